Background: an optimization exercise with open tools, aiming at small area, a short achievable clock period and few clock cycles. Do not read the settings as production practice. RTL that was checked went through simulation tests only; none was proved equivalent to the original. Runs are listed by start time; runs that overlapped did not see each other's results, and the first one shown may already differ from the original design. Not every run is shown, and edits may drop behaviour that the tests do not exercise. For run 1, only the layout was checked, not whether the RTL still works.

### flow/run.sh
#!/bin/bash
# synth_recipe.tcl (not shown) runs the flow's synth.tcl, then flattens the netlist and writes it again
# the make line also repeats each setting of config.mk as NAME=value (left out here)
make -C /OpenROAD-flow-scripts/flow DESIGN_CONFIG=/design/flow/config.mk WORK_HOME=/design/flow/orfs CLKGATE_MAP_FILE= SYNTH_SCRIPT=/design/flow/synth_recipe.tcl finish
### flow/config.mk
export PLATFORM = sky130hd
export DESIGN_NAME = xxtea_core
export DESIGN_NICKNAME = xxtea_core
export VERILOG_FILES = /design/flow/design.v
export SDC_FILE = /design/flow/constraint.sdc
export NUM_CORES = 4
export LEC_CHECK = 0
export CAP_MARGIN = 20
export CORE_MARGIN = 2
export CORE_UTILIZATION = 40
export SLEW_MARGIN = 20
### flow/constraint.sdc
create_clock -name core_clock -period 12.0 [get_ports {clk}]
set_input_delay 2.4000 -clock core_clock [delete_from_list [all_inputs] [get_ports {clk}]]
set_output_delay 2.4000 -clock core_clock [all_outputs]
set_load 0.01 [all_outputs]
### flow/design.v
module xxtea_core (
    input  wire         clk,
    input  wire         rst,
    input  wire         start,
    input  wire         decrypt,
    input  wire [2:0]   nm1,
    input  wire [127:0] key,
    input  wire [255:0] din,
    output reg          done,
    output wire [255:0] dout
);
    localparam [31:0] DELTA = 32'h9E3779B9;
    function [5:0] rounds_for;
        input [2:0] n_m1;
        begin
            case (n_m1)
                3'd0: rounds_for = 6'd58;
                3'd1: rounds_for = 6'd32;
                3'd2: rounds_for = 6'd23;
                3'd3: rounds_for = 6'd19;
                3'd4: rounds_for = 6'd16;
                3'd5: rounds_for = 6'd14;
                3'd6: rounds_for = 6'd13;
                default: rounds_for = 6'd12;
            endcase
        end
    endfunction
    function [31:0] dec_sum0;
        input [2:0] n_m1;
        begin
            case (n_m1)
                3'd0: dec_sum0 = 32'd58 * DELTA;
                3'd1: dec_sum0 = 32'd32 * DELTA;
                3'd2: dec_sum0 = 32'd23 * DELTA;
                3'd3: dec_sum0 = 32'd19 * DELTA;
                3'd4: dec_sum0 = 32'd16 * DELTA;
                3'd5: dec_sum0 = 32'd14 * DELTA;
                3'd6: dec_sum0 = 32'd13 * DELTA;
                default: dec_sum0 = 32'd12 * DELTA;
            endcase
        end
    endfunction
    reg  [31:0] v [0:7];
    reg  [31:0] k [0:3];
    reg         busy;
    reg         dec;
    reg  [2:0]  n;       
    reg  [2:0]  p;       
    reg  [5:0]  rnd;     
    reg  [31:0] sum;
    wire [2:0]  p_next = (p == n) ? 3'd0 : p + 3'd1;
    wire [2:0]  p_prev = (p == 3'd0) ? n : p - 3'd1;
    wire [31:0] y  = v[p_next];
    wire [31:0] z  = v[p_prev];
    wire [1:0]  e  = sum[3:2];
    wire [31:0] kw = k[p[1:0] ^ e];
    wire [31:0] mx = (((z >> 5) ^ (y << 2)) + ((y >> 3) ^ (z << 4)))
                   ^ ((sum ^ y) + (kw ^ z));
    wire [31:0] v_new = dec ? (v[p] - mx) : (v[p] + mx);
    wire last_in_round = dec ? (p == 3'd0) : (p == n);
    wire last_update   = last_in_round && (rnd == 6'd1);
    integer i;
    always @(posedge clk) begin
        if (rst) begin
            busy <= 1'b0;
            done <= 1'b0;
        end else begin
            done <= 1'b0;
            if (!busy) begin
                if (start) begin
                    for (i = 0; i < 8; i = i + 1)
                        v[i] <= din[32*i +: 32];
                    for (i = 0; i < 4; i = i + 1)
                        k[i] <= key[32*i +: 32];
                    dec  <= decrypt;
                    n    <= nm1;
                    rnd  <= rounds_for(nm1);
                    sum  <= decrypt ? dec_sum0(nm1) : DELTA;
                    p    <= decrypt ? nm1 : 3'd0;
                    busy <= 1'b1;
                end
            end else begin
                v[p] <= v_new;
                if (last_update) begin
                    busy <= 1'b0;
                    done <= 1'b1;
                end else if (last_in_round) begin
                    rnd <= rnd - 6'd1;
                    if (dec) begin
                        sum <= sum - DELTA;
                        p   <= n;
                    end else begin
                        sum <= sum + DELTA;
                        p   <= 3'd0;
                    end
                end else begin
                    p <= dec ? p - 3'd1 : p + 3'd1;
                end
            end
        end
    end
    genvar g;
    generate
        for (g = 0; g < 8; g = g + 1) begin : g_dout
            assign dout[32*g +: 32] = v[g];
        end
    endgenerate
endmodule
==> flow_summary.toml, run 1 <==
[sta]
slew_violations = 0
finalSetupTns_ps = 0
min_period_ps = 11090
rsz0062_at_grt = "no"
max_slew.worst_pin.slew_ps = 1190
skew_ps = 30.1
setup_viol_count_final = 0
slew_headroom_pct = 18.5
max_clock_freq_ghz = 0.0901
hold_viol_final = 0
finalCritPeriodShare_pct = 92.4

[detailed_routing]
wl_mm = 143
drc = 0
drtIter0Drc = 3233
vias = 28442
drtAntennaViolNets = 0
via_per_inst = 6.26
wl_per_cell_um = 31.5
dr.pass1.iters = 6

[clocking]
cts_tree = "done"
clock-root-buffer = "clkbuf_16"
path_clk_slew_ps = 60
clock_latency_ps = 620
cts.sinks = 434
cts_setup_buffers = 0
clk_path_buf_depth = 3
cts_buffers = 50
cts.repair.resized = 0
cts.htree.levels = 2
postCtsHoldBufs = 0

[die]
dieArea_mm2 = 0.0819
die_h_um = 286
design.core.area_mm2 = 0.0789
start_util_pct = 40.4
ios = 648
dieWidth_um = 286
placement_rows = 103

[setup_path]
endpoint = "v[2][30]"
crit_path_end_kind = "flip-flop"
critPathKind = "reg -> reg"
ff2ff_setup_slack_ps = 910
required_ps = 12340
r2r-start = "p[0]"
slowest_stage = "edfxtp_1"
cp_max_fo = 67
worst_setup_path_start_kind = "flip-flop"
critical_path.max_stage_delay_ps = 840
reg2reg_to = "v[2][30]"
arrival_ps = 11430
reg2regPathDepth = 31
critPathLaunch = "p[0]"

[grt]
grt_pass1_wl_mm = 202
antenna_found_initial = 7
track_usage_pct = 34.0
overflow = 0
grt_pass1_vias = 28394
grt_max_degree = 85

[job]
cap_violations = 0

[placed_design]
hpwl_mm = 110
io_buffers = 647
gp_congestion = 0.973
dp_cells = 4451

[layout]
drive_above_1_share_pct = 15.1
syn2layout_area_growth_pct = 29.5
fin_cells = 4544
layout.nets = 3982
regArea_mm2 = 0.0130
multi_input_comb_area_mm2 = 0.0182
final_util_pct = 52.3
fill_cells = 6994

[synth]
muxShareOfSynthArea_pct = 18.3
ys_async_sr_fraction_pct = 0
synth.yosys.seq_area_share_pct = 40.7
syn_inst = 2859
syn_nets = 3388
synth_warnings = 2
synth_area_mm2 = 0.0319
yosys_register_bits = 434
synth_comb_area_leader = "multiplexers"
ys.flop_type = "edfxtp_1"
synthXorXnorAreaFrac_pct = 8.30
synth_compound_area_share_pct = 13.8
synth_fa_ha_area_share_pct = 5.51
avgSynthCellArea_um2 = 11.1
synth_edf_count = 429
synth-simple-area-share_pct = 10.6
yosysUniqueCellTypes = 108

[worst_hold_path]
hp-class = "reg -> reg"

[run_status]
status = "timing/DRC/antenna clean"
-- flip-flops by register name (all words and copies together) (netlist names), 3 cells and up, named ones only --
signal / count
v: 256
k: 128
sum: 32
rnd: 6
n: 3
p: 3
-- cells in the mapped netlist (all sizes together) (62+ instances only) --
| library cell | instances | area, µm² |
|---|---|---|
| o21ai | 200 | 1010 |
| mux2 | 163 | 1840 |
| ha | 134 | 1680 |
| edfxtp | 429 | 12900 |
| nor2 | 96 | 363 |
| mux4 | 160 | 3600 |
| xnor2 | 179 | 1600 |
| xor2 | 112 | 1000 |
| nand3 | 90 | 450 |
| nand2 | 357 | 1350 |
| a21oi | 150 | 777 |
| nor3 | 62 | 327 |
| clkbuf | 126 | 474 |
-- per-layer routing --
metal	routed length [µm]	vias to the layer above	track usage, %
li1	-	12167	-
met1	56100	14230	44.7
met2	67500	1767	55.6
met3	13500	274	6.85
met4	6070	4	13.0
met5	23	-	0
-- worst min path at each step --
stage | from | end | slack, ps | cells after the start
3_3_place_gp | rnd[0] | rnd[0] | 650 | 1
4_1_cts | rnd[0] | rnd[0] | 660 | 1
5_1_grt | rnd[0] | rnd[0] | 720 | 1
2_1_floorplan | rnd[0] | rnd[0] | 600 | 1
3_5_place_dp | rnd[0] | rnd[0] | 650 | 1
6_report | rnd[0] | rnd[0] | 670 | 1
-- metrics by stage --
step	instance area, µm²	setup slack (ps)	hold slack [ps]
after floorplan	31900	3080	604
final	41300	907	670
after CTS	41200	1080	659
after global routing	41300	315	719
after global placement	39600	1300	648
after detailed placement	39600	1160	651
-- logic make-up (layout without fill, tap and decap cells) --
family                   Yosys count  in the layout
AO/OA/AOI/OAI                    674            674
buffers and inverters            221            852
adder cells (fa/ha/maj)          138            138
XOR/XNOR                         293            293
multiplexers                     363            363
other                              0              4
flip-flops                       434            434
AND/OR/NAND/NOR                  736            736
-- critical path, delay by kind of cell (launching register included) --
| family | cells | cell delay [ps] |
|---|---|---|
| compound gates | 10 | 3390 |
| xor+xnor | 5 | 1710 |
| fa+ha+maj | 2 | 890 |
| buf+inv | 3 | 790 |
| flops | 1 | 840 |
| simple gates | 11 | 3120 |
-- area by class of cell --
cell class | count | area share, %
tap | 1050 | 3.18
timing repair buffer | 702 | 16.7
clock inverter | 30 | 0.761
sequential | 434 | 31.5
clock buffer | 59 | 3.17
inverter | 61 | 0.561
multi-input combinational | 2204 | 44.1
antenna | 4 | 0.0243
-- placed cells by master, fill, tap and decap left out, types with 14 or more instances in the layout --
cell,instances
clkdlybuf4s50_1,647
edfxtp_1,429
nand2_1,340
o21ai_0,176
xnor2_1,173
mux4_2,160
mux2_2,155
a21oi_1,145
ha_1,134
xor2_1,109
nor2_1,94
nand3_1,88
nor3_1,60
inv_1,56
a221oi_1,54
buf_4,54
clkbuf_16,51
a21o_1,50
a31oi_1,43
mux2i_1,37
o21a_1,23
o211ai_1,22
nor2b_1,21
o21ai_1,21
and3_1,17
o21bai_1,17
or3_1,16
nand2b_1,15
o31ai_1,14
a211oi_1,14
Power of run 1 is left out: the tool's default activity adds up to more than one toggle a clock period on the data nets, which glitch-free logic cannot reach.
==> inputs of run 2 (changes only) <==
==> flow/design.v (replaced) <==
module xxtea_core (
    input  wire         clk,
    input  wire         rst,
    input  wire         start,
    input  wire         decrypt,
    input  wire [2:0]   nm1,
    input  wire [127:0] key,
    input  wire [255:0] din,
    output reg          done,
    output wire [255:0] dout
);
    localparam [31:0] DELTA = 32'h9E3779B9;
    function [5:0] rounds_for;
        input [2:0] n_m1;
        begin
            case (n_m1)
                3'd0: rounds_for = 6'd58;
                3'd1: rounds_for = 6'd32;
                3'd2: rounds_for = 6'd23;
                3'd3: rounds_for = 6'd19;
                3'd4: rounds_for = 6'd16;
                3'd5: rounds_for = 6'd14;
                3'd6: rounds_for = 6'd13;
                default: rounds_for = 6'd12;
            endcase
        end
    endfunction
    function [31:0] dec_sum0;
        input [2:0] n_m1;
        begin
            case (n_m1)
                3'd0: dec_sum0 = 32'd58 * DELTA;
                3'd1: dec_sum0 = 32'd32 * DELTA;
                3'd2: dec_sum0 = 32'd23 * DELTA;
                3'd3: dec_sum0 = 32'd19 * DELTA;
                3'd4: dec_sum0 = 32'd16 * DELTA;
                3'd5: dec_sum0 = 32'd14 * DELTA;
                3'd6: dec_sum0 = 32'd13 * DELTA;
                default: dec_sum0 = 32'd12 * DELTA;
            endcase
        end
    endfunction
    reg  [31:0] w [0:7];
    reg  [31:0] k [0:3];
    reg         busy;    
    reg         rot;     
    reg         post;    
    reg         dec;
    reg  [2:0]  n;       
    reg  [2:0]  p;       
    reg  [5:0]  rnd;     
    reg  [31:0] sum;
    reg  [7:0]  zsel;    
    reg         n0;      
    reg  [3:0]  ksel;    
    wire [31:0] cur = w[0];
    wire [31:0] yv  = n0 ? w[0] : w[1];
    reg  [31:0] z;
    reg  [31:0] kw;
    integer i;
    always @(*) begin
        z = 32'd0;
        for (i = 0; i < 8; i = i + 1)
            z = z | (w[i] & {32{zsel[i]}});
        kw = 32'd0;
        for (i = 0; i < 4; i = i + 1)
            kw = kw | (k[i] & {32{ksel[i]}});
    end
    function [31:0] fadd;
        input [31:0] a, b;
        input        ci;
        reg   [31:0] g, p, x;
        integer i, j;
        begin
            x = a ^ b;
            g = a & b;
            p = x;
            g[0] = g[0] | (p[0] & ci);
            for (i = 1; i < 32; i = i * 2)
                for (j = 0; j < 32; j = j + 1)
                    if ((j / i) % 2 == 1) begin
                        g[j] = g[j] | (p[j] & g[(j/i)*i-1]);
                        p[j] = p[j] & p[(j/i)*i-1];
                    end
            fadd = x ^ {g[30:0], ci};
        end
    endfunction
    wire [31:0] mx = fadd(((z >> 5) ^ (yv << 2)), ((yv >> 3) ^ (z << 4)), 1'b0)
                   ^ fadd((sum ^ yv), (kw ^ z), 1'b0);
    wire [31:0] dmask = {32{dec}};
    wire [31:0] v_new = fadd(cur, mx ^ dmask, dec);
    wire last_in_round = dec ? (p == 3'd0) : (p == n);
    wire last_update   = last_in_round && (rnd == 6'd1);
    wire turn_left     = !dec || last_update;
    reg  [2:0]  p_nx;
    reg  [31:0] sum_nx;
    always @(*) begin
        p_nx   = p;
        sum_nx = sum;
        if (!busy && !rot) begin
            p_nx   = decrypt ? nm1 : 3'd0;
            sum_nx = decrypt ? dec_sum0(nm1) : DELTA;
        end else if (busy) begin
            if (last_in_round) begin
                p_nx   = dec ? n : 3'd0;
                sum_nx = dec ? sum - DELTA : sum + DELTA;
            end else begin
                p_nx   = dec ? p - 3'd1 : p + 3'd1;
            end
        end
    end
    wire [1:0] kidx = p_nx[1:0] ^ sum_nx[3:2];
    always @(posedge clk) begin
        p    <= p_nx;
        sum  <= sum_nx;
        for (i = 0; i < 4; i = i + 1)
            ksel[i] <= (kidx == i);
        if (rst) begin
            busy <= 1'b0;
            rot  <= 1'b0;
            done <= 1'b0;
        end else begin
            done <= 1'b0;
            if (rot) begin
                rot <= 1'b0;
                if (post) done <= 1'b1;
                else      busy <= 1'b1;
            end else if (busy) begin
                if (last_update) begin
                    busy <= 1'b0;
                    if (dec && !n0) begin
                        rot  <= 1'b1;
                        post <= 1'b1;
                    end else begin
                        done <= 1'b1;
                    end
                end else if (last_in_round) begin
                    rnd <= rnd - 6'd1;
                end
            end else if (start) begin
                for (i = 0; i < 4; i = i + 1)
                    k[i] <= key[32*i +: 32];
                dec  <= decrypt;
                n    <= nm1;
                n0   <= (nm1 == 3'd0);
                for (i = 0; i < 8; i = i + 1)
                    zsel[i] <= (nm1 == i);
                rnd  <= rounds_for(nm1);
                post <= 1'b0;
                if (decrypt && nm1 != 3'd0) rot  <= 1'b1;
                else                        busy <= 1'b1;
            end
        end
    end
    always @(posedge clk) begin
        if (!busy && !rot) begin
            for (i = 0; i < 8; i = i + 1)
                w[i] <= din[32*i +: 32];
        end else if (rot) begin
            w[0] <= z;
            w[1] <= w[0];
            for (i = 2; i < 8; i = i + 1)
                w[i] <= w[i-1];
        end else if (turn_left) begin
            for (i = 0; i < 7; i = i + 1)
                w[i] <= (i >= n) ? v_new : w[i+1];
            w[7] <= v_new;
        end else begin
            w[0] <= n0 ? v_new : z;
            w[1] <= v_new;
            for (i = 2; i < 8; i = i + 1)
                w[i] <= w[i-1];
        end
    end
    genvar g;
    generate
        for (g = 0; g < 8; g = g + 1) begin : g_dout
            assign dout[32*g +: 32] = w[g];
        end
    endgenerate
endmodule
==> flow/flow/run.sh (new file) <==
#!/bin/bash
# The standard layout, with two changes to how it is made:
#  - ports are buffered with buf_1 instead of the 10 um2 delay buffer that
#    buffer_ports picks by default (every port still gets its buffer)
#  - timing repair aims for 7 ns of setup slack instead of 0, so the layout
#    is optimised for speed; the constraints (SDC) are unchanged
# Each tool's output goes to standard.log (ORFS keeps per-step logs too).
export BUFFER_PORTS_ARGS="-buffer_cell sky130_fd_sc_hd__buf_1"
export SETUP_SLACK_MARGIN=7
bash standard.sh > standard.log 2>&1
==> flow/standard.sh (new file) <==
#!/bin/bash
# synth_recipe.tcl (not shown) runs the flow's synth.tcl, then flattens the netlist and writes it again
# the make line also repeats each setting of config.mk as NAME=value (left out here)
make -C /OpenROAD-flow-scripts/flow DESIGN_CONFIG=/design/flow/config.mk WORK_HOME=/design/flow/orfs CLKGATE_MAP_FILE= SYNTH_SCRIPT=/design/flow/synth_recipe.tcl "${@:-finish}"
--- a/flow/config.mk
+++ b/flow/config.mk
@@ -7,2 +7,3 @@
 export LEC_CHECK = 0
+export ABC_AREA = 1
 export CAP_MARGIN = 20
@@ -10,2 +11,3 @@
 export CORE_UTILIZATION = 40
+export CTS_BUF_LIST = sky130_fd_sc_hd__clkbuf_4 sky130_fd_sc_hd__clkbuf_8
 export SLEW_MARGIN = 20
removed: flow/run.sh
==> flow_summary.toml, run 2 <==
[grt]
grt_max_degree = 108
gr-max-usage-layer = "met2"
grt_pass1_vias = 30026
gr-usage-met1_pct = 46.8
met2_usage_pct = 55.2
antenna_found_initial = 7
overflow = 0
grt_pass1_wl_mm = 201
track_usage_pct = 36.0
grt_use_met3_pct = 8.00

[clocking]
cts_buffers = 83
cts_tree = "done"
postCtsHoldBufs = 0
cts.htree.levels = 3
path_clk_slew_ps = 60
cts.sinks = 445
clock_latency_ps = 740
clock-root-buffer = "clkbuf_8"
clk_path_buf_depth = 3

[synth]
yosys_register_bits = 445
ys_async_sr_fraction_pct = 0
avgSynthCellArea_um2 = 7.40
synth_area_leaders = "dfxtp_1, edfxtp_1, nand2_1, o21ai_0, a21oi_1"
synth_common_cells = "nand2_1, o21ai_0, a21oi_1"
synth_edf_count = 178
synth_largest_area_cell = "dfxtp_1"
synth_area_mm2 = 0.0294
yosysUniqueCellTypes = 57
synth_warnings = 3
synth.yosys.seq_area_share_pct = 36.4
syn_nets = 4500
synth.most_common_cell = "nand2_1"
syn_inst = 3971
ys.flop_type = "dfxtp_1"
synth_top_area_share_pct = 18.2

[detailed_routing]
drc = 0
drtIter0Drc = 4295
vias = 33922
wl_mm = 146
drtAntennaViolNets = 0
dr.pass1.iters = 6
via_per_inst = 5.87
wl_per_cell_um = 25.3

[setup_path]
cp_max_fo = 8
worst_setup_path_start_kind = "flip-flop"
required_ps = 12590
slowest_stage = "edfxtp_1"
cp_common_cell = "buf_4"
crit_path_end_kind = "flip-flop"
critical_path.max_stage_delay_ps = 520
arrival_ps = 6260
critPathKind = "reg -> reg"
ff2ff_setup_slack_ps = 6330

[layout]
stdcell_area_mm2 = 0.0394
final_util_pct = 54.1
largest_reg_flops = 256
syn2layout_area_growth_pct = 34.2
top_regs = "w (256), k (128), sum (32)"
layout_common_cells = "nand2_1, buf_1, a21oi_1"
final_common_cell = "nand2_1"
fill_cells = 6959
layout.nets = 5281
top_register = "w"
drive_above_1_share_pct = 19.1

[sta]
finalCritPeriodShare_pct = 47.2
skew_ps = 61.3
hold_viol_final = 0
slew_violations = 0
min_period_ps = 5670
max_clock_freq_ghz = 0.176
setup_viol_count_final = 0
max_slew.worst_pin.slew_ps = 1160
slew_headroom_pct = 21.8
finalSetupTns_ps = 0
rsz0062_at_grt = "yes"

[die]
die_h_um = 275
design.core.area_mm2 = 0.0728
ios = 648
start_util_pct = 40.3
dieArea_mm2 = 0.0756
dieWidth_um = 275
placement_rows = 99

[placed_design]
io_buffers = 647
hpwl_mm = 104
gp_congestion = 0.997
placed_area_mm2 = 0.0326

[job]
cap_violations = 0

[worst_hold_path]
hp-class = "reg -> reg"

[run_status]
status = "timing/DRC/antenna clean"
-- run 2: cell types whose count changed after synthesis, moves of 251 or more --
cell,before,now
a21oi_1,145,424
o21ai_0,177,466
nand2_1,355,820
inv_1,58,341
edfxtp_1,429,178
dfxtp_1,5,267
-- run 2: worst max-delay path, delay by kind of cell (launching register included) --
family | cells | cell delay (ps)
AO/OA/AOI/OAI | 6 | 760
AND/OR/NAND/NOR | 11 | 1780
XOR/XNOR | 3 | 570
flip-flops | 1 | 520
buffers and inverters | 11 | 1230
adder cells (fa/ha/maj) | 2 | 650
-- run 2: timing repair --
item | CTS | global route
pin swaps | 131 | 204
setup buffers | 117 | 85
setup endpoints to repair | 240 | 224
cloned | 9 | 5
resized for setup | 401 | 440
-- run 2: cell type report --
class | instances | area, µm² | area share, %
Multi-Input combinational cell | 2961 | 19200 | 48.7
Sequential cell | 445 | 10700 | 27.1
Timing Repair Buffer | 903 | 5110 | 13.0
Clock buffer | 126 | 1550 | 3.92
Inverter | 357 | 1410 | 3.59
Tap cell | 959 | 1200 | 3.04
Clock inverter | 20 | 226 | 0.575
Timing Repair inverter | 1 | 11.3 | 0.0286
Antenna cell | 4 | 10.0 | 0.0254
-- run 2: metrics by stage --
step,hold slack (ps),std cells,setup WS [ps]
CTS,498,5682,6560
detailed placement,477,5410,5200
floorplan,449,3971,5790
finish,501,5776,6330
global route,526,5774,6110
global placement,475,5409,5250
-- run 2: logic make-up (layout without fill, tap and decap cells) --
family                   Yosys count  count (layout)  share of synthesized area [%]
AO/OA/AOI/OAI                   1246            1246                           24.2
XOR/XNOR                         243             243                           7.30
adder cells (fa/ha/maj)          138             138                           6.31
buffers and inverters            572            1407                           7.69
flip-flops                       445             445                           36.4
other                              0               4                              0
AND/OR/NAND/NOR                 1327            1334                           18.1
-- run 2: path summary, 6_finish.rpt --
| check | startpoint | endpoint | cells after the start |
|---|---|---|---|
| hold / removal | post | busy | 1 |
| setup / recovery | zsel[4] | w[0][26] | 33 |
| setup reg to reg | zsel[4] | w[0][26] | 33 |
| hold reg to reg | post | busy | 1 |
-- run 2: routing by layer --
metal | up-vias | part of all wire [%] | wire length (µm)
met3 | 496 | 11 | 16500
met5 | - | 0.032 | 47
li1 | 15223 | - | -
met2 | 2262 | 43 | 63200
met1 | 15935 | 38 | 56100
met4 | 6 | 6.9 | 10000
Testbench counts for the RTL of run 2, summed over its fixed seeds: cycles 40,404.
Power of run 2 is left out for the same reason.
==> inputs of run 3 (changes only) <==
--- a/flow/design.v
+++ b/flow/design.v
@@ -56,3 +56,3 @@
     wire [31:0] cur = w[0];
-    wire [31:0] yv  = n0 ? w[0] : w[1];
+    wire [31:0] yv  = w[1];    
     reg  [31:0] z;
@@ -68,11 +68,10 @@
     end
-    function [31:0] fadd;
-        input [31:0] a, b;
+    function [31:0] pcarry;
+        input [31:0] pp, gg;
         input        ci;
-        reg   [31:0] g, p, x;
+        reg   [31:0] g, p;
         integer i, j;
         begin
-            x = a ^ b;
-            g = a & b;
-            p = x;
+            g = gg;
+            p = pp;
             g[0] = g[0] | (p[0] & ci);
@@ -84,9 +83,16 @@
                     end
-            fadd = x ^ {g[30:0], ci};
+            pcarry = {g[30:0], ci};
         end
     endfunction
-    wire [31:0] mx = fadd(((z >> 5) ^ (yv << 2)), ((yv >> 3) ^ (z << 4)), 1'b0)
-                   ^ fadd((sum ^ yv), (kw ^ z), 1'b0);
+    wire [31:0] a_p = ((z >> 5) ^ (z << 4)) ^ ((yv << 2) ^ (yv >> 3));
+    wire [31:0] a_g = ((z >> 5) ^ (yv << 2)) & ((yv >> 3) ^ (z << 4));
+    wire [31:0] a_s = a_p ^ pcarry(a_p, a_g, 1'b0);
+    wire [31:0] b_p = (sum ^ kw ^ yv) ^ z;
+    wire [31:0] b_g = (sum ^ yv) & (kw ^ z);
+    wire [31:0] b_s = b_p ^ pcarry(b_p, b_g, 1'b0);
+    wire [31:0] mx  = a_s ^ b_s;
     wire [31:0] dmask = {32{dec}};
-    wire [31:0] v_new = fadd(cur, mx ^ dmask, dec);
+    wire [31:0] f_p   = (cur ^ dmask) ^ mx;
+    wire [31:0] f_g   = cur & (mx ^ dmask);
+    wire [31:0] v_new = f_p ^ pcarry(f_p, f_g, dec);
     wire last_in_round = dec ? (p == 3'd0) : (p == n);
@@ -158,2 +164,3 @@
                 w[i] <= din[32*i +: 32];
+            if (nm1 == 3'd0) w[1] <= din[31:0];
         end else if (rot) begin
==> flow_summary.toml, run 3 <==
[setup_path]
slowest_stage = "edfxtp_1"
worst_setup_path_start_kind = "flip-flop"
ff2ff_setup_slack_ps = 6910
crit_path_end_kind = "flip-flop"
cp_common_cell = "nand2_2"
critical_path.max_stage_delay_ps = 400
arrival_ps = 5640
critPathKind = "reg -> reg"
required_ps = 12550
cp_max_fo = 16

[synth]
synth.most_common_cell = "nand2_1"
ys.flop_type = "dfxtp_1"
synth_largest_area_cell = "nand2_1"
synth_area_leaders = "nand2_1, dfxtp_1, edfxtp_1, a21oi_1, nor2_1"
synth.yosys.seq_area_share_pct = 32.2
yosysUniqueCellTypes = 71
synth_warnings = 3
avgSynthCellArea_um2 = 6.57
synth_edf_count = 178
yosys_register_bits = 445
synth_area_mm2 = 0.0332
syn_nets = 5507
synth_common_cells = "nand2_1, nor2_1, a21oi_1"
ys_async_sr_fraction_pct = 0
synth_top_area_share_pct = 18.2
syn_inst = 5064

[layout]
largest_reg_flops = 256
top_register = "w"
top_regs = "w (256), k (128), sum (32)"
syn2layout_area_growth_pct = 24.8
layout.nets = 6192
fill_cells = 8582
final_common_cell = "nand2_1"
layout_common_cells = "nand2_1, buf_1, nor2_1"
drive_above_1_share_pct = 15.7
multi_input_comb_area_mm2 = 0.0214
regArea_mm2 = 0.0107

[detailed_routing]
dr.pass1.iters = 6
drc = 0
wl_per_cell_um = 23.7
wl_mm = 163
via_per_inst = 5.64
vias = 38861
drtIter0Drc = 3595
drtAntennaViolNets = 0

[die]
die_h_um = 292
placement_rows = 105
dieWidth_um = 292
design.core.area_mm2 = 0.0822
ios = 648
dieArea_mm2 = 0.0854
start_util_pct = 40.4

[grt]
met2_usage_pct = 59.2
grt_pass1_vias = 35865
grt_max_degree = 181
overflow = 0
grt_pass1_wl_mm = 230
track_usage_pct = 36.0
gr-usage-met1_pct = 43.2
gr-max-usage-layer = "met2"
antenna_found_initial = 10
grt_use_met3_pct = 6.50

[clocking]
clk_path_buf_depth = 3
cts.htree.levels = 3
cts_buffers = 86
cts.sinks = 445
cts_tree = "done"
clock-root-buffer = "clkbuf_8"
clock_latency_ps = 720
path_clk_slew_ps = 60

[placed_design]
gp_congestion = 0.986
io_buffers = 647
hpwl_mm = 121

[sta]
hold_viol_final = 0
rsz0062_at_grt = "yes"
min_period_ps = 5090
slew_violations = 0
setup_viol_count_final = 0
max_slew.worst_pin.slew_ps = 1160
finalCritPeriodShare_pct = 42.5
skew_ps = 60.3
finalSetupTns_ps = 0
finalHoldWorstSlack_ps = 475
max_clock_freq_ghz = 0.196
slew_headroom_pct = 22.7

[worst_hold_path]
hp-class = "reg -> reg"

[job]
cap_violations = 0

[run_status]
status = "timing/DRC/antenna clean"
run 3: changes by cell type after synthesis, sizes merged, moves of 68 or more:
cell    delta
nand2    +897
inv       +68
a221oi    -82
nand3    +186
ha        -72
o21ai    -161
nor2     +181
run 3: worst max-delay path, delay by kind of cell, from the launching register on:
family,cells,cell delay [ps]
buffers and inverters,6,480
adders and majority gates,3,400
DFF,1,400
AOI/OAI and AO/OA,5,700
xor gates and xnor gates,4,770
and+or+nand+nor,20,2150
run 3: area by class of cell:
cell class / instances / share of cell area (%)
well taps: 1070 / 3.23
inverters: 426 / 3.98
flip-flops and latches: 445 / 25.8
repair buffers: 849 / 11.0
diodes: 7 / 0.0422
multi-input cells: 3941 / 51.7
clock inverters: 29 / 0.579
clock buffers: 128 / 3.75
run 3: kinds of logic (layout without fill, tap and decap cells):
group           Yosys count  in the layout  share of synthesized area, %
compound gates         1042           1042                          17.8
xor+xnor                185            185                          4.99
fa+ha+maj                52             52                          2.02
buf+inv                 680           1432                          8.76
flops                   445            445                          32.2
mux                       1              1                        0.0301
other cells               0              7                             0
simple gates           2659           2661                          34.3
run 3: per-stage QoR:
| stage | setup WS [ps] | util [%] | instances | instance area [µm²] |
|---|---|---|---|---|
| 3_3_place_gp | 6070 | 44.0 | 6582 | 36200 |
| 2_1_floorplan | 7060 | - | 5064 | 33200 |
| 6_report | 6910 | 50.4 | 6895 | 41500 |
| 4_1_cts | 6960 | 47.3 | 6781 | 38900 |
| 3_5_place_dp | 5990 | 44.0 | 6582 | 36200 |
| 5_1_grt | 6720 | 50.4 | 6894 | 41500 |
run 3: timing repair:
action,in CTS,in global routing
setup buffers,36,99
hold buffers,0,0
endpoints found under the setup margin,235,203
resized for setup,98,436
gates cloned,6,8
pin swaps,17,193
run 3: worst paths after layout:
kind                 from  depth (start not counted)       end
hold / removal       post                          1      busy
setup / recovery  zsel[1]                         38  w[0][17]
hold reg to reg      post                          1      busy
setup reg to reg  zsel[1]                         38  w[0][17]
run 3: metal layers:
layer / up-vias / wire length, µm
met5: - / 30
met2: 2050 / 75100
li1: 18100 / -
met4: 4 / 12400
met1: 18161 / 60800
met3: 546 / 14800
Testbench counts for the RTL of run 3, summed over its fixed seeds: cycles 40,404.
Power of run 3 is left out for the same reason.
==> inputs of run 4 (changes only) <==
--- a/flow/design.v
+++ b/flow/design.v
@@ -160,22 +160,25 @@
     end
+    reg  [7:0]  ge_n;    
+    reg  [7:0]  take_new;
+    reg  [31:0] other [0:7];
+    always @(*) begin
+        for (i = 0; i < 8; i = i + 1) begin
+            if (turn_left)
+                take_new[i] = busy && ge_n[i];
+            else
+                take_new[i] = busy && (i == 1 || (i == 0 && n0));
+            if (!busy && !rot)
+                other[i] = (i == 1 && nm1 == 3'd0) ? din[31:0] : din[32*i +: 32];
+            else if (busy && turn_left)
+                other[i] = w[(i+1)%8];
+            else
+                other[i] = (i == 0) ? z : w[(i+7)%8];
+        end
+    end
     always @(posedge clk) begin
-        if (!busy && !rot) begin
+        if (!busy && !rot && start)
             for (i = 0; i < 8; i = i + 1)
-                w[i] <= din[32*i +: 32];
-            if (nm1 == 3'd0) w[1] <= din[31:0];
-        end else if (rot) begin
-            w[0] <= z;
-            w[1] <= w[0];
-            for (i = 2; i < 8; i = i + 1)
-                w[i] <= w[i-1];
-        end else if (turn_left) begin
-            for (i = 0; i < 7; i = i + 1)
-                w[i] <= (i >= n) ? v_new : w[i+1];
-            w[7] <= v_new;
-        end else begin
-            w[0] <= n0 ? v_new : z;
-            w[1] <= v_new;
-            for (i = 2; i < 8; i = i + 1)
-                w[i] <= w[i-1];
-        end
+                ge_n[i] <= (i >= nm1);
+        for (i = 0; i < 8; i = i + 1)
+            w[i] <= take_new[i] ? v_new : other[i];
     end
==> flow_summary.toml, run 4 <==
[clocking]
clock-root-buffer = "clkbuf_8"
clock_latency_ps = 710
cts_tree = "done"
path_clk_slew_ps = 60
cts.sinks = 452
cts.htree.levels = 3
clk_path_buf_depth = 3
cts_buffers = 85
postCtsHoldBufs = 0

[synth]
synth_largest_area_cell = "nand2_1"
synth_area_leaders = "nand2_1, edfxtp_1, dfxtp_1, o21ai_0, nand3_1"
yosys_register_bits = 452
syn_nets = 5372
ys_async_sr_fraction_pct = 0
synth_common_cells = "nand2_1, o21ai_0, nor2_1"
ys.flop_type = "dfxtp_1"
syn_inst = 4929
avgSynthCellArea_um2 = 6.60
synth_top_area_share_pct = 19.6
synth_edf_count = 185
synth_area_mm2 = 0.0325
synth_warnings = 4
synth.most_common_cell = "nand2_1"
synth.yosys.seq_area_share_pct = 33.5
yosysUniqueCellTypes = 67

[layout]
layout.nets = 5954
final_util_pct = 48.2
drive_above_1_share_pct = 10.1
top_regs = "w (256), k (128), sum (32)"
final_common_cell = "nand2_1"
largest_reg_flops = 256
top_register = "w"
syn2layout_area_growth_pct = 19.3
layout_common_cells = "nand2_1, buf_1, o21ai_0"

[sta]
hold_viol_final = 0
max_clock_freq_ghz = 0.204
setup_viol_count_final = 0
finalSetupTns_ps = 0
max_slew.worst_pin.slew_ps = 1230
slew_headroom_pct = 18.0
skew_ps = 47.8
rsz0062_at_grt = "yes"
slew_violations = 0
finalCritPeriodShare_pct = 40.9
min_period_ps = 4910

[placed_design]
gp_congestion = 0.995
hpwl_mm = 114
io_buffers = 647

[die]
placement_rows = 104
die_h_um = 289
start_util_pct = 40.4
design.core.area_mm2 = 0.0805
dieArea_mm2 = 0.0836
dieWidth_um = 289
ios = 648

[grt]
gr-usage-met1_pct = 42.3
overflow = 0
track_usage_pct = 34.9
met2_usage_pct = 57.4
grt_pass1_vias = 33832
gr-max-usage-layer = "met2"
antenna_found_initial = 9
grt_max_degree = 132
grt_pass1_wl_mm = 216
grt_use_met3_pct = 6.92

[setup_path]
crit_path_end_kind = "flip-flop"
reg2regPathDepth = 32
cp_max_fo = 50
critPathKind = "in -> reg"
required_ps = 12600
critPathLaunch = "nm1[2]"
worst_setup_path_start_kind = "primary input"
r2r-start = "zsel[4]"
arrival_ps = 5510

[run_status]
status = "timing/DRC/antenna clean"

[worst_hold_path]
hp-class = "reg -> reg"
hp-start = "post"
hold_depth = 1

[detailed_routing]
wl_mm = 154
dr.pass1.iters = 8
vias = 37088
drtAntennaViolNets = 0
drtIter0Drc = 3662
drc = 0
via_per_inst = 5.59
wl_per_cell_um = 23.2

[job]
cap_violations = 0
run 4: cell count changes in the layout (fill, tap and decap cells not counted), moves of 29 or more:
| cell | change |
|---|---|
| a21oi_1 | -262 |
| buf_4 | -88 |
| nand2_1 | +171 |
| nand2_2 | -87 |
| nand2_4 | -36 |
| nand3_1 | +115 |
| nand4_1 | -33 |
| nor2_1 | -85 |
| o211ai_1 | -29 |
| o21ai_0 | +106 |
| o22ai_1 | +52 |
run 4: repair_timing:
| item | in CTS | in global routing |
|---|---|---|
| setup buffers | 9 | 36 |
| resized for setup | 47 | 168 |
| cloned | 1 | 6 |
| setup endpoints to repair | 251 | 237 |
| pin swaps | 5 | 52 |
run 4: critical path, stage by stage:
cell,delay [ps]
buf_1,440
nor2_1,250
inv_1,190
nor2_4,40
buf_4,340
inv_2,620
nand3_1,330
o31ai_1,470
xnor2_1,220
inv_1,100
nor2_1,90
run 4: layout make-up:
class | count | area [µm²]
multi-input combinational | 3812 | 19800
clock inverter | 30 | 239
tap | 1060 | 1330
timing repair buffer | 737 | 3420
antenna | 4 | 10.0
fill | 8565 | 41800
inverter | 422 | 1630
sequential | 452 | 10900
clock buffer | 118 | 1470
timing repair inverter | 1 | 5.00
run 4: worst paths after layout:
check | endpoint | slack [ps]
worst max register to register | w[5][27] | 7170
worst min register to register | busy | 480
worst min-delay path | busy | 480
worst max-delay path | ksel[3] | 7090
run 4: per-stage QoR:
| stage | hold slack, ps | setup slack, ps | area (µm²) | cells |
|---|---|---|---|---|
| 2_1_floorplan | 449 | 5790 | 32500 | 4929 |
| 3_3_place_gp | 466 | 6030 | 35600 | 6431 |
| 3_5_place_dp | 471 | 6140 | 35600 | 6432 |
| 4_1_cts | 486 | 6950 | 37600 | 6590 |
| 5_1_grt | 508 | 6930 | 38800 | 6635 |
| 6_report | 485 | 7090 | 38800 | 6636 |
run 4: kinds of logic (layout without fill, tap and decap cells):
family / Yosys count / in the layout / synth area share [%]
simple gates: 2674 / 2674 / 34.9
flops: 452 / 452 / 33.5
compound gates: 880 / 880 / 15.6
xor+xnor: 206 / 206 / 5.64
buf+inv: 665 / 1308 / 8.28
other cells: 0 / 4 / 0
fa+ha+maj: 52 / 52 / 2.07
run 4: routing by layer:
metal,part of all wire [%],vias up,wire [µm]
met5,0.036,-,56
met4,6.7,8,10400
met3,9.1,483,14000
met2,46,1998,71300
met1,38,17239,58500
li1,-,17360,-
Testbench counts for the RTL of run 4, summed over its fixed seeds: cycles 40,404.
Power of run 4 is left out for the same reason.
==> inputs of run 5 (changes only) <==
--- a/flow/flow/run.sh
+++ b/flow/flow/run.sh
@@ -4,3 +4,3 @@
 #    buffer_ports picks by default (every port still gets its buffer)
-#  - timing repair aims for 7 ns of setup slack instead of 0, so the layout
+#  - timing repair aims for 8 ns of setup slack instead of 0, so the layout
 #    is optimised for speed; the constraints (SDC) are unchanged
@@ -8,3 +8,3 @@
 export BUFFER_PORTS_ARGS="-buffer_cell sky130_fd_sc_hd__buf_1"
-export SETUP_SLACK_MARGIN=7
+export SETUP_SLACK_MARGIN=8
 bash standard.sh > standard.log 2>&1
==> flow_summary.toml, run 5 <==
[detailed_routing]
wl_mm = 170
drtAntennaViolNets = 0
wl_per_cell_um = 25.0
via_per_inst = 5.76
dr.pass1.iters = 9
drtIter0Drc = 4211
vias = 39191
drc = 0

[synth]
yosysUniqueCellTypes = 67
synth_area_leaders = "nand2_1, edfxtp_1, dfxtp_1, o21ai_0, nand3_1"
synth_area_mm2 = 0.0325
synth.most_common_cell = "nand2_1"
synth_largest_area_cell = "nand2_1"
avgSynthCellArea_um2 = 6.60
ys.flop_type = "dfxtp_1"
ys_async_sr_fraction_pct = 0
synth_edf_count = 185
synth.yosys.seq_area_share_pct = 33.5
synth_top_area_share_pct = 19.6
synth_warnings = 4
syn_inst = 4929
synth_common_cells = "nand2_1, o21ai_0, nor2_1"
syn_nets = 5372
yosys_register_bits = 452

[placed_design]
placed_area_mm2 = 0.0360
gp_congestion = 1.04
io_buffers = 647
hpwl_mm = 119

[grt]
overflow = 0
grt_pass1_vias = 35492
grt_pass1_wl_mm = 232
grt_max_degree = 196
track_usage_pct = 37.6
antenna_found_initial = 18

[layout]
final_common_cell = "nand2_1"
syn2layout_area_growth_pct = 31.8
layout.nets = 6106
largest_reg_flops = 256
drive_above_1_share_pct = 19.1
stdcell_area_mm2 = 0.0429
layout_common_cells = "nand2_1, buf_1, inv_1"
regArea_mm2 = 0.0109
top_register = "w"
multi_input_comb_area_mm2 = 0.0220
fill_cells = 8090
top_regs = "w (256), k (128), sum (32)"

[die]
dieArea_mm2 = 0.0836
placement_rows = 104
ios = 648
start_util_pct = 40.4
die_h_um = 289
design.core.area_mm2 = 0.0805
dieWidth_um = 289

[worst_hold_path]
hp-class = "reg -> reg"
hold_depth = 1

[clocking]
path_clk_slew_ps = 60
clk_path_buf_depth = 3
cts.htree.levels = 3
cts_buffers = 86
clock-root-buffer = "clkbuf_8"
clock_latency_ps = 760
cts.sinks = 452
cts_tree = "done"

[setup_path]
critPathKind = "reg -> reg"
arrival_ps = 5260
reg2regPathDepth = 35
slowest_stage = "edfxtp_1"
crit_cells = 35
crit_path_end_kind = "flip-flop"
critical_path.max_stage_delay_ps = 420
cp.buffers_inverters = 6
cp_max_fo = 8
cp_common_cell = "nand2_4"
required_ps = 12600
worst_setup_path_start_kind = "flip-flop"
path_delay_family = "simple AND/OR/NAND/NOR gates"

[sta]
finalHoldWorstSlack_ps = 478
slew_violations = 0
skew_ps = 79.3
min_period_ps = 4660
finalSetupTns_ps = 0
hold_viol_final = 0
max_clock_freq_ghz = 0.214
max_slew.worst_pin.slew_ps = 1180
finalCritPeriodShare_pct = 38.9
setup_viol_count_final = 0
rsz0062_at_grt = "yes"
slew_headroom_pct = 20.2

[job]
cap_violations = 0

[run_status]
status = "timing/DRC/antenna clean"
[run 5: cell counts after synthesis]
Identical to the previous run, type by type.
[run 5: routing by layer]
layer | wire (µm) | track usage [%]
met2 | 75400 | 59.6
met1 | 60600 | 44.8
met5 | 80 | 0
met4 | 14400 | 26.1
met3 | 19700 | 9.40
[run 5: logic make-up after synthesis]
logic type      share of synthesized area [%]
compound gates                           15.6
xor+xnor                                 5.64
fa+ha+maj                                2.07
flops                                    33.5
buf+inv                                  8.28
simple gates                             34.9
[run 5: path summary, 6_finish.rpt]
path / from / endpoint / slack (ps)
setup reg to reg: zsel[7] / w[1][17] / 7340
setup / recovery: zsel[7] / w[1][17] / 7340
hold / removal: post / busy / 480
hold reg to reg: post / busy / 480
[run 5: timing repair]
item                       in CTS  in global routing
setup endpoints to repair     372                350
setup buffers                  97                 82
hold buffers                    0                  0
pin swaps                     151                138
resized for setup             397                356
cloned                          9                  8
[run 5: area by class of cell]
class,count,area share (%)
timing repair buffer,885,11.6
sequential,452,25.5
timing repair inverter,3,0.0700
clock inverter,24,0.543
inverter,422,3.96
antenna,18,0.105
multi-input combinational,3813,51.4
tap,1060,3.09
clock buffer,130,3.71
[run 5: metrics by stage]
stage                     utilization [%]  cells  worst slack [ps]
after global routing                 53.2   6800              7190
after detailed placement             44.7   6439              6480
after floorplan                         -   4929              5790
final                                53.2   6807              7340
after global placement               44.7   6439              6520
after CTS                            50.3   6699              7400
Power of run 5 is left out for the same reason.
==> inputs of run 6 (changes only) <==
==> flow/flow/run.sh (replaced) <==
#!/bin/bash
# The standard layout, with these changes to how it is made:
#  - ports are buffered with buf_1 instead of the 10 um2 delay buffer that
#    buffer_ports picks by default (every port still gets its buffer)
#  - timing repair up to clock-tree synthesis aims for 8 ns of setup slack
#    instead of 0, so the layout is optimised for speed; after it, repair
#    aims for 4 ns, to spend less area on buffers after global routing.
#    The constraints (SDC) are unchanged.
# Each tool's output goes to standard_*.log (ORFS keeps per-step logs too).
export BUFFER_PORTS_ARGS="-buffer_cell sky130_fd_sc_hd__buf_1"
export SETUP_SLACK_MARGIN=8
bash standard.sh cts > standard_cts.log 2>&1
export SETUP_SLACK_MARGIN=4
bash standard.sh > standard_finish.log 2>&1
==> flow_summary.toml, run 6 <==
[layout]
syn2layout_area_growth_pct = 24.8
fill_cells = 8314
drive_above_1_share_pct = 14.3
final_util_pct = 50.4
largest_reg_flops = 256
final_common_cell = "nand2_1"
layout.nets = 6016
top_regs = "w (256), k (128), sum (32)"
layout_common_cells = "nand2_1, buf_1, o21ai_0"
top_register = "w"

[clocking]
path_clk_slew_ps = 60
cts.htree.levels = 3
clock_latency_ps = 750
postCtsHoldBufs = 0
cts.sinks = 452
clock-root-buffer = "clkbuf_8"
clk_path_buf_depth = 3
cts_tree = "done"
cts_buffers = 86

[setup_path]
critPathLaunch = "zsel[6]"
critPathKind = "reg -> reg"
endpoint = "w[6][17]"
slowest_stage = "fa_2"
reg2reg_to = "w[6][17]"
critical_path.max_stage_delay_ps = 390
crit_path_end_kind = "flip-flop"
worst_setup_path_start_kind = "flip-flop"
r2r-start = "zsel[6]"
cp_common_cell = "nand2_1"
cp_max_fo = 8
reg2regPathDepth = 34
required_ps = 12590
arrival_ps = 5370
ff2ff_setup_slack_ps = 7230

[grt]
grt_pass1_vias = 35492
track_usage_pct = 37.6
grt_max_degree = 196
grt_pass1_wl_mm = 232
antenna_found_initial = 16
overflow = 0

[job]
cap_violations = 0

[sta]
finalCritPeriodShare_pct = 39.8
hold_viol_final = 0
min_period_ps = 4770
max_slew.worst_pin.slew_ps = 1200
rsz0062_at_grt = "no"
setup_ws_ps = 7230
finalSetupTns_ps = 0
slew_headroom_pct = 18.9
slew_violations = 0
max_clock_freq_ghz = 0.210
setup_viol_count_final = 0
skew_ps = 72.5

[synth]
yosysUniqueCellTypes = 67
synth_common_cells = "nand2_1, o21ai_0, nor2_1"
ys_async_sr_fraction_pct = 0
synth_largest_area_cell = "nand2_1"
synth_edf_count = 185
synth_area_leaders = "nand2_1, edfxtp_1, dfxtp_1, o21ai_0, nand3_1"
synth_area_mm2 = 0.0325
syn_inst = 4929
syn_nets = 5372
synth.yosys.seq_area_share_pct = 33.5
avgSynthCellArea_um2 = 6.60
synth.most_common_cell = "nand2_1"
ys.flop_type = "dfxtp_1"
synth_top_area_share_pct = 19.6
synth_warnings = 4
yosys_register_bits = 452

[detailed_routing]
wl_per_cell_um = 24.4
drc = 0
dr.pass1.iters = 6
drtAntennaViolNets = 0
vias = 38152
wl_mm = 164
drtIter0Drc = 3993
via_per_inst = 5.68

[placed_design]
hpwl_mm = 119
io_buffers = 647
place_ws_ps = 6480
gp_congestion = 1.04

[run_status]
status = "timing/DRC/antenna clean"

[die]
ios = 648
dieWidth_um = 289
dieArea_mm2 = 0.0836
placement_rows = 104
die_h_um = 289
design.core.area_mm2 = 0.0805
start_util_pct = 40.4

[worst_hold_path]
hp-class = "reg -> reg"
==> run 6: cell counts after synthesis <==
Identical to the previous run, type by type.
==> run 6: logic make-up after synthesis <==
| group | share of synthesized area, % |
|---|---|
| simple gates | 34.9 |
| compound gates | 15.6 |
| buf+inv | 8.28 |
| flops | 33.5 |
| xor+xnor | 5.64 |
| fa+ha+maj | 2.07 |
==> run 6: repair_timing <==
item                       4_1_cts  5_1_grt
setup endpoints to repair      372        0
setup buffers                   97        0
gates resized for setup        397        0
==> run 6: worst min-delay path by stage <==
stage	endpoint	depth (start not counted)	from	slack (ps)
2_1_floorplan	busy	1	post	450
3_3_place_gp	busy	1	post	470
3_5_place_dp	busy	1	post	470
4_1_cts	busy	1	post	480
5_1_grt	busy	1	post	500
6_report	busy	1	post	480
==> run 6: layout make-up <==
class                           count  area, µm²  area share (%)
Timing Repair Buffer              797       4020            9.91
Clock inverter                     24        233           0.574
Antenna cell                       21       52.6           0.130
Clock buffer                      130       1590            3.92
Multi-Input combinational cell   3813      20800            51.1
Timing Repair inverter              1       7.51          0.0185
Sequential cell                   452      10900            26.9
Inverter                          422       1660            4.10
Tap cell                         1060       1330            3.27
==> run 6: critical path, delay by kind of cell (launching register included) <==
kind | cells | cell delay [ps]
AOI/OAI and AO/OA | 1 | 60
buffers and inverters | 6 | 660
and+or+nand+nor | 21 | 2220
adders and majority gates | 3 | 750
DFF | 1 | 380
xor gates and xnor gates | 3 | 560
==> run 6: metrics by stage <==
step | cells | area (µm²) | hold slack, ps
final | 6720 | 40600 | 480
after floorplan | 4929 | 33000 | 449
after detailed placement | 6439 | 36000 | 471
after global placement | 6439 | 36000 | 465
after global routing | 6711 | 40600 | 503
after CTS | 6699 | 40500 | 479
==> run 6: metal layers <==
layer | up-vias | wire length (µm) | share of wire [%] | global-route usage [%]
met3 | 610 | 17400 | 11 | 9.40
met2 | 2172 | 73800 | 45 | 59.6
li1 | 17520 | - | - | -
met1 | 17844 | 59900 | 37 | 44.8
met5 | - | 40 | 0.024 | 0
met4 | 6 | 12900 | 7.8 | 26.1
Power of run 6 is left out for the same reason.
==> inputs of run 7 (changes only) <==
--- a/flow/design.v
+++ b/flow/design.v
@@ -53,16 +53,15 @@
     reg  [7:0]  zsel;    
+    reg         nle1;    
+    reg  [31:0] zr;      
     reg         n0;      
-    reg  [3:0]  ksel;    
     wire [31:0] cur = w[0];
     wire [31:0] yv  = w[1];    
-    reg  [31:0] z;
-    reg  [31:0] kw;
+    wire [31:0] z = zr;
+    reg  [31:0] wm1;     
+    reg  [31:0] kw;      
     integer i;
     always @(*) begin
-        z = 32'd0;
+        wm1 = 32'd0;
         for (i = 0; i < 8; i = i + 1)
-            z = z | (w[i] & {32{zsel[i]}});
-        kw = 32'd0;
-        for (i = 0; i < 4; i = i + 1)
-            kw = kw | (k[i] & {32{ksel[i]}});
+            wm1 = wm1 | (w[i] & {32{zsel[i]}});
     end
@@ -121,4 +120,6 @@
         sum  <= sum_nx;
-        for (i = 0; i < 4; i = i + 1)
-            ksel[i] <= (kidx == i);
+        if (!busy && !rot)
+            kw <= key[95:64];
+        else
+            kw <= k[kidx];
         if (rst) begin
@@ -152,6 +153,7 @@
                 for (i = 0; i < 8; i = i + 1)
-                    zsel[i] <= (nm1 == i);
+                    zsel[i] <= (nm1 == i + 1) || (nm1 == 3'd0 && i == 0);
+                nle1 <= (nm1[2:1] == 2'd0);
                 rnd  <= rounds_for(nm1);
                 post <= 1'b0;
-                if (decrypt && nm1 != 3'd0) rot  <= 1'b1;
+                if (decrypt) rot  <= 1'b1;
                 else                        busy <= 1'b1;
@@ -159,2 +161,10 @@
         end
+    end
+    always @(posedge clk) begin
+        if (!busy && !rot)
+            zr <= din[32*nm1 +: 32];
+        else if (busy && (turn_left || nle1))
+            zr <= v_new;
+        else
+            zr <= wm1;
     end
==> flow/flow/run.sh (replaced) <==
#!/bin/bash
# The standard layout, with two changes to how it is made:
#  - ports are buffered with buf_1 instead of the 10 um2 delay buffer that
#    buffer_ports picks by default (every port still gets its buffer)
#  - timing repair aims for 8 ns of setup slack instead of 0, so the layout
#    is optimised for speed; the constraints (SDC) are unchanged
# Each tool's output goes to standard.log (ORFS keeps per-step logs too).
export BUFFER_PORTS_ARGS="-buffer_cell sky130_fd_sc_hd__buf_1"
export SETUP_SLACK_MARGIN=8
bash standard.sh > standard.log 2>&1
==> flow_summary.toml, run 7 <==
[detailed_routing]
wl_per_cell_um = 24.9
wl_mm = 182
drtIter0Drc = 4921
dr.pass1.iters = 6
drtAntennaViolNets = 0
vias = 43316
via_per_inst = 5.92
drc = 0

[die]
dieWidth_um = 308
design.core.area_mm2 = 0.0915
die_h_um = 308
ios = 648
start_util_pct = 40.3
placement_rows = 111
dieArea_mm2 = 0.0946

[layout]
layout.nets = 6486
top_register = "w"
drive_above_1_share_pct = 15.6
layout_common_cells = "nand2_1, buf_1, o21ai_0"
syn2layout_area_growth_pct = 24.1
final_common_cell = "nand2_1"
top_regs = "w (256), k (128)"
final_util_pct = 50.0
largest_reg_flops = 256

[clocking]
clock_latency_ps = 810
cts.htree.levels = 3
clk_path_buf_depth = 3
cts.sinks = 513
path_clk_slew_ps = 70
clock-root-buffer = "clkbuf_8"
cts_buffers = 98
postCtsHoldBufs = 0
cts_tree = "done"

[grt]
overflow = 0
grt_pass1_vias = 39927
grt_max_degree = 234
grt_pass1_wl_mm = 255
track_usage_pct = 36.0
antenna_found_initial = 15

[synth]
synth_warnings = 4
synth.yosys.seq_area_share_pct = 32.9
syn_inst = 5425
synth_edf_count = 186
synth_common_cells = "nand2_1, o21ai_0, inv_1"
ys.flop_type = "dfxtp_1"
synth.most_common_cell = "nand2_1"
syn_nets = 5868
synth_area_leaders = "dfxtp_1, nand2_1, edfxtp_1, o21ai_0, inv_1"
synth_area_mm2 = 0.0369
yosys_register_bits = 513
yosysUniqueCellTypes = 70
synth_largest_area_cell = "dfxtp_1"
ys_async_sr_fraction_pct = 0
synth_top_area_share_pct = 17.8
avgSynthCellArea_um2 = 6.80

[setup_path]
arrival_ps = 4830
cp_max_fo = 8
crit_path_end_kind = "flip-flop"
critical_path.max_stage_delay_ps = 390
path_delay_family = "simple AND/OR/NAND/NOR gates"
slowest_stage = "dfxtp_4"
worst_setup_path_start_kind = "flip-flop"
cp.buffers_inverters = 10
required_ps = 12620
critPathKind = "reg -> reg"

[sta]
skew_ps = 83.1
max_slew.worst_pin.slew_ps = 1100
finalCritPeriodShare_pct = 35.1
max_clock_freq_ghz = 0.237
slew_headroom_pct = 26.4
setup_viol_count_final = 0
slew_violations = 0
hold_viol_final = 0
finalSetupTns_ps = 0
min_period_ps = 4220
rsz0062_at_grt = "yes"
finalHoldWorstSlack_ps = 509

[job]
cap_violations = 0

[placed_design]
hpwl_mm = 129
gp_congestion = 0.973
io_buffers = 647

[run_status]
status = "timing/DRC/antenna clean"

[worst_hold_path]
hp-class = "reg -> reg"
run 7: worst paths after layout:
| kind | startpoint | end | slack, ps | depth (start not counted) |
|---|---|---|---|---|
| setup reg to reg | zr[5] | w[1][27] | 7780 | 30 |
| setup / recovery | zr[5] | w[1][27] | 7780 | 30 |
| hold reg to reg | k[0][4] | kw[4] | 510 | 2 |
| hold / removal | k[0][4] | kw[4] | 510 | 2 |
run 7: tightest hold or removal path, stage by stage, from the launching register on:
cell and delay, ps:
edfxtp_1 330, o211ai_1 90, nand2_1 60
run 7: area by class of cell:
cell class | instances | area [µm²]
Timing Repair Buffer | 839 | 4620
Timing Repair inverter | 3 | 26.3
Tap cell | 1186 | 1480
Fill cell | 9310 | 45800
Antenna cell | 11 | 27.5
Sequential cell | 513 | 12300
Multi-Input combinational cell | 4053 | 23100
Clock inverter | 27 | 310
Inverter | 535 | 2140
Clock buffer | 146 | 1800
run 7: metal layers:
metal / vias to the layer above / wire length [µm] / global-route usage (%)
met5: - / 50 / 0
met4: 8 / 12900 / 21.0
met3: 714 / 17700 / 7.60
met2: 2536 / 83100 / 58.7
met1: 20474 / 68500 / 43.8
li1: 19584 / - / -
run 7: kinds of logic (layout without fill, tap and decap cells):
logic type,Yosys count,count (layout),share of synthesized area (%)
and+or+nand+nor,2354,2362,27.1
AOI/OAI and AO/OA,1374,1374,22.3
buffers and inverters,867,1550,9.38
DFF,513,513,32.9
xor gates and xnor gates,265,265,6.48
adders and majority gates,52,52,1.83
other,0,11,0
run 7: timing repair:
item / CTS / global route
setup endpoints to repair: 476 / 371
setup buffers: 81 / 56
cloned: 10 / 10
pin swaps: 75 / 88
gates resized for setup: 295 / 311
run 7: stage by stage:
| step | cell area [µm²] | instances | setup WS (ps) |
|---|---|---|---|
| 2_1_floorplan | 37200 | 5425 | 5770 |
| 3_3_place_gp | 40000 | 6972 | 5950 |
| 3_5_place_dp | 40000 | 6972 | 5870 |
| 4_1_cts | 44100 | 7236 | 7940 |
| 5_1_grt | 45800 | 7312 | 7640 |
| 6_report | 45800 | 7313 | 7780 |
Testbench counts for the RTL of run 7, summed over its fixed seeds: cycles 40,436.
Power of run 7 is left out for the same reason.
==> inputs of run 8 (changes only) <==
==> flow/flow/run.sh (replaced) <==
#!/bin/bash
# The standard layout, with these changes to how it is made:
#  - ports are buffered with buf_1 instead of the 10 um2 delay buffer that
#    buffer_ports picks by default (every port still gets its buffer)
#  - timing repair up to clock-tree synthesis aims for 8 ns of setup slack
#    instead of 0, so the layout is optimised for speed; after it, repair
#    aims for 0 ns (the standard target), to spend no more area on
#    buffers after global routing.
#    The constraints (SDC) are unchanged.
# Each tool's output goes to standard_*.log (ORFS keeps per-step logs too).
export BUFFER_PORTS_ARGS="-buffer_cell sky130_fd_sc_hd__buf_1"
export SETUP_SLACK_MARGIN=8
bash standard.sh cts > standard_cts.log 2>&1
export SETUP_SLACK_MARGIN=0
bash standard.sh > standard_finish.log 2>&1
==> flow_summary.toml, run 8 <==
[run_status]
status = "timing/DRC/antenna clean"

[synth]
ys_async_sr_fraction_pct = 0
synth_fa_ha_area_share_pct = 1.83
synth.most_common_cell = "nand2_1"
synth_compound_area_share_pct = 22.3
synthXorXnorAreaFrac_pct = 6.48
yosysUniqueCellTypes = 70
muxShareOfSynthArea_pct = 0
yosys_register_bits = 513
synth.yosys.seq_area_share_pct = 32.9
synth_common_cells = "nand2_1, o21ai_0, inv_1"
syn_inst = 5425
synth_area_mm2 = 0.0369
synth_area_leaders = "dfxtp_1, nand2_1, edfxtp_1, o21ai_0, inv_1"
syn_nets = 5868
synth_comb_area_leader = "simple AND/OR/NAND/NOR gates"
avgSynthCellArea_um2 = 6.80
synth_edf_count = 186
synth-simple-area-share_pct = 27.1
synth_warnings = 4
synth_largest_area_cell = "dfxtp_1"
synth_top_area_share_pct = 17.8
ys.flop_type = "dfxtp_1"

[clocking]
clk_path_buf_depth = 3
cts_tree = "done"
postCtsHoldBufs = 0
clock_latency_ps = 810
cts.sinks = 513
cts_buffers = 98
cts.htree.levels = 3
clock-root-buffer = "clkbuf_8"
path_clk_slew_ps = 60

[placed_design]
io_buffers = 647
hpwl_mm = 129
gp_congestion = 0.973

[grt]
grt_max_degree = 234
grt_use_met3_pct = 7.60
grt_pass1_wl_mm = 255
overflow = 0
gr-max-usage-layer = "met2"
antenna_found_initial = 15
track_usage_pct = 36.0
met2_usage_pct = 58.7
grt_pass1_vias = 39927
gr-usage-met1_pct = 43.8

[layout]
drive_above_1_share_pct = 12.2
multi_input_comb_area_mm2 = 0.0221
final_common_cell = "nand2_1"
top_regs = "w (256), k (128)"
fill_cells = 9473
layout.nets = 6420
top_register = "w"
layout_common_cells = "nand2_1, buf_1, o21ai_0"
regArea_mm2 = 0.0123
largest_reg_flops = 256
syn2layout_area_growth_pct = 19.6

[setup_path]
required_ps = 12670
critPathKind = "reg -> reg"
cp_max_fo = 7
cp_common_cell = "nand2_1"
worst_setup_path_start_kind = "flip-flop"
crit_path_end_kind = "flip-flop"
critical_path.max_stage_delay_ps = 370
slowest_stage = "dfxtp_4"
arrival_ps = 4850

[sta]
skew_ps = 79.4
max_slew.worst_pin.slew_ps = 1110
rsz0062_at_grt = "no"
max_clock_freq_ghz = 0.239
finalSetupTns_ps = 0
slew_headroom_pct = 25.7
finalCritPeriodShare_pct = 34.9
hold_viol_final = 0
slew_violations = 0
setup_viol_count_final = 0
min_period_ps = 4180

[detailed_routing]
drtAntennaViolNets = 0
drtIter0Drc = 4592
dr.pass1.iters = 7
wl_per_cell_um = 24.4
wl_mm = 177
vias = 42340
drc = 0
via_per_inst = 5.84

[die]
start_util_pct = 40.3
dieWidth_um = 308
placement_rows = 111
design.core.area_mm2 = 0.0915
die_h_um = 308
ios = 648
dieArea_mm2 = 0.0946

[job]
cap_violations = 0

[worst_hold_path]
hp-class = "reg -> reg"
[run 8: cell counts after synthesis]
No cell type changed its count.
[run 8: timing repair]
| action | CTS | global route |
|---|---|---|
| endpoints found under the setup margin | 476 | 0 |
| setup buffers | 81 | 0 |
| gates resized for setup | 295 | 0 |
[run 8: layout make-up]
cell class / instances / area share [%]
Multi-Input combinational cell: 4047 / 50.2
Tap cell: 1186 / 3.37
Inverter: 535 / 4.73
Clock buffer: 146 / 4.09
Clock inverter: 27 / 0.704
Sequential cell: 513 / 27.9
Antenna cell: 10 / 0.0568
Timing Repair inverter: 1 / 0.0142
Timing Repair Buffer: 781 / 9.01
[run 8: cells by family (layout without fill, tap and decap cells)]
logic type / Yosys count / after routing
buffers and inverters: 867 / 1490
XOR/XNOR: 265 / 265
AO/OA/AOI/OAI: 1374 / 1374
flip-flops: 513 / 513
other: 0 / 10
AND/OR/NAND/NOR: 2354 / 2356
adder cells (fa/ha/maj): 52 / 52
[run 8: per-layer routing]
layer,routed length (µm),vias to the layer above
li1,-,19430
met1,67800,20004
met2,81300,2308
met3,16500,588
met4,11200,10
met5,65,-
[run 8: worst max-delay path: cells and delay by family (launching register included)]
kind / cells / cell delay (ps)
AND/OR/NAND/NOR: 18 / 1800
AO/OA/AOI/OAI: 3 / 640
buffers and inverters: 5 / 480
XOR/XNOR: 2 / 410
flip-flops: 1 / 370
adder cells (fa/ha/maj): 2 / 330
[run 8: final timing paths]
path	from	endpoint	slack, ps	depth (start not counted)
setup reg to reg	w[1][3]	zr[17]	7820	30
hold / removal	k[0][4]	kw[4]	510	2
hold reg to reg	k[0][4]	kw[4]	510	2
setup / recovery	w[1][3]	zr[17]	7820	30
[run 8: metrics by stage]
stage	cells	setup WS, ps	utilization [%]	cell area [µm²]	hold slack [ps]
2_1_floorplan	5425	5770	-	37200	448
5_1_grt	7246	7510	48.2	44100	518
3_3_place_gp	6972	5950	43.7	40000	474
6_report	7246	7820	48.2	44100	510
4_1_cts	7236	7940	48.1	44100	515
3_5_place_dp	6972	5870	43.7	40000	480
Power of run 8 is left out for the same reason.
==> inputs of run 9 (changes only) <==
--- a/flow/config.mk
+++ b/flow/config.mk
@@ -10,3 +10,3 @@
 export CORE_MARGIN = 2
-export CORE_UTILIZATION = 40
+export CORE_UTILIZATION = 55
 export CTS_BUF_LIST = sky130_fd_sc_hd__clkbuf_4 sky130_fd_sc_hd__clkbuf_8
==> flow_summary.toml, run 9 <==
[detailed_routing]
drtAntennaViolNets = 0
drc = 0
via_per_inst = 6.18
dr.pass1.iters = 9
wl_per_cell_um = 23.5
wl_mm = 162
drtIter0Drc = 5289
vias = 42598

[synth]
yosysUniqueCellTypes = 70
synthXorXnorAreaFrac_pct = 6.48
synth_edf_count = 186
synth_area_mm2 = 0.0369
synth_common_cells = "nand2_1, o21ai_0, inv_1"
synth.yosys.seq_area_share_pct = 32.9
muxShareOfSynthArea_pct = 0
synth_top_area_share_pct = 17.8
syn_nets = 5868
synth-simple-area-share_pct = 27.1
synth_area_leaders = "dfxtp_1, nand2_1, edfxtp_1, o21ai_0, inv_1"
ys.flop_type = "dfxtp_1"
syn_inst = 5425
ys_async_sr_fraction_pct = 0
avgSynthCellArea_um2 = 6.80
synth.most_common_cell = "nand2_1"
synth_compound_area_share_pct = 22.3
yosys_register_bits = 513
synth_warnings = 4
synth_comb_area_leader = "simple AND/OR/NAND/NOR gates"
synth_fa_ha_area_share_pct = 1.83
synth_largest_area_cell = "dfxtp_1"

[layout]
largest_reg_flops = 256
top_regs = "w (256), k (128)"
syn2layout_area_growth_pct = 17.0
layout_common_cells = "nand2_1, buf_1, o21ai_0"
drive_above_1_share_pct = 11.3
top_register = "w"
final_common_cell = "nand2_1"
layout.nets = 6392

[setup_path]
critical_path.max_stage_delay_ps = 630
path_delay_family = "simple AND/OR/NAND/NOR gates"
critPathKind = "reg -> reg"
crit_cells = 26
cp_common_cell = "nand2_1"
cp_max_fo = 10
r2r-start = "zr[18]"
worst_setup_path_start_kind = "flip-flop"
critPathLaunch = "zr[18]"
reg2reg_to = "w[0][31]"
required_ps = 12600
slowest_stage = "dfxtp_2"
ff2ff_setup_slack_ps = 7770
cp.buffers_inverters = 2
crit_path_end_kind = "flip-flop"
reg2regPathDepth = 26
arrival_ps = 4830
endpoint = "w[0][31]"

[sta]
max_slew.worst_pin.slew_ps = 1240
max_clock_freq_ghz = 0.236
slew_headroom_pct = 17.6
slew_violations = 0
hold_viol_final = 0
rsz0062_at_grt = "no"
finalCritPeriodShare_pct = 35.3
setup_viol_count_final = 0
finalSetupTns_ps = 0
skew_ps = 54.1
min_period_ps = 4230

[die]
ios = 648
dieWidth_um = 263
die_h_um = 263
start_util_pct = 55.8
design.core.area_mm2 = 0.0661
dieArea_mm2 = 0.0691
placement_rows = 94

[clocking]
cts.sinks = 513
path_clk_slew_ps = 60
cts.htree.levels = 3
clk_path_buf_depth = 3
clock-root-buffer = "clkbuf_8"
cts_buffers = 93
postCtsHoldBufs = 0
cts_tree = "done"
clock_latency_ps = 750

[worst_hold_path]
hp-class = "reg -> reg"
hp-start = "post"
hold_depth = 1

[grt]
track_usage_pct = 45.2
grt_pass1_vias = 40137
grt_pass1_wl_mm = 239
antenna_found_initial = 9
overflow = 0
grt_max_degree = 222

[job]
cap_violations = 0

[placed_design]
gp_congestion = 1.01
hpwl_mm = 116
io_buffers = 647

[run_status]
status = "timing/DRC/antenna clean"
==> run 9: worst min path at each step <==
stage | to | slack (ps)
after floorplan | busy | 450
after global placement | busy | 460
after detailed placement | busy | 460
after CTS | busy | 470
after global routing | busy | 520
final | busy | 470
==> run 9: logic make-up (layout without fill, tap and decap cells) <==
kind of cell,after synthesis,count (layout)
AND/OR/NAND/NOR,2354,2358
AO/OA/AOI/OAI,1374,1374
buffers and inverters,867,1463
flip-flops,513,513
XOR/XNOR,265,266
adder cells (fa/ha/maj),52,52
other,0,5
==> run 9: area by class of cell <==
class | instances | area [µm²]
Clock buffer | 144 | 1790
Sequential cell | 513 | 12200
Timing Repair Buffer | 756 | 3490
Tap cell | 864 | 1080
Clock inverter | 28 | 315
Fill cell | 6184 | 22900
Antenna cell | 5 | 12.5
Inverter | 535 | 2090
Multi-Input combinational cell | 4050 | 22100
==> run 9: what timing repair did <==
action | 4_1_cts | 5_1_grt
resized for setup | 227 | 0
setup buffers | 67 | 0
setup endpoints to repair | 456 | 0
endpoints found under the hold margin | 0 | 0
==> run 9: metrics by stage <==
| stage | hold WS, ps | cells | utilization [%] | area, µm² | setup slack (ps) |
|---|---|---|---|---|---|
| after floorplan | 448 | 5425 | - | 37200 | 5770 |
| after global placement | 458 | 6645 | 59.8 | 39500 | 5840 |
| after detailed placement | 460 | 6645 | 59.8 | 39500 | 5720 |
| after CTS | 470 | 6890 | 65.3 | 43100 | 7890 |
| after global routing | 521 | 6895 | 65.3 | 43100 | 7460 |
| final | 468 | 6895 | 65.3 | 43100 | 7770 |
==> run 9: layer usage <==
metal | global-route usage, % | up-vias | part of all wire, %
met3 | 11.4 | 783 | 12
met2 | 71.2 | 2905 | 44
met1 | 53.9 | 19537 | 36
li1 | - | 19365 | -
met5 | 0 | - | 0.036
met4 | 32.2 | 8 | 8.3
==> run 9: worst reg2reg max path: cells and delay by family, from the launching register on <==
| family | cells | cell delay, ps |
|---|---|---|
| and+or+nand+nor | 18 | 2180 |
| buffers and inverters | 2 | 190 |
| adders and majority gates | 1 | 320 |
| DFF | 1 | 630 |
| xor gates and xnor gates | 2 | 350 |
| AOI/OAI and AO/OA | 3 | 400 |
Power of run 9 is left out for the same reason.
==> inputs of run 10 (changes only) <==
--- a/flow/design.v
+++ b/flow/design.v
@@ -53,15 +53,16 @@
     reg  [7:0]  zsel;    
-    reg         nle1;    
-    reg  [31:0] zr;      
     reg         n0;      
+    reg  [3:0]  ksel;    
     wire [31:0] cur = w[0];
     wire [31:0] yv  = w[1];    
-    wire [31:0] z = zr;
-    reg  [31:0] wm1;     
-    reg  [31:0] kw;      
+    reg  [31:0] z;
+    reg  [31:0] kw;
     integer i;
     always @(*) begin
-        wm1 = 32'd0;
+        z = 32'd0;
         for (i = 0; i < 8; i = i + 1)
-            wm1 = wm1 | (w[i] & {32{zsel[i]}});
+            z = z | (w[i] & {32{zsel[i]}});
+        kw = 32'd0;
+        for (i = 0; i < 4; i = i + 1)
+            kw = kw | (k[i] & {32{ksel[i]}});
     end
@@ -120,6 +121,4 @@
         sum  <= sum_nx;
-        if (!busy && !rot)
-            kw <= key[95:64];
-        else
-            kw <= k[kidx];
+        for (i = 0; i < 4; i = i + 1)
+            ksel[i] <= (kidx == i);
         if (rst) begin
@@ -153,7 +152,6 @@
                 for (i = 0; i < 8; i = i + 1)
-                    zsel[i] <= (nm1 == i + 1) || (nm1 == 3'd0 && i == 0);
-                nle1 <= (nm1[2:1] == 2'd0);
+                    zsel[i] <= (nm1 == i);
                 rnd  <= rounds_for(nm1);
                 post <= 1'b0;
-                if (decrypt) rot  <= 1'b1;
+                if (decrypt && nm1 != 3'd0) rot  <= 1'b1;
                 else                        busy <= 1'b1;
@@ -161,10 +159,2 @@
         end
-    end
-    always @(posedge clk) begin
-        if (!busy && !rot)
-            zr <= din[32*nm1 +: 32];
-        else if (busy && (turn_left || nle1))
-            zr <= v_new;
-        else
-            zr <= wm1;
     end
--- a/flow/config.mk
+++ b/flow/config.mk
@@ -10,3 +10,3 @@
 export CORE_MARGIN = 2
-export CORE_UTILIZATION = 55
+export CORE_UTILIZATION = 40
 export CTS_BUF_LIST = sky130_fd_sc_hd__clkbuf_4 sky130_fd_sc_hd__clkbuf_8
==> flow_summary.toml, run 10 <==
[synth]
synth_area_leaders = "nand2_1, edfxtp_1, dfxtp_1, o21ai_0, nand3_1"
synth_warnings = 4
synth_common_cells = "nand2_1, o21ai_0, nor2_1"
yosysUniqueCellTypes = 67
ys_async_sr_fraction_pct = 0
synth_area_mm2 = 0.0325
avgSynthCellArea_um2 = 6.60
yosys_register_bits = 452
syn_nets = 5372
synth_top_area_share_pct = 19.6
synth.yosys.seq_area_share_pct = 33.5
synth_edf_count = 185
ys.flop_type = "dfxtp_1"
synth_largest_area_cell = "nand2_1"
syn_inst = 4929
synth.most_common_cell = "nand2_1"

[placed_design]
gp_congestion = 1.04
io_buffers = 647
hpwl_mm = 119
place_ws_ps = 6480
placed_area_mm2 = 0.0360

[grt]
grt_pass1_wl_mm = 232
track_usage_pct = 37.6
grt_pass1_vias = 35492
antenna_found_initial = 16
overflow = 0
grt_max_degree = 196

[clocking]
clock_latency_ps = 750
clk_path_buf_depth = 3
clock-root-buffer = "clkbuf_8"
path_clk_slew_ps = 60
cts.sinks = 452
cts.htree.levels = 3
cts_buffers = 86
cts_tree = "done"

[setup_path]
critPathKind = "reg -> reg"
worst_setup_path_start_kind = "flip-flop"
critical_path.max_stage_delay_ps = 390
cp_common_cell = "nand2_1"
cp_max_fo = 8
arrival_ps = 5370
slowest_stage = "fa_2"
required_ps = 12590
crit_path_end_kind = "flip-flop"

[detailed_routing]
drtAntennaViolNets = 0
dr.pass1.iters = 6
vias = 38152
via_per_inst = 5.68
wl_per_cell_um = 24.4
drtIter0Drc = 3993
wl_mm = 164
drc = 0

[sta]
min_period_ps = 4770
setup_viol_count_final = 0
hold_viol_final = 0
finalSetupTns_ps = 0
setup_ws_ps = 7230
finalCritPeriodShare_pct = 39.8
max_clock_freq_ghz = 0.210
rsz0062_at_grt = "no"
skew_ps = 72.5
max_slew.worst_pin.slew_ps = 1200
slew_headroom_pct = 18.9
slew_violations = 0

[die]
ios = 648
design.core.area_mm2 = 0.0805
die_h_um = 289
dieWidth_um = 289
start_util_pct = 40.4
dieArea_mm2 = 0.0836
placement_rows = 104

[layout]
drive_above_1_share_pct = 14.3
stdcell_area_mm2 = 0.0406
final_common_cell = "nand2_1"
largest_reg_flops = 256
syn2layout_area_growth_pct = 24.8
layout_common_cells = "nand2_1, buf_1, o21ai_0"
top_register = "w"
top_regs = "w (256), k (128), sum (32)"
layout.nets = 6016
final_util_pct = 50.4

[worst_hold_path]
hp-class = "reg -> reg"

[job]
cap_violations = 0

[run_status]
status = "timing/DRC/antenna clean"
run 10: per-stage QoR:
stage,hold WS [ps],std cells
6_report,480,6720
5_1_grt,503,6711
4_1_cts,479,6699
3_5_place_dp,471,6439
3_3_place_gp,465,6439
2_1_floorplan,449,4929
run 10: layer usage:
layer	global-route usage [%]	wire length, µm
met1	44.8	59900
met2	59.6	73800
met3	9.40	17400
met4	26.1	12900
met5	0	40
run 10: cell families (layout without fill, tap and decap cells):
kind of cell	after synthesis	count (layout)	share of synthesized area (%)
AND/OR/NAND/NOR	2674	2675	34.9
AO/OA/AOI/OAI	880	880	15.6
buffers and inverters	665	1374	8.28
flip-flops	452	452	33.5
XOR/XNOR	206	206	5.64
adder cells (fa/ha/maj)	52	52	2.07
other	0	21	0
run 10: what timing repair did:
action	4_1_cts	5_1_grt
endpoints found under the setup margin	372	0
hold buffers	0	0
gates resized for setup	397	0
setup buffers	97	0
hold endpoints to repair	0	0
run 10: cell type report:
| type | count | area (µm²) |
|---|---|---|
| fillers | 8314 | 40000 |
| multi-input cells | 3813 | 20800 |
| flip-flops and latches | 452 | 10900 |
| repair buffers | 797 | 4020 |
| inverters | 422 | 1660 |
| clock buffers | 130 | 1590 |
| well taps | 1060 | 1330 |
| clock inverters | 24 | 233 |
| diodes | 21 | 52.6 |
| repair inverters | 1 | 7.51 |
run 10: final timing paths:
path / from / depth (start not counted) / slack (ps) / end
hold / removal: post / 1 / 480 / busy
setup reg to reg: zsel[6] / 34 / 7230 / w[6][17]
setup / recovery: zsel[6] / 34 / 7230 / w[6][17]
hold reg to reg: post / 1 / 480 / busy
run 10: worst max-delay path, delay by kind of cell, from the launching register on:
family,cells,cell delay [ps]
buffers and inverters,6,660
adders and majority gates,3,750
xor gates and xnor gates,3,560
DFF,1,380
and+or+nand+nor,21,2220
AOI/OAI and AO/OA,1,60
Testbench counts for the RTL of run 10, summed over its fixed seeds: cycles 40,404.
Power of run 10 is left out for the same reason.

re-timing with driven ports:
How much do the figures lean on ideal ports? The routed layouts below were timed once more, with nothing changed but the port constraints.
Step 1 sets driving cells, clkbuf_16 on the clock port and buf_2 on the other inputs (assumed; they add their load-dependent delay and slew).
Step 2 also shifts input and output timing later by t, the mid clock arrival at the registers, as if the neighbouring blocks saw the same clock.
Three values: ideal, step 1, step 2; two values: the first two.
| run | t (ns) | setup slack, ns | worst hold slack (ns) | worst slew at a driven data input, ns | cell pins on the clock port's net |
|---|---|---|---|---|---|
| run 1 | 0.681 | 0.907 / 0.907 / 0.907 | 0.670 / 0.670 / 0.670 | 0.12 | 1 |
| run 2 | 0.764 | 6.333 / 6.333 / 6.333 | 0.501 / 0.501 / 0.501 | 0.18 | 1 |
| run 3 | 0.758 | 6.905 / 6.905 / 6.651 | 0.475 / 0.475 / 0.475 | 0.10 | 1 |
| run 4 | 0.745 | 7.095 / 7.111 / 6.366 | 0.485 / 0.485 / 0.485 | 0.18 | 1 |
| run 5 | 0.792 | 7.336 / 7.336 / 7.125 | 0.478 / 0.478 / 0.478 | 0.15 | 1 |
| run 6 | 0.785 | 7.227 / 7.227 / 7.054 | 0.480 / 0.480 / 0.480 | 0.15 | 1 |
| run 7 | 0.839 | 7.783 / 7.783 / 7.146 | 0.509 / 0.509 / 0.509 | 0.21 | 1 |
| run 8 | 0.841 | 7.818 / 7.818 / 7.070 | 0.510 / 0.510 / 0.510 | 0.19 | 1 |
| run 9 | 0.796 | 7.768 / 7.768 / 7.128 | 0.468 / 0.468 / 0.468 | 0.15 | 1 |
| run 10 | 0.785 | 7.227 / 7.227 / 7.054 | 0.480 / 0.480 / 0.480 | 0.15 | 1 |
After both steps setup and hold are still met in every run listed. The setup slack of run 8, which loses most, moves by 0.000 ns with the drivers and by -0.748 ns with both steps.
